This is an optimization exercise on Yosys and OpenROAD, whose aim is small area, a short achievable clock period and few clock cycles, not a production implementation.
Only simulation tests tie the RTL to the original design; equivalence was not proved.
The runs stand in the order in which they began. Some may have run side by side, so a run need not build on the results above it, and the first need not be the original design.
Some runs may be left out. An edit can pass the tests and still lose a function that they never use.

==> design/flow/design.v <==
module fu64 (
    input  wire        clk,
    input  wire        rst,
    input  wire        flush,
    input  wire        in_valid,
    output wire        in_ready,
    input  wire [4:0]  in_op,
    input  wire [63:0] in_a,
    input  wire [63:0] in_b,
    input  wire [19:0] in_imm,
    input  wire [63:0] in_pc,
    output wire        out_valid,
    input  wire        out_ready,
    output wire [63:0] out_result,
    output wire        out_taken,
    output wire        out_fault,
    output wire        out_div0
);
    localparam OP_ADD  = 5'd0,  OP_SUB  = 5'd1,  OP_AND  = 5'd2,  OP_OR   = 5'd3;
    localparam OP_XOR  = 5'd4,  OP_SLL  = 5'd5,  OP_SRL  = 5'd6,  OP_SRA  = 5'd7;
    localparam OP_MUL  = 5'd8,  OP_DIV  = 5'd9,  OP_DIVU = 5'd10, OP_REM  = 5'd11;
    localparam OP_REMU = 5'd12, OP_ADDI = 5'd13, OP_ANDI = 5'd14, OP_ORI  = 5'd15;
    localparam OP_XORI = 5'd16, OP_SLLI = 5'd17, OP_SRLI = 5'd18, OP_SRAI = 5'd19;
    localparam OP_LD   = 5'd20, OP_SD   = 5'd21, OP_BEQ  = 5'd22, OP_BNE  = 5'd23;
    localparam OP_BLT  = 5'd24, OP_BGE  = 5'd25, OP_LUI  = 5'd26, OP_JAL  = 5'd27;
    localparam ST_IDLE = 2'd0, ST_DIV = 2'd1, ST_DONE = 2'd2, ST_MUL = 2'd3;
    reg  [1:0]  state;
    reg  [63:0] res_q;
    reg         taken_q;
    reg         fault_q;
    reg         div0_q;
    reg  [63:0] dv_quo;      
    reg  [64:0] dv_rem;      
    reg  [63:0] dv_den;      
    reg  [6:0]  dv_cnt;
    reg         dv_neg_q;    
    reg         dv_neg_r;    
    reg         dv_want_rem;
    reg         dv_ovf;
    reg  [63:0] mul_acc;
    reg  [63:0] mul_a;
    reg  [63:0] mul_b;
    assign in_ready   = (state == ST_IDLE) || (state == ST_DONE && out_ready);
    assign out_valid  = (state == ST_DONE);
    assign out_result = res_q;
    assign out_taken  = taken_q;
    assign out_fault  = fault_q;
    assign out_div0   = div0_q;
    wire accept = in_valid && in_ready && !flush;
    wire [63:0] imm64  = {{44{in_imm[19]}}, in_imm};
    wire [5:0]  sh_reg = in_b[5:0];
    wire [5:0]  sh_imm = in_imm[5:0];
    wire        is_mul_op = (in_op == OP_MUL);
    wire        is_div_op = (in_op == OP_DIV) || (in_op == OP_DIVU) ||
                            (in_op == OP_REM) || (in_op == OP_REMU);
    reg  [63:0] alu_res;
    reg         alu_taken;
    always @(*) begin
        alu_res   = 64'd0;
        alu_taken = 1'b0;
        case (in_op)
            OP_ADD:  alu_res = in_a + in_b;
            OP_SUB:  alu_res = in_a - in_b;
            OP_AND:  alu_res = in_a & in_b;
            OP_OR:   alu_res = in_a | in_b;
            OP_XOR:  alu_res = in_a ^ in_b;
            OP_SLL:  alu_res = in_a << sh_reg;
            OP_SRL:  alu_res = in_a >> sh_reg;
            OP_SRA:  alu_res = $signed(in_a) >>> sh_reg;
            OP_ADDI: alu_res = in_a + imm64;
            OP_ANDI: alu_res = in_a & imm64;
            OP_ORI:  alu_res = in_a | imm64;
            OP_XORI: alu_res = in_a ^ imm64;
            OP_SLLI: alu_res = in_a << sh_imm;
            OP_SRLI: alu_res = in_a >> sh_imm;
            OP_SRAI: alu_res = $signed(in_a) >>> sh_imm;
            OP_LD:   alu_res = in_a + imm64;
            OP_SD:   alu_res = in_a + imm64;
            OP_BEQ, OP_BNE, OP_BLT, OP_BGE: begin
                case (in_op)
                    OP_BEQ:  alu_taken = (in_a == in_b);
                    OP_BNE:  alu_taken = (in_a != in_b);
                    OP_BLT:  alu_taken = ($signed(in_a) <  $signed(in_b));
                    default: alu_taken = ($signed(in_a) >= $signed(in_b));
                endcase
                alu_res = alu_taken ? (in_pc + {imm64[62:0], 1'b0}) : (in_pc + 64'd4);
            end
            OP_LUI:  alu_res = {imm64[51:0], 12'd0};
            OP_JAL:  alu_res = in_pc + 64'd4;
            default: alu_res = 64'd0;
        endcase
    end
    wire        div_signed = (in_op == OP_DIV) || (in_op == OP_REM);
    wire        b_zero     = (in_b == 64'd0);
    wire [63:0] den_in     = b_zero ? 64'd1 : in_b;
    wire        a_neg      = div_signed && in_a[63];
    wire        d_neg      = div_signed && den_in[63];
    wire [63:0] a_mag      = a_neg ? (64'd0 - in_a) : in_a;
    wire [63:0] d_mag      = d_neg ? (64'd0 - den_in) : den_in;
    wire        ovf_in     = div_signed && (in_a == 64'h8000000000000000) &&
                             (den_in == 64'hFFFFFFFFFFFFFFFF);
    wire [64:0] dv_shift = {dv_rem[63:0], dv_quo[63]};
    wire [64:0] dv_diff  = dv_shift - {1'b0, dv_den};
    wire        dv_ge    = !dv_diff[64];
    wire [63:0] quo_fix  = dv_neg_q ? (64'd0 - dv_quo) : dv_quo;
    wire [63:0] rem_fix  = dv_neg_r ? (64'd0 - dv_rem[63:0]) : dv_rem[63:0];
    always @(posedge clk) begin
        if (rst) begin
            state <= ST_IDLE;
        end else if (flush) begin
            state <= ST_IDLE;
        end else begin
            case (state)
                ST_IDLE, ST_DONE: begin
                    if (accept) begin
                        if (is_mul_op) begin
                            state   <= ST_MUL;
                            mul_acc <= 64'd0;
                            mul_a   <= in_a;
                            mul_b   <= in_b;
                            dv_cnt  <= 7'd0;
                            taken_q <= 1'b0;
                            fault_q <= 1'b0;
                            div0_q  <= 1'b0;
                        end else if (is_div_op) begin
                            state       <= ST_DIV;
                            dv_quo      <= a_mag;
                            dv_rem      <= 65'd0;
                            dv_den      <= d_mag;
                            dv_cnt      <= 7'd0;
                            dv_neg_q    <= a_neg ^ d_neg;
                            dv_neg_r    <= a_neg;
                            dv_want_rem <= (in_op == OP_REM) || (in_op == OP_REMU);
                            dv_ovf      <= ovf_in;
                            div0_q      <= b_zero;
                            taken_q     <= 1'b0;
                        end else begin
                            state   <= ST_DONE;
                            res_q   <= alu_res;
                            taken_q <= alu_taken;
                            fault_q <= 1'b0;
                            div0_q  <= 1'b0;
                        end
                    end else if (state == ST_DONE && out_ready) begin
                        state <= ST_IDLE;
                    end
                end
                ST_DIV: begin
                    if (dv_cnt == 7'd64) begin
                        state   <= ST_DONE;
                        fault_q <= dv_ovf;
                        if (dv_ovf)
                            res_q <= 64'd0;
                        else
                            res_q <= dv_want_rem ? rem_fix : quo_fix;
                    end else begin
                        dv_cnt <= dv_cnt + 7'd1;
                        dv_quo <= {dv_quo[62:0], dv_ge};
                        dv_rem <= dv_ge ? dv_diff : dv_shift;
                    end
                end
                ST_MUL: begin
                    if (dv_cnt == 7'd64) begin
                        state <= ST_DONE;
                        res_q <= mul_acc;
                    end else begin
                        dv_cnt  <= dv_cnt + 7'd1;
                        if (mul_b[0])
                            mul_acc <= mul_acc + mul_a;
                        mul_a   <= {mul_a[62:0], 1'b0};
                        mul_b   <= {1'b0, mul_b[63:1]};
                    end
                end
                default: state <= ST_IDLE;
            endcase
        end
    end
endmodule
==> design/flow/run.sh <==
#!/bin/bash
# synth_recipe.tcl (not shown) runs the flow's synth.tcl, then flattens the netlist and writes it again
# the make line also repeats each setting of config.mk as NAME=value (left out here)
make -C /OpenROAD-flow-scripts/flow DESIGN_CONFIG=/design/flow/config.mk WORK_HOME=/design/flow/orfs CLKGATE_MAP_FILE= SYNTH_SCRIPT=/design/flow/synth_recipe.tcl finish
==> design/flow/config.mk <==
export PLATFORM = sky130hd
export DESIGN_NAME = fu64
export DESIGN_NICKNAME = fu64
export VERILOG_FILES = /design/flow/design.v
export SDC_FILE = /design/flow/constraint.sdc
export NUM_CORES = 4
export LEC_CHECK = 0
export CAP_MARGIN = 20
export CORE_MARGIN = 2
export CORE_UTILIZATION = 40
export PLACE_DENSITY = 0.6
export SLEW_MARGIN = 20
==> design/flow/constraint.sdc <==
create_clock -name core_clock -period 9.0 [get_ports {clk}]
set_input_delay 1.8000 -clock core_clock [delete_from_list [all_inputs] [get_ports {clk}]]
set_output_delay 1.8000 -clock core_clock [all_outputs]
set_load 0.01 [all_outputs]
==> results.cfg, run 1 <==
[yosys]
netlist_area_mm2 = 0.0643
synthFlopType = edfxtp_1
synthCells = 8099
yosysSeqAreaShare = 0.216
synth_area_per_cell_um2 = 7.94
synth.distinct_cells = 103
yosys_warnings = 1
synth.ff_latch_count = 464
syn_nets = 8665
ys_async_sr_fraction = 0
synth_edf_count = 462

[clock_tree]
cts-root-buf = clkbuf_16
cts_resized = 0
cts_tree = done
clk_latency_ns = 0.75
ctsHoldBuffers = 0
path_clk_slew_ns = 0.07
postCtsSetupBuffers = 0
clock_path_buffers = 3
cts-htree-levels = 2
numCtsBuffers = 61
clkSinkCount = 464

[route]
vias = 73700
viasPerCell = 7.13
route.detailed.drc = 0
ant_nets = 0
dr.pass1.iters = 10
totalWireLength_um = 415000
wl_per_cell_um = 40.1
drtIter0Drc = 12900

[timing]
tightest_slew_ns = 1.36
setup_viol = 0
finClkSkew_ns = 0.0724
fmax_mhz = 128
drv_slew = 0
relSlewSlack = 0.0818
period_needed_ns = 7.82
setup_tns_ns = 0
rsz0062_at_grt = no
period_share = 0.869
final_hold_viol_count = 0

[final_layout]
final_util = 0.455
mostFrequentLayoutCell = nand2_1
stdcell_count = 10300
drive_above_1_share = 0.103
nets = 8750
syn_to_final_growth_pct = 13.2
layout_common_cells = nand2_1 (1115), a21oi_1 (698), o21ai_0 (613), nor2_1 (483), edfxtp_1 (462)

[placement]
port-buffer-count = 290
gp_congestion = 1.12
post-dp-hpwl_um = 331000
dp.cells = 10200

[worst_setup_path]
r2r_slack_ns = 3.01
worstPathRequired_ns = 9.43
crit_end = res_q[25]
crit_fanout = 26
r2r_end = dv_rem[22]
crit_path_start = in_op[0]
r2r-start = dv_quo[63]
timing_worst_setup_path_type = in -> reg
crit_path_end_kind = register
worst_r2r_path_depth = 17
start_kind = input pin
arrival_ns = 8.26

[global_routing]
grt_max_degree = 129
gr-usage-all-layers = 0.486
grt_overflow = 0
antenna_found_initial = 43
grt_first_pass_wirelength_um = 555000
grt_pass1_vias = 67000

[job]
max_cap_viol_count = 0

[floorplanning]
dieArea_mm2 = 0.164
ios = 291
row_count = 147
core_mm2 = 0.160
initial_utilization = 0.402
die_y_um = 405
die_width_um = 405

[min_path]
hp-class = reg -> reg
holdPathStages = 2

[status]
status = no timing/DRC/antenna violations
-- sequential cells by signal, indices dropped and copies added (netlist names), 2 cells and up --
signal	flops
dv_den	64
dv_quo	64
dv_rem	64
state	2
res_q	64
mul_acc	64
mul_a	64
mul_b	64
dv_cnt	7
-- through the flow --
stage	cell area [um2]	setup WS [ns]	hold slack (ns)
after floorplan	64300	0.592	0.496
after global placement	70500	0.808	0.502
after detailed placement	70500	0.780	0.513
after CTS	72600	1.50	0.527
after global routing	72700	1.02	0.546
final	72700	1.18	0.524
-- layout make-up --
cell class	instances	area (um2)
multi-input cells	6723	47200
flip-flops and latches	464	13900
repair buffers	681	5950
fillers	16000	87300
inverters	253	950
diodes	23	57.6
well taps	2086	2610
clock buffers	70	1580
clock inverters	44	513
-- kinds of logic (layout without fill, tap and decap cells) --
kind of cell               after synthesis  in the layout  synth area share
AOI/OAI and AO/OA                     2603           2603             0.259
and+or+nand+nor                       2520           2520             0.179
buffers and inverters                  912           1048            0.0564
xor gates and xnor gates               639            639            0.0871
muxes                                  617            617             0.134
DFF                                    464            464             0.216
adders and majority gates              344            344            0.0676
other                                    0             23                 0
-- worst min path at each step --
stage / startpoint / to / slack, ns
4_1_cts: mul_b[4] / mul_b[3] / 0.53
3_3_place_gp: mul_b[47] / mul_b[46] / 0.50
6_report: mul_b[14] / mul_b[13] / 0.52
2_1_floorplan: mul_b[1] / mul_b[0] / 0.50
5_1_grt: mul_b[19] / mul_b[18] / 0.55
3_5_place_dp: mul_b[4] / mul_b[3] / 0.51
-- Yosys cell counts, drive strengths merged (198+ instances only) --
cell / number / area share
clkbuf: 526 / 0.031
xnor2: 378 / 0.052
nand3: 198 / 0.015
a21o: 205 / 0.024
ha: 339 / 0.066
nand2: 1121 / 0.066
edfxtp: 462 / 0.22
o21ai: 664 / 0.052
nor2: 497 / 0.029
a21oi: 703 / 0.055
xor2: 261 / 0.036
mux2i: 384 / 0.060
inv: 247 / 0.014
-- layer usage --
layer,global-route usage,wire length [um]
met1,0.632,161000
met2,0.677,164000
met3,0.193,60200
met4,0.279,29700
met5,0,289
-- worst max-delay path: stages --
cell             delay [ns]
clkdlybuf4s50_1        0.79
buf_4                  0.32
nor2b_1                0.55
nand2_1                0.24
mux2i_4                0.84
buf_12                 0.33
mux4_2                 0.34
mux2i_1                0.53
mux2i_1                0.22
nor2_1                 0.35
a211oi_1               0.09
nor3_1                 0.73
o221ai_1               0.55
a222oi_1               0.42
nand2_1                0.09
Testbench counts, summed over its fixed seeds: cycles 61,851.
Power of run 1 is not shown: the default activity estimate is doubtful for this run.
==> run 2: changes to the inputs <==
==> design/flow/design.v (replaced) <==
module fu64_lzc8 (
    input  wire [7:0] x,
    output wire       nz,
    output wire [2:0] n
);
    assign nz = |x;
    assign n[2] = ~|x[7:4];
    wire [3:0] h = n[2] ? x[3:0] : x[7:4];
    assign n[1] = ~|h[3:2];
    wire [1:0] q = n[1] ? h[1:0] : h[3:2];
    assign n[0] = ~q[1];
endmodule
module fu64_lzc64 (
    input  wire [63:0] x,
    output wire [6:0]  n
);
    wire [7:0]  nz;
    wire [23:0] nb;
    genvar g;
    generate
        for (g = 0; g < 8; g = g + 1) begin : byte_lzc
            fu64_lzc8 u (.x(x[8*g+7:8*g]), .nz(nz[g]), .n(nb[3*g+2:3*g]));
        end
    endgenerate
    wire [7:0] z = ~nz;
    wire       b2 = &z[7:4];
    wire [3:0] zh = b2 ? z[3:0] : z[7:4];
    wire       b1 = &zh[3:2];
    wire [1:0] zq = b1 ? zh[1:0] : zh[3:2];
    wire       b0 = zq[1];
    wire [2:0] hi = {b2, b1, b0};
    wire [2:0] byte_idx = 3'd7 - hi;
    reg  [2:0] lo;
    always @(*) begin
        case (byte_idx)
            3'd0: lo = nb[2:0];
            3'd1: lo = nb[5:3];
            3'd2: lo = nb[8:6];
            3'd3: lo = nb[11:9];
            3'd4: lo = nb[14:12];
            3'd5: lo = nb[17:15];
            3'd6: lo = nb[20:18];
            default: lo = nb[23:21];
        endcase
    end
    assign n = (~|nz) ? 7'd64 : {1'b0, hi, lo};
endmodule
module fu64 (
    input  wire        clk,
    input  wire        rst,
    input  wire        flush,
    input  wire        in_valid,
    output wire        in_ready,
    input  wire [4:0]  in_op,
    input  wire [63:0] in_a,
    input  wire [63:0] in_b,
    input  wire [19:0] in_imm,
    input  wire [63:0] in_pc,
    output wire        out_valid,
    input  wire        out_ready,
    output wire [63:0] out_result,
    output wire        out_taken,
    output wire        out_fault,
    output wire        out_div0
);
    localparam OP_ADD  = 5'd0,  OP_SUB  = 5'd1,  OP_AND  = 5'd2,  OP_OR   = 5'd3;
    localparam OP_XOR  = 5'd4,  OP_SLL  = 5'd5,  OP_SRL  = 5'd6,  OP_SRA  = 5'd7;
    localparam OP_MUL  = 5'd8,  OP_DIV  = 5'd9,  OP_DIVU = 5'd10, OP_REM  = 5'd11;
    localparam OP_REMU = 5'd12, OP_ADDI = 5'd13, OP_ANDI = 5'd14, OP_ORI  = 5'd15;
    localparam OP_XORI = 5'd16, OP_SLLI = 5'd17, OP_SRLI = 5'd18, OP_SRAI = 5'd19;
    localparam OP_LD   = 5'd20, OP_SD   = 5'd21, OP_BEQ  = 5'd22, OP_BNE  = 5'd23;
    localparam OP_BLT  = 5'd24, OP_BGE  = 5'd25, OP_LUI  = 5'd26, OP_JAL  = 5'd27;
    localparam D_ABS = 3'd0, D_LZC = 3'd1, D_ALIGN = 3'd2, D_ITER = 3'd3, D_FIN = 3'd4;
    reg         x_v;
    reg  [63:0] A, B, P;
    reg  [11:0] I;
    reg         k_add, k_log, k_sh, k_br, k_mul, k_div;
    reg  [1:0]  lsel;        
    reg         sh_left, sh_arith;
    reg  [1:0]  brt;         
    reg         x_sub;
    reg         bprev;       
    reg         d_signed, d_rem;
    reg  [2:0]  dst;
    reg  [6:0]  cnt;
    reg         d_negq, d_negr, d_ovf, d_dz;
    reg         o_v, o2_v;
    reg  [63:0] o_res, o2_res;
    reg         o_tk, o_flt, o_dz, o2_tk, o2_flt, o2_dz;
    reg         rdy_q;
    assign in_ready   = rdy_q;
    assign out_valid  = o_v;
    assign out_result = o_res;
    assign out_taken  = o_tk;
    assign out_fault  = o_flt;
    assign out_div0   = o_dz;
    wire accept = in_valid && rdy_q && !rst && !flush;
    wire hand   = o_v && out_ready;
    wire i_add = (in_op == OP_ADD) || (in_op == OP_SUB) || (in_op == OP_ADDI) ||
                 (in_op == OP_LD) || (in_op == OP_SD) || (in_op == OP_LUI) ||
                 (in_op == OP_JAL);
    wire i_log = (in_op == OP_AND) || (in_op == OP_OR) || (in_op == OP_XOR) ||
                 (in_op == OP_ANDI) || (in_op == OP_ORI) || (in_op == OP_XORI);
    wire i_sh  = (in_op == OP_SLL) || (in_op == OP_SRL) || (in_op == OP_SRA) ||
                 (in_op == OP_SLLI) || (in_op == OP_SRLI) || (in_op == OP_SRAI);
    wire i_br  = (in_op == OP_BEQ) || (in_op == OP_BNE) || (in_op == OP_BLT) ||
                 (in_op == OP_BGE);
    wire i_mul = (in_op == OP_MUL);
    wire i_div = (in_op == OP_DIV) || (in_op == OP_DIVU) || (in_op == OP_REM) ||
                 (in_op == OP_REMU);
    wire i_imm = (in_op >= OP_ADDI) && (in_op <= OP_SD);
    wire i_lui = (in_op == OP_LUI);
    wire i_jal = (in_op == OP_JAL);
    wire [63:0] imm64 = {{44{in_imm[19]}}, in_imm};
    wire [63:0] a_in  = i_jal ? in_pc : (i_lui ? 64'd0 : in_a);
    wire [63:0] b_in  = i_imm ? imm64 :
                        i_lui ? {imm64[51:0], 12'd0} :
                        i_jal ? 64'd4 : in_b;
    wire        i_mul_last = (&in_b[63:3]) || (~|in_b[63:3]);
    wire d_abs  = k_div && (dst == D_ABS);
    wire d_lzc  = k_div && (dst == D_LZC);
    wire d_algn = k_div && (dst == D_ALIGN);
    wire d_iter = k_div && (dst == D_ITER);
    wire d_fin  = k_div && (dst == D_FIN);
    wire        nb_abs = d_signed && B[63];
    wire        na_abs = d_signed && A[63];
    wire        add_sub = (!k_div && x_sub) || d_iter ||
                          (d_abs && nb_abs) ||
                          (d_fin && (d_rem ? d_negr : d_negq));
    wire [63:0] add_x = (d_abs || d_fin) ? 64'd0 : A;
    wire [63:0] add_y = add_sub ? ~B : B;
    wire [64:0] sum   = {1'b0, add_x} + {1'b0, add_y} + {64'd0, add_sub};
    wire [63:0] log_res = (lsel == 2'd0) ? (A & B) :
                          (lsel == 2'd1) ? (A | B) : (A ^ B);
    function [63:0] rev64(input [63:0] v);
        integer i;
        for (i = 0; i < 64; i = i + 1) rev64[i] = v[63 - i];
    endfunction
    wire [63:0] sh_src = d_algn ? rev64(B) : (sh_left ? rev64(A) : A);
    wire [5:0]  sh_amt = d_algn ? cnt[5:0] : B[5:0];
    wire        sh_fill = sh_arith && A[63] && !d_algn;
    wire [127:0] sh_ext = {{64{sh_fill}}, sh_src} >> sh_amt;
    wire [63:0] sh_r   = sh_ext[63:0];
    wire [63:0] sh_res = (sh_left || d_algn) ? rev64(sh_r) : sh_r;
    wire        br_eq = (A == B);
    wire        br_lt = (A[63] != B[63]) ? A[63] : sum[63];
    wire        br_tk = (brt == 2'd0) ? br_eq :
                        (brt == 2'd1) ? !br_eq :
                        (brt == 2'd2) ? br_lt : !br_lt;
    wire [13:0] tl_t  = {1'b0, P[12:0]} + {1'b0, I, 1'b0};
    wire [13:0] tl_n  = {1'b0, P[12:0]} + 14'd4;
    wire [50:0] th    = P[63:13];
    wire [50:0] th_p  = th + 51'd1;
    wire [50:0] th_m  = th - 51'd1;
    wire        t_up  = br_tk ? (tl_t[13] & ~I[11]) : tl_n[13];
    wire        t_dn  = br_tk & ~tl_t[13] & I[11];
    wire [63:0] br_res = {t_up ? th_p : (t_dn ? th_m : th),
                          br_tk ? tl_t[12:0] : tl_n[12:0]};
    wire b0m = bprev, b0l = B[0], b0h = B[1];
    wire b1m = B[1],  b1l = B[2], b1h = B[3];
    wire one0 = d_abs || (b0l ^ b0m);
    wire two0 = !d_abs && ((b0h & ~b0l & ~b0m) | (~b0h & b0l & b0m));
    wire neg0 = d_abs ? na_abs : b0h;
    wire one1 = !d_abs && (b1l ^ b1m);
    wire two1 = !d_abs && ((b1h & ~b1l & ~b1m) | (~b1h & b1l & b1m));
    wire neg1 = !d_abs && b1h;
    wire [63:0] A2   = {A[62:0], 1'b0};
    wire [63:0] pp0  = (({64{one0}} & A) | ({64{two0}} & A2)) ^ {64{neg0}};
    wire [63:0] m1   = ({64{one1}} & A) | ({64{two1}} & A2);
    wire [63:0] pp1  = {m1[61:0], 2'b00} ^ {64{neg1}};
    wire [63:0] cs_s = P ^ pp0 ^ pp1;
    wire [63:0] cs_c = {(P[62:0] & pp0[62:0]) | (P[62:0] & pp1[62:0]) | (pp0[62:0] & pp1[62:0]), neg1};
    wire [63:0] mul_acc = cs_s + cs_c + {63'd0, neg0};
    wire        mul_last = (&B[63:3]) || (~|B[63:3]);
    wire        mul_last_nx = (&B[63:7]) || (~|B[63:7]);
    wire        b_zero = (B == 64'd0);
    wire        ovf    = d_signed && (A == 64'h8000000000000000) && (&B);
    wire [6:0]  lz_a, lz_b;
    fu64_lzc64 u_lza (.x(A), .n(lz_a));
    fu64_lzc64 u_lzb (.x(B), .n(lz_b));
    wire [6:0]  lz_d = lz_b - lz_a;
    wire        q_ge = sum[64];
    wire [63:0] q_nx = {P[62:0], q_ge};
    wire [63:0] r_nx = q_ge ? sum[63:0] : A;
    wire x_last = k_add || k_log || k_sh || k_br || (k_mul && mul_last) || d_fin;
    wire x_fire = x_v && x_last && !o2_v;
    wire x_step = x_v && !x_last;
    wire [63:0] x_res = ({64{k_add || k_div}} & sum[63:0]) |
                        ({64{k_log}} & log_res) |
                        ({64{k_sh}}  & sh_res) |
                        ({64{k_br}}  & br_res) |
                        ({64{k_mul}} & mul_acc);
    wire x_tk  = k_br && br_tk;
    wire x_flt = k_div && d_ovf;
    wire x_dz  = k_div && d_dz;
    wire o_free = !o_v || hand;
    wire o2_v_nx = o2_v ? !o_free : (x_fire && !o_free);
    always @(posedge clk) begin
        if (rst || flush) begin
            o_v  <= 1'b0;
            o2_v <= 1'b0;
        end else begin
            if (o_free) begin
                o_v <= o2_v || x_fire;
                o2_v <= 1'b0;
            end else if (x_fire) begin
                o2_v <= 1'b1;
            end
        end
        if (o_free) begin
            if (o2_v) begin
                o_res <= o2_res;
                o_tk  <= o2_tk;
                o_flt <= o2_flt;
                o_dz  <= o2_dz;
            end else begin
                o_res <= x_res;
                o_tk  <= x_tk;
                o_flt <= x_flt;
                o_dz  <= x_dz;
            end
        end else if (!o2_v) begin
            o2_res <= x_res;
            o2_tk  <= x_tk;
            o2_flt <= x_flt;
            o2_dz  <= x_dz;
        end
    end
    reg x_last_nx;
    always @(*) begin
        if (x_step && k_mul)
            x_last_nx = mul_last_nx;
        else if (x_step && k_div)
            x_last_nx = (d_lzc && (d_ovf || lz_d[6])) ||
                        (d_iter && cnt == 7'd0);
        else
            x_last_nx = 1'b1;
    end
    always @(posedge clk) begin
        if (rst || flush) begin
            x_v   <= 1'b0;
            rdy_q <= 1'b1;
        end else if (accept) begin
            x_v   <= 1'b1;
            rdy_q <= !o2_v_nx && !i_div && (!i_mul || i_mul_last);
        end else begin
            x_v   <= x_v && !x_fire;
            rdy_q <= !(x_v && !x_fire) || (x_last_nx && !o2_v_nx);
        end
        if (accept) begin
            A        <= a_in;
            B        <= b_in;
            P        <= (i_mul || i_div) ? 64'd0 : in_pc;
            I        <= in_imm[11:0];
            k_add    <= i_add;
            k_log    <= i_log;
            k_sh     <= i_sh;
            k_br     <= i_br;
            k_mul    <= i_mul;
            k_div    <= i_div;
            lsel     <= (in_op == OP_AND || in_op == OP_ANDI) ? 2'd0 :
                        (in_op == OP_OR  || in_op == OP_ORI)  ? 2'd1 : 2'd2;
            sh_left  <= (in_op == OP_SLL) || (in_op == OP_SLLI);
            sh_arith <= (in_op == OP_SRA) || (in_op == OP_SRAI);
            brt      <= in_op[1:0] - 2'd2;
            x_sub    <= (in_op == OP_SUB) || i_br;
            bprev    <= 1'b0;
            d_signed <= (in_op == OP_DIV) || (in_op == OP_REM);
            d_rem    <= (in_op == OP_REM) || (in_op == OP_REMU);
            dst      <= D_ABS;
        end else if (x_step && k_mul) begin
            A     <= {A[59:0], 4'd0};
            B     <= {{4{B[63]}}, B[63:4]};
            P     <= mul_acc;
            bprev <= B[3];
        end else if (x_step && k_div) begin
            case (dst)
                D_ABS: begin
                    A      <= mul_acc;
                    B      <= {sum[63:1], sum[0] | b_zero};
                    d_negq <= na_abs ^ nb_abs;
                    d_negr <= na_abs;
                    d_ovf  <= ovf;
                    d_dz   <= b_zero;
                    dst    <= D_LZC;
                end
                D_LZC: begin
                    if (d_ovf || lz_d[6]) begin
                        B   <= (d_rem && !d_ovf) ? A : 64'd0;
                        dst <= D_FIN;
                    end else begin
                        cnt <= lz_d;
                        dst <= D_ALIGN;
                    end
                end
                D_ALIGN: begin
                    B   <= sh_res;
                    dst <= D_ITER;
                end
                default: begin
                    A   <= r_nx;
                    P   <= q_nx;
                    cnt <= cnt - 7'd1;
                    if (cnt == 7'd0) begin
                        B   <= d_rem ? r_nx : q_nx;
                        dst <= D_FIN;
                    end else begin
                        B   <= {1'b0, B[63:1]};
                    end
                end
            endcase
        end
    end
endmodule
--- a/design/flow/config.mk
+++ b/design/flow/config.mk
@@ -8,5 +8,6 @@
 export CAP_MARGIN = 20
 export CORE_MARGIN = 2
-export CORE_UTILIZATION = 40
-export PLACE_DENSITY = 0.6
+export CORE_UTILIZATION = 35
+export PLACE_DENSITY = 0.55
+export SETUP_SLACK_MARGIN = 5
 export SLEW_MARGIN = 20
==> run 2 against run 1 <==
Against the previous run:
- critical endpoint is now o_res[35]
- via count down 12%
- die area down 8.7%
- non-clock buffer count up 424
- count of clock-buffer cells in the layout down 13
- largest cell class unchanged
- still clean
==> results.cfg, run 2 <==
[status]
status = no timing/DRC/antenna violations

[clock_tree]
numCtsBuffers = 51
clk_latency_ns = 0.71
path_clk_slew_ns = 0.07
clkSinkCount = 372
clock_path_buffers = 3
cts-root-buf = clkbuf_16
cts-htree-levels = 2
ctsHoldBuffers = 0
cts_tree = done

[yosys]
synth_area_per_cell_um2 = 7.83
ys_async_sr_fraction = 0
yosys.area.top_type = edfxtp_1
synth.distinct_cells = 107
synth_edf_count = 364
syn_nets = 7114
synthFlopType = edfxtp_1
synth_top_cell_area_share = 0.213
muxShareOfSynthArea = 0.0922
netlist_area_mm2 = 0.0513
synthSimpleGateAreaFrac = 0.173
synthXorXnorAreaFrac = 0.0630
synthCells = 6549
yosysSeqAreaShare = 0.216
synth.ff_latch_count = 372
synth_compound_gate_area_share = 0.295
ys_top_cells_by_area = edfxtp_1 (21%), ha_1 (6.7%), o21ai_0 (5.7%)
yosys_warnings = 2
yosys-top-cells-count = nand2_1 (718), o21ai_0 (589), clkbuf_1 (526)
synth_most_common_cell = nand2_1
synth_comb_area_leader = compound AO/OA/AOI/OAI gates
synthAdderAreaFrac = 0.0935

[route]
viasPerCell = 7.21
ant_nets = 0
totalWireLength_um = 388000
route.detailed.drc = 0
dr.pass1.iters = 8
vias = 65200
drtIter0Drc = 10900
wl_per_cell_um = 42.8

[timing]
final_hold_viol_count = 0
setup_tns_ns = 0
fmax_mhz = 168
period_needed_ns = 5.96
layout_setup_ws_ns = 3.04
drv_slew = 0
rsz0062_at_grt = yes
tightest_slew_ns = 1.39
setup_viol = 0
finClkSkew_ns = 0.0356
period_share = 0.662
relSlewSlack = 0.0766

[worst_setup_path]
crit_path_start = B[11]
crit_buf_inv = 4
r2r_slack_ns = 3.04
cpPeakStageDelay_ns = 0.87
r2r-start = B[11]
timing_worst_setup_path_type = reg -> reg
arrival_ns = 6.36
start_kind = register
slowest_stage = edfxtp_1
crit_path_end_kind = register
cp_top_family = simple AND/OR/NAND/NOR gates
crit_fanout = 10
worstPathRequired_ns = 9.40
worst_r2r_path_depth = 17
cp.depth = 17
crit_end = o_res[35]
r2r_end = o_res[35]
path_cells = inv_1 > ha_1 > nor4_1 > nand4_1 > nor4_1 > a32oi_1 > and3b_1 > o21ba_2 > a2111oi_4 > and2_4 > buf_12 > buf_12 > mux2_4 > buf_6 > o31ai_4 > xnor2_1 > o22ai_1

[global_routing]
gr-usage-all-layers = 0.490
grt_pass1_vias = 59900
grt_first_pass_wirelength_um = 512000
grt_max_degree = 114
antenna_found_initial = 36
grt_overflow = 0

[final_layout]
drive_above_1_share = 0.290
layout_common_cells = nand2_1 (658), buf_4 (586), a21oi_1 (404), nor2_1 (369), edfxtp_1 (364)
seq_area_mm2 = 0.0111
syn_to_final_growth_pct = 40.3
nFillCells = 13900
final_cell_area_mm2 = 0.0720
mostFrequentLayoutCell = nand2_1
nets = 7636
multi_input_area_mm2 = 0.0446

[placement]
pre_cts_slack_ns = 1.93
port-buffer-count = 290
place_area_mm2 = 0.0577
gp_congestion = 1.12
post-dp-hpwl_um = 276000

[floorplanning]
initial_utilization = 0.352
core_mm2 = 0.146
die_y_um = 387
dieArea_mm2 = 0.150
row_count = 140
ios = 291
die_width_um = 387

[job]
max_cap_viol_count = 0

[min_path]
hp-class = reg -> reg
==> run 2: changes by cell type after synthesis, moves of 108 or more <==
cell and delta:
nand2_1 -401, xnor2_1 -197, a21oi_1 -182, mux2i_1 -134, mux4_2 -121, a22oi_1 +110, a21o_1 -108
==> run 2: worst min-delay path by stage <==
stage | startpoint | end | depth (start not counted)
global route | bprev | bprev | 2
global placement | bprev | bprev | 2
finish | bprev | bprev | 2
CTS | bprev | bprev | 2
detailed placement | bprev | bprev | 2
floorplan | bprev | bprev | 2
==> run 2: cells by family after synthesis <==
| kind of cell | count (synthesis) |
|---|---|
| AO/OA/AOI/OAI | 2299 |
| multiplexers | 377 |
| buffers and inverters | 889 |
| adder cells (fa/ha/maj) | 343 |
| XOR/XNOR | 369 |
| flip-flops | 372 |
| AND/OR/NAND/NOR | 1900 |
==> run 2: cell type report <==
type / instances / share of cell area
Inverter: 236 / 0.0126
Antenna cell: 27 / 0.000939
Timing Repair inverter: 1 / 0.0000695
Clock inverter: 36 / 0.00497
Timing Repair Buffer: 1105 / 0.156
Clock buffer: 57 / 0.0183
Multi-Input combinational cell: 5304 / 0.620
Tap cell: 1917 / 0.0333
Sequential cell: 372 / 0.154
==> run 2: tightest hold or removal path, delay by kind of cell (launching register included) <==
kind | cells | cell delay, ns
DFF | 1 | 0.35
AOI/OAI and AO/OA | 1 | 0.06
and+or+nand+nor | 1 | 0.07
==> run 2: per-stage QoR <==
stage	hold slack (ns)	utilization	cells
2_1_floorplan	0.484	-	6549
3_3_place_gp	0.503	0.396	8372
3_5_place_dp	0.516	0.397	8374
4_1_cts	0.524	0.469	8857
5_1_grt	0.583	0.494	9032
6_report	0.527	0.495	9055
==> run 2: repair_timing <==
action	CTS	global route
hold endpoints to repair	0	0
pin swaps	274	280
setup buffers	343	168
gates cloned	47	3
gates resized for setup	994	395
endpoints found under the setup margin	539	510
==> run 2: metal layers <==
metal	vias up	share of wire	track usage
met3	1718	0.15	0.213
met5	-	0.0020	0.0188
li1	25800	-	-
met1	31900	0.36	0.586
met4	36	0.11	0.399
met2	5751	0.39	0.675
Testbench counts for the RTL of run 2, summed over its fixed seeds: cycles 19,625.
Power of run 2 is not shown: the default activity estimate is doubtful for this run.
==> run 3: changes to the inputs <==
==> design/flow/design.v (replaced) <==
module fu64_lzc8 (
    input  wire [7:0] x,
    output wire       nz,
    output wire [2:0] n
);
    assign nz = |x;
    assign n[2] = ~|x[7:4];
    wire [3:0] h = n[2] ? x[3:0] : x[7:4];
    assign n[1] = ~|h[3:2];
    wire [1:0] q = n[1] ? h[1:0] : h[3:2];
    assign n[0] = ~q[1];
endmodule
module fu64_lzc64 (
    input  wire [63:0] x,
    output wire [6:0]  n
);
    wire [7:0]  nz;
    wire [23:0] nb;
    genvar g;
    generate
        for (g = 0; g < 8; g = g + 1) begin : byte_lzc
            fu64_lzc8 u (.x(x[8*g+7:8*g]), .nz(nz[g]), .n(nb[3*g+2:3*g]));
        end
    endgenerate
    wire [7:0] z = ~nz;
    wire       b2 = &z[7:4];
    wire [3:0] zh = b2 ? z[3:0] : z[7:4];
    wire       b1 = &zh[3:2];
    wire [1:0] zq = b1 ? zh[1:0] : zh[3:2];
    wire       b0 = zq[1];
    wire [2:0] hi = {b2, b1, b0};
    wire [2:0] byte_idx = 3'd7 - hi;
    reg  [2:0] lo;
    always @(*) begin
        case (byte_idx)
            3'd0: lo = nb[2:0];
            3'd1: lo = nb[5:3];
            3'd2: lo = nb[8:6];
            3'd3: lo = nb[11:9];
            3'd4: lo = nb[14:12];
            3'd5: lo = nb[17:15];
            3'd6: lo = nb[20:18];
            default: lo = nb[23:21];
        endcase
    end
    assign n = (~|nz) ? 7'd64 : {1'b0, hi, lo};
endmodule
module fu64 (
    input  wire        clk,
    input  wire        rst,
    input  wire        flush,
    input  wire        in_valid,
    output wire        in_ready,
    input  wire [4:0]  in_op,
    input  wire [63:0] in_a,
    input  wire [63:0] in_b,
    input  wire [19:0] in_imm,
    input  wire [63:0] in_pc,
    output wire        out_valid,
    input  wire        out_ready,
    output wire [63:0] out_result,
    output wire        out_taken,
    output wire        out_fault,
    output wire        out_div0
);
    localparam OP_ADD  = 5'd0,  OP_SUB  = 5'd1,  OP_AND  = 5'd2,  OP_OR   = 5'd3;
    localparam OP_XOR  = 5'd4,  OP_SLL  = 5'd5,  OP_SRL  = 5'd6,  OP_SRA  = 5'd7;
    localparam OP_MUL  = 5'd8,  OP_DIV  = 5'd9,  OP_DIVU = 5'd10, OP_REM  = 5'd11;
    localparam OP_REMU = 5'd12, OP_ADDI = 5'd13, OP_ANDI = 5'd14, OP_ORI  = 5'd15;
    localparam OP_XORI = 5'd16, OP_SLLI = 5'd17, OP_SRLI = 5'd18, OP_SRAI = 5'd19;
    localparam OP_LD   = 5'd20, OP_SD   = 5'd21, OP_BEQ  = 5'd22, OP_BNE  = 5'd23;
    localparam OP_BLT  = 5'd24, OP_BGE  = 5'd25, OP_LUI  = 5'd26, OP_JAL  = 5'd27;
    reg         x_v;
    reg  [63:0] A, B, P;
    reg  [11:0] I;
    reg         k_add, k_log, k_sh, k_br, k_mul, k_div;
    reg         l_x, l_g;        
    reg         sh_left, sh_arith;
    reg  [1:0]  brt;             
    reg         add_sub;         
    reg         add_zx;          
    reg         one0, two0, neg0, one1, two1, neg1;    
    reg         d_signed, d_rem;
    reg         s_abs, s_lzc, s_algn, s_iter, s_fin;    
    reg  [6:0]  cnt;
    reg  [6:0]  lzq_a, lzq_b;   
    reg         xl_q;            
    reg         d_negq, d_negr, d_ovf, d_dz;
    reg         o_v;
    reg  [63:0] o_res;
    reg         o_tk, o_flt, o_dz;
    assign out_valid  = o_v;
    assign out_result = o_res;
    assign out_taken  = o_tk;
    assign out_fault  = o_flt;
    assign out_div0   = o_dz;
    wire i_add = (in_op == OP_ADD) || (in_op == OP_SUB) || (in_op == OP_ADDI) ||
                 (in_op == OP_LD) || (in_op == OP_SD) || (in_op == OP_LUI) ||
                 (in_op == OP_JAL);
    wire i_log = (in_op == OP_AND) || (in_op == OP_OR) || (in_op == OP_XOR) ||
                 (in_op == OP_ANDI) || (in_op == OP_ORI) || (in_op == OP_XORI);
    wire i_sh  = (in_op == OP_SLL) || (in_op == OP_SRL) || (in_op == OP_SRA) ||
                 (in_op == OP_SLLI) || (in_op == OP_SRLI) || (in_op == OP_SRAI);
    wire i_br  = (in_op == OP_BEQ) || (in_op == OP_BNE) || (in_op == OP_BLT) ||
                 (in_op == OP_BGE);
    wire i_mul = (in_op == OP_MUL);
    wire i_div = (in_op == OP_DIV) || (in_op == OP_DIVU) || (in_op == OP_REM) ||
                 (in_op == OP_REMU);
    wire i_sdiv = (in_op == OP_DIV) || (in_op == OP_REM);
    wire i_imm = (in_op >= OP_ADDI) && (in_op <= OP_SD);
    wire i_lui = (in_op == OP_LUI);
    wire i_jal = (in_op == OP_JAL);
    wire [14:0] ne_a, ne_b, top_a;
    genvar gj;
    generate
        for (gj = 0; gj < 15; gj = gj + 1) begin : grp
            assign ne_a[gj] = in_a[4*gj+6:4*gj+3] != {4{in_a[63]}};
            assign ne_b[gj] = in_b[4*gj+6:4*gj+3] != {4{in_b[63]}};
            if (gj == 14) begin : top
                assign top_a[gj] = ne_a[gj];
            end else begin : below
                assign top_a[gj] = ne_a[gj] | top_a[gj+1];
            end
        end
    endgenerate
    wire        mul_swap = i_mul && |(ne_b & ~top_a);
    wire        i_bz  = (in_b == 64'd0);
    wire        i_abs = i_sdiv && (in_a[63] || in_b[63]);
    wire [63:0] imm64 = {{44{in_imm[19]}}, in_imm};
    wire [63:0] a_in  = i_jal ? in_pc : (mul_swap ? in_b : in_a);
    wire [63:0] b_in  = i_imm ? imm64 :
                        i_lui ? {imm64[51:0], 12'd0} :
                        i_jal ? 64'd4 :
                        mul_swap ? in_a : {in_b[63:1], in_b[0] | (i_div && i_bz)};
    wire [63:0] add_x = add_zx ? 64'd0 : A;
    wire [63:0] add_y = add_sub ? ~B : B;
    wire [64:0] sum   = {1'b0, add_x} + {1'b0, add_y} + {64'd0, add_sub};
    wire [63:0] log_res = ((A ^ B) & {64{l_x}}) | ((A & B) & {64{l_g}});
    function [63:0] rev64(input [63:0] v);
        integer i;
        for (i = 0; i < 64; i = i + 1) rev64[i] = v[63 - i];
    endfunction
    wire [63:0] sh_src = s_algn ? rev64(B) : (sh_left ? rev64(A) : A);
    wire [5:0]  sh_amt = s_algn ? lz_d[5:0] : B[5:0];
    wire        sh_fill = sh_arith && A[63];
    wire [127:0] sh_ext = {{64{sh_fill}}, sh_src} >> sh_amt;
    wire [63:0] sh_r   = sh_ext[63:0];
    wire [63:0] sh_res = (sh_left || s_algn) ? rev64(sh_r) : sh_r;
    wire        br_eq = (A == B);
    wire        br_lt = (A[63] != B[63]) ? A[63] : sum[63];
    wire        br_tk = (brt == 2'd0) ? br_eq :
                        (brt == 2'd1) ? !br_eq :
                        (brt == 2'd2) ? br_lt : !br_lt;
    wire [13:0] tl_t  = {1'b0, P[12:0]} + {1'b0, I, 1'b0};
    wire [13:0] tl_n  = {1'b0, P[12:0]} + 14'd4;
    wire [50:0] th    = P[63:13];
    wire [50:0] th_p  = th + 51'd1;
    wire [50:0] th_m  = th - 51'd1;
    wire        t_up  = br_tk ? (tl_t[13] & ~I[11]) : tl_n[13];
    wire        t_dn  = br_tk & ~tl_t[13] & I[11];
    wire [63:0] br_res = {t_up ? th_p : (t_dn ? th_m : th),
                          br_tk ? tl_t[12:0] : tl_n[12:0]};
    wire na_abs = d_signed && A[63];
    function [5:0] booth2(input [4:0] m);    
        booth2[5] = m[3] ^ m[2];                                       
        booth2[4] = (m[4] & ~m[3] & ~m[2]) | (~m[4] & m[3] & m[2]);    
        booth2[3] = m[4];                                              
        booth2[2] = m[1] ^ m[0];                                       
        booth2[1] = (m[2] & ~m[1] & ~m[0]) | (~m[2] & m[1] & m[0]);    
        booth2[0] = m[2];                                              
    endfunction
    wire [5:0] bsel_in = booth2({b_in[3:0], 1'b0});
    wire [5:0] bsel_nx = booth2(B[7:3]);
    wire [63:0] A2   = {A[62:0], 1'b0};
    wire [63:0] pp0  = (({64{one0}} & A) | ({64{two0}} & A2)) ^ {64{neg0}};
    wire [63:0] m1   = ({64{one1}} & A) | ({64{two1}} & A2);
    wire [63:0] pp1  = {m1[61:0], 2'b00} ^ {64{neg1}};
    wire [63:0] cs_s = P ^ pp0 ^ pp1;
    wire [63:0] cs_c = {(P[62:0] & pp0[62:0]) | (P[62:0] & pp1[62:0]) | (pp0[62:0] & pp1[62:0]), neg1};
    wire [63:0] mul_acc = cs_s + cs_c + {63'd0, neg0};
    wire        mul_last_nx = (&B[63:7]) || (~|B[63:7]);
    wire        mul_last_in = (&b_in[63:3]) || (~|b_in[63:3]);
    wire        ovf    = d_signed && (A == 64'h8000000000000000) && (&B);
    wire [6:0]  lz_a, lz_b;
    fu64_lzc64 u_lza (.x(A), .n(lz_a));
    fu64_lzc64 u_lzb (.x(B), .n(lz_b));
    wire [6:0]  lz_d = lzq_b - lzq_a;
    wire        q_ge = sum[64];
    wire [63:0] q_nx = {P[62:0], q_ge};
    wire [63:0] r_nx = q_ge ? sum[63:0] : A;
    wire        neg_v = d_rem ? d_negr : d_negq;
    wire o_free = !o_v || out_ready;
    wire x_fire = x_v && xl_q && o_free;
    wire x_step = x_v && !xl_q;
    assign in_ready = !x_v || x_fire;
    wire accept = in_valid && in_ready && !rst && !flush;
    wire [63:0] x_res = ({64{k_add || k_div}} & sum[63:0]) |
                        ({64{k_log}} & log_res) |
                        ({64{k_sh}}  & sh_res) |
                        ({64{k_br}}  & br_res) |
                        ({64{k_mul}} & mul_acc);
    always @(posedge clk) begin
        if (rst || flush)
            o_v <= 1'b0;
        else if (o_free)
            o_v <= x_fire;
        if (x_fire) begin
            o_res <= x_res;
            o_tk  <= k_br && br_tk;
            o_flt <= k_div && d_ovf;
            o_dz  <= k_div && d_dz;
        end
    end
    always @(posedge clk) begin
        if (rst || flush)
            x_v <= 1'b0;
        else if (accept)
            x_v <= 1'b1;
        else if (x_fire)
            x_v <= 1'b0;
        if (accept) begin
            A        <= a_in;
            B        <= b_in;
            P        <= (i_mul || i_div) ? 64'd0 : in_pc;
            I        <= in_imm[11:0];
            k_add    <= i_add;
            k_log    <= i_log;
            k_sh     <= i_sh;
            k_br     <= i_br;
            k_mul    <= i_mul;
            k_div    <= i_div;
            l_x      <= !((in_op == OP_AND) || (in_op == OP_ANDI));
            l_g      <= !((in_op == OP_XOR) || (in_op == OP_XORI));
            sh_left  <= (in_op == OP_SLL) || (in_op == OP_SLLI);
            sh_arith <= (in_op == OP_SRA) || (in_op == OP_SRAI);
            brt      <= in_op[1:0] - 2'd2;
            add_sub  <= (in_op == OP_SUB) || i_br || (i_sdiv && in_b[63]) ||
                        (i_div && !i_abs);
            add_zx   <= (i_div && i_abs) || i_lui;
            if (i_div) begin
                {one1, two1, neg1} <= 3'b000;
                {one0, two0, neg0} <= {2'b10, i_sdiv && in_a[63]};
            end else begin
                {one1, two1, neg1, one0, two0, neg0} <= bsel_in;
            end
            d_signed <= i_sdiv;
            d_rem    <= (in_op == OP_REM) || (in_op == OP_REMU);
            s_abs    <= i_div && i_abs;
            s_lzc    <= i_div && !i_abs;
            d_negq   <= 1'b0;
            d_negr   <= 1'b0;
            d_ovf    <= 1'b0;
            d_dz     <= i_bz;
            s_algn   <= 1'b0;
            s_iter   <= 1'b0;
            s_fin    <= 1'b0;
            xl_q     <= i_add || i_log || i_sh || i_br || (i_mul && mul_last_in);
        end else if (x_step && k_mul) begin
            xl_q  <= mul_last_nx;
            A     <= {A[59:0], 4'd0};
            B     <= {{4{B[63]}}, B[63:4]};
            P     <= mul_acc;
            {one1, two1, neg1, one0, two0, neg0} <= bsel_nx;
        end else if (x_step && s_abs) begin
            A      <= mul_acc;
            B      <= sum[63:0];
            d_negq <= na_abs ^ (d_signed && B[63]);
            d_negr <= na_abs;
            d_ovf  <= ovf;
            add_sub <= 1'b1;
            add_zx  <= 1'b0;
            s_abs  <= 1'b0;
            s_lzc  <= 1'b1;
        end else if (x_step && s_lzc) begin
            s_lzc <= 1'b0;
            lzq_a <= lz_a;
            lzq_b <= lz_b;
            if (d_ovf || !q_ge) begin
                B       <= (d_rem && !d_ovf) ? A : 64'd0;
                add_sub <= neg_v;
                add_zx  <= 1'b1;
                s_fin   <= 1'b1;
                xl_q    <= 1'b1;
            end else begin
                s_algn <= 1'b1;
            end
        end else if (x_step && s_algn) begin
            B       <= sh_res;
            cnt     <= lz_d;
            s_algn  <= 1'b0;
            s_iter  <= 1'b1;
        end else if (x_step && s_iter) begin
            A   <= r_nx;
            P   <= q_nx;
            cnt <= cnt - 7'd1;
            if (cnt == 7'd0) begin
                B       <= d_rem ? r_nx : q_nx;
                add_sub <= neg_v;
                add_zx  <= 1'b1;
                s_iter  <= 1'b0;
                s_fin   <= 1'b1;
                xl_q    <= 1'b1;
            end else begin
                B <= {1'b0, B[63:1]};
            end
        end
    end
endmodule
==> run 3 against run 2 <==
Against the previous run:
- hold slack worse by 0.067 ns
- synthesized cell count down 9.6%
- sequential share of layout area down 0.81 points
- final area down 7.9%
- global-route usage about the same
- via count down 8.0%
- sequential cell count down 47
- core utilization up 0.41 points
- critical path depth up 2
- area after synthesis down 8.9%
- worst setup slack better by 0.54 ns
- first-iteration DRC count up 5.2%
==> results.cfg, run 3 <==
[global_routing]
antenna_found_initial = 24
grt_overflow = 0
grt_pass1_vias = 55200
gr-usage-all-layers = 0.490
grt_max_degree = 135
grt_first_pass_wirelength_um = 466000

[yosys]
yosys_warnings = 2
muxShareOfSynthArea = 0.0968
synth_edf_count = 318
synthXorXnorAreaFrac = 0.0728
synth.ff_latch_count = 325
synthFlopType = edfxtp_1
synthCells = 5918
ys_async_sr_fraction = 0
syn_nets = 6420
synth.distinct_cells = 105
synth_most_common_cell = nand2_1
ys_top_cells_by_area = edfxtp_1 (20%), mux2i_1 (7.1%), ha_1 (5.7%)
synthSimpleGateAreaFrac = 0.179
yosysSeqAreaShare = 0.207
synth_top_cell_area_share = 0.204
synth_area_per_cell_um2 = 7.89
yosys-top-cells-count = nand2_1 (630), nor2_1 (464), clkbuf_1 (442)
synthAdderAreaFrac = 0.0858
yosys.area.top_type = edfxtp_1
synth_comb_area_leader = compound AO/OA/AOI/OAI gates
synth_compound_gate_area_share = 0.299
netlist_area_mm2 = 0.0467

[route]
drtIter0Drc = 11500
viasPerCell = 7.22
wl_per_cell_um = 42.2
totalWireLength_um = 351000
route.detailed.drc = 0
dr.pass1.iters = 11
ant_nets = 0
vias = 60000

[timing]
setup_viol = 0
finClkSkew_ns = 0.0507
period_share = 0.602
setup_tns_ns = 0
tightest_slew_ns = 1.33
fmax_mhz = 185
drv_slew = 0
period_needed_ns = 5.42
final_hold_viol_count = 0
rsz0062_at_grt = yes
relSlewSlack = 0.109

[final_layout]
nets = 6993
layout_common_cells = nand2_1 (583), buf_4 (516), nor2_1 (409), edfxtp_1 (318), a21oi_1 (317)
mostFrequentLayoutCell = nand2_1
syn_to_final_growth_pct = 42.0
drive_above_1_share = 0.294

[placement]
post-dp-hpwl_um = 250000
port-buffer-count = 290
gp_congestion = 1.15

[worst_setup_path]
crit_path_end_kind = register
start_kind = register
worstPathRequired_ns = 9.37
r2r-start = one0
worst_r2r_path_depth = 19
crit_path_start = one0
r2r_end = A[57]
timing_worst_setup_path_type = reg -> reg
crit_fanout = 8
r2r_slack_ns = 3.58
arrival_ns = 5.79

[floorplanning]
ios = 291
initial_utilization = 0.351
core_mm2 = 0.133
die_width_um = 369
dieArea_mm2 = 0.136
die_y_um = 369
row_count = 134

[clock_tree]
clock_path_buffers = 3
cts-htree-levels = 2
cts-root-buf = clkbuf_16
path_clk_slew_ns = 0.06
clkSinkCount = 325
cts_tree = done
clk_latency_ns = 0.69
numCtsBuffers = 47

[status]
status = no timing/DRC/antenna violations

[min_path]
whs_endpoint = d_negq
holdPathStages = 2
hp-class = reg -> reg
hp-start = d_negq

[job]
max_cap_viol_count = 0
## run 3: logic make-up after synthesis
family	after synthesis
and+or+nand+nor	1784
buffers and inverters	706
DFF	325
adders and majority gates	280
xor gates and xnor gates	388
AOI/OAI and AO/OA	2007
muxes	428
## run 3: critical path, cell delays in order (launching register included)
cell	delay, ns
edfxtp_1	0.45
buf_12	0.20
a22oi_2	0.24
xnor2_2	0.16
fa_1	0.49
ha_4	0.30
and4_1	0.23
a211o_4	0.37
o2111a_2	0.34
nand3b_1	0.22
a21o_4	0.26
a41o_4	0.28
a31oi_4	0.26
o31ai_4	0.10
a221oi_4	0.29
buf_12	0.18
o21ai_2	0.08
xor2_2	0.18
a222oi_1	0.37
o21ai_1	0.11
## run 3: metrics by stage
| step | setup slack, ns | hold WS (ns) | util | instance area, um2 | instances |
|---|---|---|---|---|---|
| finish | 3.58 | 0.460 | 0.499 | 66300 | 8315 |
| global route | 3.53 | 0.502 | 0.498 | 66300 | 8302 |
| CTS | 3.73 | 0.456 | 0.473 | 62900 | 8160 |
| detailed placement | 1.80 | 0.448 | 0.390 | 51800 | 7652 |
| global placement | 1.81 | 0.441 | 0.390 | 51800 | 7652 |
| floorplan | 3.78 | 0.431 | - | 46900 | 5918 |
## run 3: worst max-delay path by stage
stage               slack (ns)   endpoint  cells after the start
finish                    3.58      A[57]                     19
floorplan                 3.78       P[0]                      8
global placement          1.81       xl_q                     16
global route              3.53  o_res[59]                     20
CTS                       3.73  o_res[60]                     19
detailed placement        1.80       xl_q                     16
## run 3: cell type report
class / count / area (um2)
Fill cell: 12500 / 66700
Multi-Input combinational cell: 4897 / 41100
Timing Repair Buffer: 1085 / 11100
Sequential cell: 325 / 9690
Tap cell: 1768 / 2210
Clock buffer: 53 / 1220
Inverter: 135 / 549
Clock inverter: 35 / 367
Antenna cell: 17 / 42.5
## run 3: per-layer routing
layer,part of all wire,GRT usage,wire [um],up-vias
li1,-,-,-,23700
met1,0.36,0.611,127000,29300
met2,0.38,0.662,133000,5558
met3,0.16,0.216,56100,1466
met4,0.098,0.357,34400,24
met5,0.00099,0,349,-
## run 3: timing repair
action	in CTS	in global routing
gates resized for setup	1342	440
setup buffers	379	134
endpoints found under the setup margin	520	328
hold buffers	0	0
gates cloned	41	3
hold endpoints to repair	0	0
pin swaps	392	242
Testbench counts for the RTL of run 3, summed over its fixed seeds: cycles 17,679.
Power of run 3 is not shown: the default activity estimate is doubtful for this run.
==> run 4: changes to the inputs <==
--- a/design/flow/config.mk
+++ b/design/flow/config.mk
@@ -12,2 +12,3 @@
 export SETUP_SLACK_MARGIN = 5
 export SLEW_MARGIN = 20
+export TNS_END_PERCENT = 0
==> run 4 against run 3 <==
Against the previous run:
- worst setup slack worse by 0.23 ns
- global-route usage fell by 3.1 points
- hold slack improved by 0.0014 ns
- final cell count is 5.3% lower
- wire length decreased by 6.8%
- largest cell class unchanged
- first-iteration DRC count is 6.6% lower
- final area decreased by 16%
- core utilization shrank 7.9 points
- critical path depth decreased by 5
- synthesized cell count is the same
- via count fell by 5.5%
==> results.cfg, run 4 <==
[status]
status = no timing/DRC/antenna violations

[route]
route.detailed.drc = 0
dr.pass1.iters = 13
drtIter0Drc = 10700
ant_nets = 0
wl_per_cell_um = 41.5
totalWireLength_um = 327000
viasPerCell = 7.20
vias = 56700

[clock_tree]
clk_latency_ns = 0.69
cts-htree-levels = 2
cts_tree = done
cts-root-buf = clkbuf_16
numCtsBuffers = 45
path_clk_slew_ns = 0.06
clock_path_buffers = 3
clkSinkCount = 325

[timing]
setup_viol = 0
fmax_mhz = 177
period_needed_ns = 5.65
drv_slew = 0
setup_tns_ns = 0
rsz0062_at_grt = yes
period_share = 0.627
finClkSkew_ns = 0.0717
relSlewSlack = 0.0893
final_hold_viol_count = 0
tightest_slew_ns = 1.36

[global_routing]
grt_pass1_vias = 51500
gr-usage-all-layers = 0.459
antenna_found_initial = 35
grt_max_degree = 120
grt_overflow = 0
grt_first_pass_wirelength_um = 438000

[job]
max_cap_viol_count = 0

[floorplanning]
row_count = 134
die_y_um = 369
ios = 291
initial_utilization = 0.351
die_width_um = 369
core_mm2 = 0.133
dieArea_mm2 = 0.136

[worst_setup_path]
crit_fanout = 7
timing_worst_setup_path_type = reg -> reg
crit_path_end_kind = register
start_kind = register
path_cells = buf_4 > ha_1 > nor4_1 > buf_4 > nand4_1 > nor4_1 > o32ai_2 > buf_4 > o21a_1 > or2_2 > and3_1 > mux2i_1 > xor2_1 > o221ai_1
crit_buf_inv = 3
crit_top_cell = buf_4
arrival_ns = 5.96
cp_top_family = simple AND/OR/NAND/NOR gates
worstPathRequired_ns = 9.31
cpPeakStageDelay_ns = 0.84
slowest_stage = nor4_1

[final_layout]
mostFrequentLayoutCell = nand2_1
syn_to_final_growth_pct = 19.4
nets = 6556
multi_input_area_mm2 = 0.0357
layout_common_cells = nand2_1 (619), nor2_1 (451), a21oi_1 (417), mux2i_1 (327), buf_4 (324)
nFillCells = 13600
seq_area_mm2 = 0.00969
drive_above_1_share = 0.131
stdcell_count = 7878

[yosys]
synth_edf_count = 318
synthCells = 5918
synth.ff_latch_count = 325
ys_async_sr_fraction = 0
yosysSeqAreaShare = 0.207
yosys-top-cells-count = nand2_1 (630), nor2_1 (464), clkbuf_1 (442)
ys_top_cells_by_area = edfxtp_1 (20%), mux2i_1 (7.1%), ha_1 (5.7%)
yosys_warnings = 2
synth.distinct_cells = 105
synthFlopType = edfxtp_1
netlist_area_mm2 = 0.0467
syn_nets = 6420
synth_area_per_cell_um2 = 7.89
synth_most_common_cell = nand2_1
yosys.area.top_type = edfxtp_1
synth_top_cell_area_share = 0.204

[placement]
dp.cells = 7671
gp_congestion = 1.14
post-dp-hpwl_um = 249000
port-buffer-count = 290

[min_path]
hp-class = reg -> reg
run 4: cell count changes in the layout (fill, tap and decap cells not counted), moves of 45 or more:
cell	delta
a21oi_2	-55
o21ai_0	+100
clkdlybuf4s50_1	+56
ha_4	-45
ha_1	+61
a21oi_4	-45
mux2i_1	+62
a21oi_1	+100
mux2i_4	-51
buf_4	-192
buf_6	-151
run 4: tightest hold or removal path, delay by kind of cell (launching register included):
kind / cells / cell delay, ns
compound gates: 1 / 0.05
flops: 1 / 0.31
simple gates: 1 / 0.05
run 4: area by class of cell:
type                    instances  share of cell area
diodes                         27             0.00121
clock buffers                  55              0.0209
clock inverters                21             0.00532
inverters                     135             0.00920
multi-input cells            4891               0.641
flip-flops and latches        325               0.174
well taps                    1768              0.0397
repair buffers                656               0.109
run 4: metal layers:
layer  GRT usage  wire length, um  vias up
met2       0.615           124000     5007
met4       0.270            25100       28
li1            -                -    22800
met3       0.202            51300     1099
met1       0.600           126000    27700
met5      0.0146              491        -
run 4: path summary, 6_finish.rpt:
path                             start   endpoint  slack [ns]  cells past startpoint
worst max-delay path             A[51]  o_res[16]        3.35                     14
worst min register to register  d_negq     d_negq        0.46                      2
worst min-delay path            d_negq     d_negq        0.46                      2
worst max register to register   A[51]  o_res[16]        3.35                     14
run 4: logic make-up after synthesis:
kind of cell / share of synthesized area
AO/OA/AOI/OAI: 0.299
AND/OR/NAND/NOR: 0.179
buffers and inverters: 0.0593
multiplexers: 0.0968
XOR/XNOR: 0.0728
flip-flops: 0.207
adder cells (fa/ha/maj): 0.0858
run 4: what timing repair did:
action / in CTS / in global routing
gates resized for setup: 279 / 42
endpoints found under the setup margin: 516 / 482
cloned: 7 / 1
pin swaps: 82 / 34
hold buffers: 0 / 0
setup buffers: 74 / 20
run 4: through the flow:
stage / utilization / setup slack [ns] / hold slack, ns / instance area (um2)
after detailed placement: 0.391 / 1.70 / 0.451 / 51900
after global placement: 0.390 / 1.66 / 0.440 / 51900
after global routing: 0.419 / 3.43 / 0.498 / 55700
after CTS: 0.416 / 3.67 / 0.458 / 55300
after floorplan: - / 3.78 / 0.431 / 46800
final: 0.419 / 3.35 / 0.462 / 55700
Power of run 4 is not shown: the default activity estimate is doubtful for this run.
==> run 5: changes to the inputs <==
--- a/design/flow/design.v
+++ b/design/flow/design.v
@@ -46,4 +46,27 @@
     assign n = (~|nz) ? 7'd64 : {1'b0, hi, lo};
 endmodule
+module fu64_add64 (
+    input  wire [63:0] a,
+    input  wire [63:0] b,
+    input  wire        ci,
+    output wire [63:0] s,
+    output wire        co
+);
+    wire [63:0] p0 = a ^ b;
+    wire [63:0] g0 = (a & b) | {63'd0, p0[0] & ci};
+    wire [63:0] g1 = g0 | (p0 & {g0[62:0], 1'b0});
+    wire [63:0] p1 = p0 & {p0[62:0], 1'b1};
+    wire [63:0] g2 = g1 | (p1 & {g1[61:0], 2'b0});
+    wire [63:0] p2 = p1 & {p1[61:0], 2'b11};
+    wire [63:0] g3 = g2 | (p2 & {g2[59:0], 4'b0});
+    wire [63:0] p3 = p2 & {p2[59:0], 4'hf};
+    wire [63:0] g4 = g3 | (p3 & {g3[55:0], 8'b0});
+    wire [63:0] p4 = p3 & {p3[55:0], 8'hff};
+    wire [63:0] g5 = g4 | (p4 & {g4[47:0], 16'b0});
+    wire [63:0] p5 = p4 & {p4[47:0], 16'hffff};
+    wire [63:0] g6 = g5 | (p5 & {g5[31:0], 32'b0});
+    assign s  = p0 ^ {g6[62:0], ci};
+    assign co = g6[63];
+endmodule
 module fu64 (
     input  wire        clk,
@@ -135,5 +158,6 @@
     wire [63:0] add_x = add_zx ? 64'd0 : A;
     wire [63:0] add_y = add_sub ? ~B : B;
-    wire [64:0] sum   = {1'b0, add_x} + {1'b0, add_y} + {64'd0, add_sub};
+    wire [64:0] sum;
+    fu64_add64 u_add (.a(add_x), .b(add_y), .ci(add_sub), .s(sum[63:0]), .co(sum[64]));
     wire [63:0] log_res = ((A ^ B) & {64{l_x}}) | ((A & B) & {64{l_g}});
     function [63:0] rev64(input [63:0] v);
@@ -178,5 +202,7 @@
     wire [63:0] cs_s = P ^ pp0 ^ pp1;
     wire [63:0] cs_c = {(P[62:0] & pp0[62:0]) | (P[62:0] & pp1[62:0]) | (pp0[62:0] & pp1[62:0]), neg1};
-    wire [63:0] mul_acc = cs_s + cs_c + {63'd0, neg0};
+    wire [63:0] mul_acc;
+    wire        mul_co;
+    fu64_add64 u_cpa (.a(cs_s), .b(cs_c), .ci(neg0), .s(mul_acc), .co(mul_co));
     wire        mul_last_nx = (&B[63:7]) || (~|B[63:7]);
     wire        mul_last_in = (&b_in[63:3]) || (~|b_in[63:3]);
==> run 5 against run 4 <==
Against the previous run:
- sequential share of layout area fell by 1.1 points
- synthesized cell count rose by 2.1%
- critical path type unchanged
- critical endpoint is now o_res[19]
- count of clock-buffer cells in the layout fell by 2
- final cell count rose by 2.7%
- final area rose by 6.7%
- sequential cell count did not move
- global-route usage rose by 2.9 points
==> results.cfg, run 5 <==
[status]
status = no timing/DRC/antenna violations

[timing]
final_hold_viol_count = 0
drv_slew = 0
period_needed_ns = 5.32
rsz0062_at_grt = yes
finClkSkew_ns = 0.0777
setup_tns_ns = 0
setup_viol = 0
fmax_mhz = 188
period_share = 0.592
relSlewSlack = 0.229
tightest_slew_ns = 1.16

[global_routing]
grt_first_pass_wirelength_um = 477000
grt_pass1_vias = 54700
gr-usage-all-layers = 0.488
antenna_found_initial = 43
grt_max_degree = 125
grt_overflow = 0

[placement]
port-buffer-count = 290
gp_congestion = 1.10
post-dp-hpwl_um = 268000

[route]
viasPerCell = 7.30
totalWireLength_um = 358000
vias = 59100
dr.pass1.iters = 13
route.detailed.drc = 0
drtIter0Drc = 10800
wl_per_cell_um = 44.3
ant_nets = 0

[worst_setup_path]
crit_end = o_res[19]
crit_fanout = 12
path_cells = buf_4 > ha_1 > nor4_1 > nand4_1 > nor4_4 > xnor2_1 > o21ai_2 > nor2b_2 > a21oi_1 > buf_4 > nand2_2 > o22ai_1 > xnor2_1 > o211ai_1
crit_path_end_kind = register
timing_worst_setup_path_type = reg -> reg
worst_r2r_path_depth = 14
worstPathRequired_ns = 9.41
arrival_ns = 5.73
r2r_slack_ns = 3.68
start_kind = register
crit_path_start = A[1]
slowest_stage = nor4_4
cpPeakStageDelay_ns = 0.59
r2r-start = A[1]
r2r_end = o_res[19]

[clock_tree]
clkSinkCount = 325
cts-htree-levels = 2
cts-root-buf = clkbuf_16
cts_tree = done
path_clk_slew_ns = 0.07
clock_path_buffers = 3
clk_latency_ns = 0.72
numCtsBuffers = 48

[yosys]
synthFlopType = edfxtp_1
synth_top_cell_area_share = 0.200
yosys.area.top_type = edfxtp_1
ys_top_cells_by_area = edfxtp_1 (20%), mux2i_1 (8.1%), ha_1 (5.6%)
synth_area_per_cell_um2 = 7.91
ys_async_sr_fraction = 0
yosys-top-cells-count = nand2_1 (610), clkbuf_1 (493), a21oi_1 (421)
synth_most_common_cell = nand2_1
yosys_warnings = 2
synth_edf_count = 318
synthCells = 6044
syn_nets = 6546
yosysSeqAreaShare = 0.203
synth.distinct_cells = 93
synth.ff_latch_count = 325
netlist_area_mm2 = 0.0478

[final_layout]
mostFrequentLayoutCell = nand2_1
nets = 6750
syn_to_final_growth_pct = 24.4
layout_common_cells = nand2_1 (598), nor2_1 (394), a21oi_1 (379), buf_4 (372), mux2i_1 (352)
drive_above_1_share = 0.181

[floorplanning]
dieArea_mm2 = 0.140
die_width_um = 374
core_mm2 = 0.135
ios = 291
initial_utilization = 0.353
row_count = 135
die_y_um = 374

[min_path]
hp-class = reg -> reg

[job]
max_cap_viol_count = 0
## run 5: changes by cell type in the layout (fill, tap and decap cells not counted), sizes merged, moves of 21 or more
cell,previous run,this run
a222oi,118,95
mux2,87,112
inv,134,159
and3,56,77
buf,362,443
mux2i,331,385
nand2,631,610
clkdlybuf4s50,252,226
nor2,464,413
## run 5: worst min path at each step
stage                         to    from  depth (start not counted)  slack, ns
after CTS                 d_negr  d_negr                          2       0.46
after detailed placement  d_negq  d_negq                          2       0.45
after global placement    d_negr  d_negr                          2       0.44
final                     d_negr  d_negr                          2       0.46
after global routing      d_negq  d_negq                          2       0.50
after floorplan           d_negq  d_negq                          2       0.43
## run 5: what timing repair did
| item | CTS | global route |
|---|---|---|
| pin swaps | 104 | 105 |
| hold buffers | 0 | 0 |
| setup endpoints to repair | 356 | 355 |
| gates resized for setup | 452 | 217 |
| setup buffers | 139 | 29 |
| cloned | 17 | 5 |
## run 5: logic make-up after synthesis
family | after synthesis | share of synthesized area
compound gates | 2024 | 0.295
xor+xnor | 388 | 0.0714
fa+ha+maj | 280 | 0.0838
buf+inv | 749 | 0.0596
flops | 325 | 0.203
mux | 504 | 0.110
simple gates | 1774 | 0.177
## run 5: final cells by class
type	instances	area, um2
inverters	158	597
flip-flops and latches	325	9690
diodes	22	55.1
clock inverters	35	370
fillers	13800	76000
clock buffers	53	1220
multi-input cells	4976	38200
well taps	1781	2230
repair buffers	739	7110
## run 5: critical path, delay by kind of cell, from the launching register on
family	cells	cell delay, ns
fa+ha+maj	1	0.44
compound gates	4	1.37
xor+xnor	2	0.24
flops	1	0.52
simple gates	5	1.85
buf+inv	2	0.59
## run 5: stage by stage
stage | worst slack, ns | std cells | hold slack (ns) | instance area (um2) | util
global route | 3.76 | 8068 | 0.498 | 59400 | 0.439
detailed placement | 1.65 | 7788 | 0.453 | 53100 | 0.392
CTS | 3.92 | 8032 | 0.461 | 58000 | 0.428
finish | 3.68 | 8089 | 0.463 | 59500 | 0.439
floorplan | 3.58 | 6044 | 0.431 | 47900 | -
global placement | 1.61 | 7788 | 0.442 | 53100 | 0.392
## run 5: layer usage
layer  vias to the layer above  share of wire  global-route usage  routed length, um
met5                         -         0.0014                   0                518
met4                        50          0.092               0.337              32900
met3                      1411           0.15               0.199              52100
met2                      5202           0.40               0.693             142000
met1                     28900           0.36               0.597             131000
li1                      23500              -                   -                  -
Testbench counts for the RTL of run 5, summed over its fixed seeds: cycles 17,679.
Power of run 5 is not shown: the default activity estimate is doubtful for this run.
==> run 6: changes to the inputs <==
--- a/design/flow/design.v
+++ b/design/flow/design.v
@@ -51,8 +51,12 @@
     input  wire        ci,
     output wire [63:0] s,
-    output wire        co
+    output wire        co,
+    output wire [63:0] px,       
+    output wire [63:0] gx        
 );
     wire [63:0] p0 = a ^ b;
     wire [63:0] g0 = (a & b) | {63'd0, p0[0] & ci};
+    assign px = p0;
+    assign gx = a & b;
     wire [63:0] g1 = g0 | (p0 & {g0[62:0], 1'b0});
     wire [63:0] p1 = p0 & {p0[62:0], 1'b1};
@@ -159,6 +163,8 @@
     wire [63:0] add_y = add_sub ? ~B : B;
     wire [64:0] sum;
-    fu64_add64 u_add (.a(add_x), .b(add_y), .ci(add_sub), .s(sum[63:0]), .co(sum[64]));
-    wire [63:0] log_res = ((A ^ B) & {64{l_x}}) | ((A & B) & {64{l_g}});
+    wire [63:0] add_p, add_g;
+    fu64_add64 u_add (.a(add_x), .b(add_y), .ci(add_sub), .s(sum[63:0]), .co(sum[64]),
+                      .px(add_p), .gx(add_g));
+    wire [63:0] log_res = (add_p & {64{l_x}}) | (add_g & {64{l_g}});
     function [63:0] rev64(input [63:0] v);
         integer i;
@@ -171,5 +177,5 @@
     wire [63:0] sh_r   = sh_ext[63:0];
     wire [63:0] sh_res = (sh_left || s_algn) ? rev64(sh_r) : sh_r;
-    wire        br_eq = (A == B);
+    wire        br_eq = &add_p;
     wire        br_lt = (A[63] != B[63]) ? A[63] : sum[63];
     wire        br_tk = (brt == 2'd0) ? br_eq :
@@ -204,5 +210,7 @@
     wire [63:0] mul_acc;
     wire        mul_co;
-    fu64_add64 u_cpa (.a(cs_s), .b(cs_c), .ci(neg0), .s(mul_acc), .co(mul_co));
+    wire [63:0] mul_p, mul_g;
+    fu64_add64 u_cpa (.a(cs_s), .b(cs_c), .ci(neg0), .s(mul_acc), .co(mul_co),
+                      .px(mul_p), .gx(mul_g));
     wire        mul_last_nx = (&B[63:7]) || (~|B[63:7]);
     wire        mul_last_in = (&b_in[63:3]) || (~|b_in[63:3]);
==> run 6 against run 5 <==
Against the previous run:
- final cell count shrank 2.8%
- synthesized cell count down 1.5%
- register-to-register slack lost 0.40 ns
- wire length shrank 1.9%
- critical endpoint is now o_res[21]
- largest cell class unchanged
- still clean on timing, DRC and antenna
==> results.cfg, run 6 <==
[status]
status = no timing/DRC/antenna violations

[yosys]
ys_async_sr_fraction = 0
yosys-top-cells-count = nor2_1 (513), clkbuf_1 (466), a21oi_1 (462)
synthAdderAreaFrac = 0.0686
synth_edf_count = 318
yosys.area.top_type = edfxtp_1
synthXorXnorAreaFrac = 0.0711
synthSimpleGateAreaFrac = 0.173
yosysSeqAreaShare = 0.206
synth_top_cell_area_share = 0.203
syn_nets = 6392
netlist_area_mm2 = 0.0469
synth.distinct_cells = 107
synth.ff_latch_count = 325
synthFlopType = edfxtp_1
synth_area_per_cell_um2 = 7.88
ys_top_cells_by_area = edfxtp_1 (20%), mux2i_1 (9.4%), a21oi_1 (4.9%)
muxShareOfSynthArea = 0.120
synth_comb_area_leader = compound AO/OA/AOI/OAI gates
synth_most_common_cell = nor2_1
yosys_warnings = 2
synth_compound_gate_area_share = 0.296
synthCells = 5953

[global_routing]
gr-usage-all-layers = 0.492
grt_max_degree = 131
grt_overflow = 0
grt_first_pass_wirelength_um = 467000
grt_pass1_vias = 53700
antenna_found_initial = 45

[final_layout]
nets = 6479
drive_above_1_share = 0.135
nFillCells = 13700
final_util = 0.420
multi_input_area_mm2 = 0.0358
layout_common_cells = nor2_1 (498), nand2_1 (450), a21oi_1 (441), mux2i_1 (424), o21ai_0 (344)
stdcell_count = 7865
mostFrequentLayoutCell = nor2_1
seq_area_mm2 = 0.00969
syn_to_final_growth_pct = 19.3

[clock_tree]
clk_latency_ns = 0.71
cts-root-buf = clkbuf_16
clock_path_buffers = 3
ctsHoldBuffers = 0
numCtsBuffers = 46
path_clk_slew_ns = 0.06
cts-htree-levels = 2
cts_tree = done
clkSinkCount = 325

[route]
route.detailed.drc = 0
vias = 57700
dr.pass1.iters = 10
ant_nets = 0
totalWireLength_um = 351000
drtIter0Drc = 10300
viasPerCell = 7.34
wl_per_cell_um = 44.7

[min_path]
hp-start = d_negq
whs_endpoint = d_negq
holdPathStages = 2
hp-class = reg -> reg

[floorplanning]
row_count = 134
ios = 291
core_mm2 = 0.133
die_y_um = 370
dieArea_mm2 = 0.137
die_width_um = 370
initial_utilization = 0.352

[worst_setup_path]
timing_worst_setup_path_type = reg -> reg
arrival_ns = 6.08
crit_path_end_kind = register
worstPathRequired_ns = 9.36
crit_fanout = 34
r2r-start = lzq_b[0]
worst_r2r_path_depth = 14
r2r_slack_ns = 3.28
crit_path_start = lzq_b[0]
start_kind = register
r2r_end = o_res[21]

[timing]
period_share = 0.636
fmax_mhz = 175
rsz0062_at_grt = yes
finClkSkew_ns = 0.0647
setup_viol = 0
timing.hold.ws_ns = 0.470
drv_slew = 0
tightest_slew_ns = 1.34
period_needed_ns = 5.72
final_hold_viol_count = 0
relSlewSlack = 0.107
setup_tns_ns = 0

[placement]
dp.cells = 7633
gp_congestion = 1.11
port-buffer-count = 290
post-dp-hpwl_um = 268000

[job]
max_cap_viol_count = 0
[run 6: cell types whose count changed in the layout (fill, tap and decap cells not counted), sizes merged, moves of 43 or more]
cell	change
nand2	-153
nor2	+101
buf	-95
ha	-63
mux2i	+56
a21oi	+43
[run 6: worst max-delay path by stage]
stage | to | slack, ns
global route | o_res[27] | 3.37
detailed placement | xl_q | 1.59
global placement | xl_q | 1.56
finish | o_res[21] | 3.28
floorplan | P[0] | 3.63
CTS | o_res[63] | 3.62
[run 6: timing repair]
action | CTS | global route
setup buffers | 93 | 23
resized for setup | 284 | 58
hold endpoints to repair | 0 | 0
gates cloned | 8 | 3
setup endpoints to repair | 524 | 490
pin swaps | 68 | 25
[run 6: cell families after synthesis]
family | after synthesis
buffers and inverters | 759
XOR/XNOR | 381
adder cells (fa/ha/maj) | 217
AO/OA/AOI/OAI | 2021
AND/OR/NAND/NOR | 1704
multiplexers | 546
flip-flops | 325
[run 6: layout make-up]
cell class / count / area share
multi-input cells: 4873 / 0.640
flip-flops and latches: 325 / 0.173
repair buffers: 643 / 0.109
well taps: 1768 / 0.0395
clock buffers: 50 / 0.0208
inverters: 151 / 0.0103
clock inverters: 34 / 0.00604
diodes: 21 / 0.000939
[run 6: metal layers]
layer  track usage  routed length, um  share of wire
met1         0.576             125000           0.36
met2         0.703             140000           0.40
met3         0.198              48200           0.14
met4         0.404              37600           0.11
met5             0                193        0.00055
[run 6: through the flow]
| stage | instance area (um2) | setup slack (ns) |
|---|---|---|
| floorplan | 47000 | 3.63 |
| global placement | 51700 | 1.56 |
| detailed placement | 51700 | 1.59 |
| CTS | 55400 | 3.62 |
| global route | 55900 | 3.37 |
| finish | 56000 | 3.28 |
[run 6: worst max-delay path: stages, from the launching register on]
cell	delay [ns]
edfxtp_1	0.36
inv_1	0.07
ha_1	0.15
inv_1	0.05
fa_1	0.62
mux2_2	0.44
buf_6	0.41
mux2i_1	0.29
o21ai_0	0.33
mux2i_1	0.34
o21ai_0	0.17
o21ai_1	0.58
mux2i_1	0.40
a222oi_1	0.95
o211ai_1	0.21
Testbench counts for the RTL of run 6, summed over its fixed seeds: cycles 17,679.
Power of run 6 is not shown: the default activity estimate is doubtful for this run.
==> run 7: changes to the inputs <==
--- a/design/flow/design.v
+++ b/design/flow/design.v
@@ -102,4 +102,5 @@
     reg  [11:0] I;
     reg         k_add, k_log, k_sh, k_br, k_mul, k_div;
+    reg         k_jal;           
     reg         l_x, l_g;        
     reg         sh_left, sh_arith;
@@ -123,6 +124,5 @@
     assign out_div0   = o_dz;
     wire i_add = (in_op == OP_ADD) || (in_op == OP_SUB) || (in_op == OP_ADDI) ||
-                 (in_op == OP_LD) || (in_op == OP_SD) || (in_op == OP_LUI) ||
-                 (in_op == OP_JAL);
+                 (in_op == OP_LD) || (in_op == OP_SD) || (in_op == OP_LUI);
     wire i_log = (in_op == OP_AND) || (in_op == OP_OR) || (in_op == OP_XOR) ||
                  (in_op == OP_ANDI) || (in_op == OP_ORI) || (in_op == OP_XORI);
@@ -130,5 +130,5 @@
                  (in_op == OP_SLLI) || (in_op == OP_SRLI) || (in_op == OP_SRAI);
     wire i_br  = (in_op == OP_BEQ) || (in_op == OP_BNE) || (in_op == OP_BLT) ||
-                 (in_op == OP_BGE);
+                 (in_op == OP_BGE) || (in_op == OP_JAL);
     wire i_mul = (in_op == OP_MUL);
     wire i_div = (in_op == OP_DIV) || (in_op == OP_DIVU) || (in_op == OP_REM) ||
@@ -155,8 +155,7 @@
     wire        i_abs = i_sdiv && (in_a[63] || in_b[63]);
     wire [63:0] imm64 = {{44{in_imm[19]}}, in_imm};
-    wire [63:0] a_in  = i_jal ? in_pc : (mul_swap ? in_b : in_a);
+    wire [63:0] a_in  = mul_swap ? in_b : in_a;
     wire [63:0] b_in  = i_imm ? imm64 :
                         i_lui ? {imm64[51:0], 12'd0} :
-                        i_jal ? 64'd4 :
                         mul_swap ? in_a : {in_b[63:1], in_b[0] | (i_div && i_bz)};
     wire [63:0] add_x = add_zx ? 64'd0 : A;
@@ -179,5 +178,6 @@
     wire        br_eq = &add_p;
     wire        br_lt = (A[63] != B[63]) ? A[63] : sum[63];
-    wire        br_tk = (brt == 2'd0) ? br_eq :
+    wire        br_tk = k_jal ? 1'b0 :
+                        (brt == 2'd0) ? br_eq :
                         (brt == 2'd1) ? !br_eq :
                         (brt == 2'd2) ? br_lt : !br_lt;
@@ -262,4 +262,5 @@
             k_sh     <= i_sh;
             k_br     <= i_br;
+            k_jal    <= i_jal;
             k_mul    <= i_mul;
             k_div    <= i_div;
==> run 7 against run 6 <==
Against the previous run:
- still clean
- critical path depth increased by 2
- sequential cell count increased by 1
- register-to-register slack improved by 0.13 ns
- critical endpoint is now B[16]
==> results.cfg, run 7 <==
[status]
status = no timing/DRC/antenna violations

[yosys]
synth_most_common_cell = nand2_1
yosysSeqAreaShare = 0.209
yosys-top-cells-count = nand2_1 (619), clkbuf_1 (491), a21oi_1 (423)
synthFlopType = edfxtp_1
ys_async_sr_fraction = 0
yosys_warnings = 2
synth_area_per_cell_um2 = 7.89
synth_edf_count = 319
synth.ff_latch_count = 326
synthCells = 5877
netlist_area_mm2 = 0.0464
ys_top_cells_by_area = edfxtp_1 (21%), mux2i_1 (7.3%), nand2_1 (5.0%)
synth_top_cell_area_share = 0.206
synth.distinct_cells = 100
yosys.area.top_type = edfxtp_1
syn_nets = 6316

[clock_tree]
clkSinkCount = 326
clock_path_buffers = 3
clk_latency_ns = 0.70
path_clk_slew_ns = 0.06
cts_tree = done
cts-htree-levels = 2
numCtsBuffers = 47
cts-root-buf = clkbuf_16
ctsHoldBuffers = 0

[final_layout]
drive_above_1_share = 0.171
nets = 6502
final_util = 0.437
syn_to_final_growth_pct = 23.8
mostFrequentLayoutCell = nand2_1
layout_common_cells = nand2_1 (615), a21oi_1 (394), nor2_1 (371), buf_4 (354), mux2i_1 (322)
nFillCells = 13300

[route]
route.detailed.drc = 0
vias = 57500
dr.pass1.iters = 14
totalWireLength_um = 352000
wl_per_cell_um = 44.6
drtIter0Drc = 9759
viasPerCell = 7.29
ant_nets = 0

[worst_setup_path]
crit_path_end_kind = register
start_kind = register
crit_fanout = 17
crit_path_start = add_sub
path_cells = buf_12 > bufbuf_16 > xor2_1 > ha_2 > a21o_1 > a21o_1 > a21oi_1 > nor2_1 > o41a_1 > o22ai_1 > nor2_4 > buf_4 > nand2_1 > o31a_1 > a21o_4 > buf_4
slowest_stage = o22ai_1
arrival_ns = 5.93
worstPathRequired_ns = 9.34
timing_worst_setup_path_type = reg -> reg
cpPeakStageDelay_ns = 0.52
r2r-start = add_sub

[global_routing]
grt_overflow = 0
grt_first_pass_wirelength_um = 469000
gr-usage-all-layers = 0.499
grt_pass1_vias = 52900
grt_max_degree = 109
antenna_found_initial = 34

[floorplanning]
ios = 291
die_y_um = 368
row_count = 133
core_mm2 = 0.131
die_width_um = 368
initial_utilization = 0.353
dieArea_mm2 = 0.135

[timing]
fmax_mhz = 179
setup_viol = 0
timing.hold.ws_ns = 0.455
finClkSkew_ns = 0.0518
tightest_slew_ns = 1.37
final_hold_viol_count = 0
period_share = 0.621
drv_slew = 0
relSlewSlack = 0.0860
setup_tns_ns = 0
rsz0062_at_grt = yes
period_needed_ns = 5.59

[job]
max_cap_viol_count = 0

[min_path]
hp-class = reg -> reg
hp-start = d_negq

[placement]
gp_congestion = 1.11
post-dp-hpwl_um = 261000
port-buffer-count = 290
==> run 7: timing repair <==
action | 4_1_cts | 5_1_grt
hold endpoints to repair | 0 | 0
pin swaps | 56 | 66
gates cloned | 11 | 4
setup endpoints to repair | 523 | 506
setup buffers | 100 | 41
resized for setup | 354 | 225
==> run 7: area by class of cell <==
cell class / instances / area [um2] / area share
antenna: 22 / 55.1 / 0.000958
clock buffer: 57 / 1280 / 0.0222
clock inverter: 30 / 447 / 0.00778
tap: 1755 / 2200 / 0.0382
inverter: 144 / 561 / 0.00976
sequential: 326 / 9720 / 0.169
timing repair buffer: 721 / 6890 / 0.120
multi-input combinational: 4823 / 36300 / 0.632
==> run 7: per-layer routing <==
| layer | wire length (um) | global-route usage |
|---|---|---|
| met5 | 108 | 0.00321 |
| met4 | 40500 | 0.438 |
| met3 | 44200 | 0.192 |
| met2 | 140000 | 0.703 |
| met1 | 127000 | 0.587 |
==> run 7: path summary, 6_finish.rpt <==
check / to / slack [ns] / cells after the start
worst max-delay path: B[16] / 3.41 / 16
worst min-delay path: d_negq / 0.46 / 2
worst max register to register: B[16] / 3.41 / 16
worst min register to register: d_negq / 0.46 / 2
==> run 7: cells by family after synthesis <==
group | count (synthesis) | share of synthesized area
compound gates | 1996 | 0.300
flops | 326 | 0.209
mux | 467 | 0.108
fa+ha+maj | 217 | 0.0694
simple gates | 1756 | 0.180
xor+xnor | 384 | 0.0727
buf+inv | 731 | 0.0601
==> run 7: worst max-delay path: cells and delay by family, from the launching register on <==
| family | cells | cell delay (ns) |
|---|---|---|
| and+or+nand+nor | 3 | 0.41 |
| DFF | 1 | 0.41 |
| AOI/OAI and AO/OA | 7 | 2.41 |
| adders and majority gates | 1 | 0.40 |
| xor gates and xnor gates | 1 | 0.32 |
| buffers and inverters | 4 | 1.19 |
==> run 7: metrics by stage <==
step / instances / instance area [um2] / setup slack, ns
floorplan: 5877 / 46500 / 3.50
global placement: 7604 / 51700 / 1.81
detailed placement: 7606 / 51800 / 1.80
CTS: 7804 / 56100 / 3.69
global route: 7857 / 57400 / 3.55
finish: 7878 / 57400 / 3.41
Testbench counts for the RTL of run 7, summed over its fixed seeds: cycles 17,679.
Power of run 7 is not shown: the default activity estimate is doubtful for this run.
==> run 8: changes to the inputs <==
--- a/design/flow/design.v
+++ b/design/flow/design.v
@@ -144,13 +144,10 @@
             assign ne_a[gj] = in_a[4*gj+6:4*gj+3] != {4{in_a[63]}};
             assign ne_b[gj] = in_b[4*gj+6:4*gj+3] != {4{in_b[63]}};
-            if (gj == 14) begin : top
-                assign top_a[gj] = ne_a[gj];
-            end else begin : below
-                assign top_a[gj] = ne_a[gj] | top_a[gj+1];
-            end
+            assign top_a[gj] = |ne_a[14:gj];
         end
     endgenerate
     wire        mul_swap = i_mul && |(ne_b & ~top_a);
     wire        i_bz  = (in_b == 64'd0);
+    wire        i_ovf = i_sdiv && (in_a == 64'h8000000000000000) && (&in_b);
     wire        i_abs = i_sdiv && (in_a[63] || in_b[63]);
     wire [63:0] imm64 = {{44{in_imm[19]}}, in_imm};
@@ -158,5 +155,6 @@
     wire [63:0] b_in  = i_imm ? imm64 :
                         i_lui ? {imm64[51:0], 12'd0} :
-                        mul_swap ? in_a : {in_b[63:1], in_b[0] | (i_div && i_bz)};
+                        mul_swap ? in_a :
+                        {in_b[63:1] & {63{!i_ovf}}, (in_b[0] && !i_ovf) || (i_div && i_bz)};
     wire [63:0] add_x = add_zx ? 64'd0 : A;
     wire [63:0] add_y = add_sub ? ~B : B;
@@ -200,5 +198,7 @@
         booth2[0] = m[2];                                              
     endfunction
-    wire [5:0] bsel_in = booth2({b_in[3:0], 1'b0});
+    wire [5:0] bsel_ia = booth2({in_a[3:0], 1'b0});
+    wire [5:0] bsel_ib = booth2({in_b[3:0], 1'b0});
+    wire [5:0] bsel_in = mul_swap ? bsel_ia : bsel_ib;
     wire [5:0] bsel_nx = booth2(B[7:3]);
     wire [63:0] A2   = {A[62:0], 1'b0};
@@ -214,6 +214,7 @@
                       .px(mul_p), .gx(mul_g));
     wire        mul_last_nx = (&B[63:7]) || (~|B[63:7]);
-    wire        mul_last_in = (&b_in[63:3]) || (~|b_in[63:3]);
-    wire        ovf    = d_signed && (A == 64'h8000000000000000) && (&B);
+    wire        last_ia = (&in_a[63:3]) || (~|in_a[63:3]);
+    wire        last_ib = (&in_b[63:3]) || (~|in_b[63:3]);
+    wire        mul_last_in = mul_swap ? last_ia : last_ib;
     wire [6:0]  lz_a, lz_b;
     fu64_lzc64 u_lza (.x(A), .n(lz_a));
@@ -270,5 +271,5 @@
             sh_arith <= (in_op == OP_SRA) || (in_op == OP_SRAI);
             brt      <= in_op[1:0] - 2'd2;
-            add_sub  <= (in_op == OP_SUB) || i_br || (i_sdiv && in_b[63]) ||
+            add_sub  <= (in_op == OP_SUB) || i_br || (i_sdiv && in_b[63] && !i_ovf) ||
                         (i_div && !i_abs);
             add_zx   <= (i_div && i_abs) || i_lui;
@@ -281,14 +282,14 @@
             d_signed <= i_sdiv;
             d_rem    <= (in_op == OP_REM) || (in_op == OP_REMU);
-            s_abs    <= i_div && i_abs;
+            s_abs    <= i_div && i_abs && !i_ovf;
             s_lzc    <= i_div && !i_abs;
             d_negq   <= 1'b0;
             d_negr   <= 1'b0;
-            d_ovf    <= 1'b0;
+            d_ovf    <= i_ovf;
             d_dz     <= i_bz;
             s_algn   <= 1'b0;
             s_iter   <= 1'b0;
-            s_fin    <= 1'b0;
-            xl_q     <= i_add || i_log || i_sh || i_br || (i_mul && mul_last_in);
+            s_fin    <= i_ovf;
+            xl_q     <= i_add || i_log || i_sh || i_br || (i_mul && mul_last_in) || i_ovf;
         end else if (x_step && k_mul) begin
             xl_q  <= mul_last_nx;
@@ -302,5 +303,4 @@
             d_negq <= na_abs ^ (d_signed && B[63]);
             d_negr <= na_abs;
-            d_ovf  <= ovf;
             add_sub <= 1'b1;
             add_zx  <= 1'b0;
@@ -311,6 +311,6 @@
             lzq_a <= lz_a;
             lzq_b <= lz_b;
-            if (d_ovf || !q_ge) begin
-                B       <= (d_rem && !d_ovf) ? A : 64'd0;
+            if (!q_ge) begin
+                B       <= d_rem ? r_nx : q_nx;
                 add_sub <= neg_v;
                 add_zx  <= 1'b1;
==> run 8 against run 7 <==
Against the previous run:
- global-route usage down 0.44 points
- synthesized cell count grew 3.3%
- register-to-register slack got worse by 0.04 ns
- critical path depth decreased by 4
- via count up 2.9%
- critical path type unchanged
- highest routed layer unchanged
- final area is 0.29% lower
- non-clock buffer count shrank 13
==> results.cfg, run 8 <==
[clock_tree]
clk_latency_ns = 0.69
ctsHoldBuffers = 0
cts_tree = done
numCtsBuffers = 48
cts-root-buf = clkbuf_16
clkSinkCount = 326
clock_path_buffers = 3
cts-htree-levels = 2
path_clk_slew_ns = 0.07

[timing]
setup_tns_ns = 0
tightest_slew_ns = 1.38
fmax_mhz = 178
rsz0062_at_grt = yes
finClkSkew_ns = 0.0372
layout_setup_ws_ns = 3.37
drv_slew = 0
relSlewSlack = 0.0787
final_hold_viol_count = 0
period_needed_ns = 5.63
timing.hold.ws_ns = 0.460
period_share = 0.625
setup_viol = 0

[route]
dr.pass1.iters = 15
vias = 59100
wl_per_cell_um = 44.2
viasPerCell = 7.38
drtIter0Drc = 11800
ant_nets = 0
totalWireLength_um = 354000
route.detailed.drc = 0

[global_routing]
grt_max_degree = 99
antenna_found_initial = 34
grt_first_pass_wirelength_um = 468000
grt_pass1_vias = 53800
grt_overflow = 0
gr-usage-all-layers = 0.495

[final_layout]
mostFrequentLayoutCell = nand2_1
nets = 6636
nFillCells = 13600
stdcell_count = 8015
syn_to_final_growth_pct = 22.4
drive_above_1_share = 0.163
layout_common_cells = nand2_1 (568), a21oi_1 (548), nor2_1 (448), o21ai_0 (399), buf_4 (353)

[placement]
port-buffer-count = 290
dp.cells = 7761
post-dp-hpwl_um = 264000
pre_cts_slack_ns = 2.04
gp_congestion = 1.10

[yosys]
ys_top_cells_by_area = edfxtp_1 (21%), mux2i_1 (6.6%), a21oi_1 (6.3%)
synth_edf_count = 320
ys_async_sr_fraction = 0
synth.ff_latch_count = 326
netlist_area_mm2 = 0.0468
yosys.area.top_type = edfxtp_1
syn_nets = 6513
synthCells = 6072
synth_most_common_cell = a21oi_1
synth_area_per_cell_um2 = 7.71
yosys-top-cells-count = a21oi_1 (590), nand2_1 (575), clkbuf_1 (527)
yosys_warnings = 2
synth_top_cell_area_share = 0.205
synth.distinct_cells = 103
synthFlopType = edfxtp_1
yosysSeqAreaShare = 0.208

[worst_setup_path]
worstPathRequired_ns = 9.33
crit_fanout = 34
start_kind = register
timing_worst_setup_path_type = reg -> reg
crit_path_end_kind = register
arrival_ns = 5.96

[floorplanning]
die_y_um = 370
initial_utilization = 0.352
die_width_um = 370
row_count = 134
core_mm2 = 0.133
ios = 291
dieArea_mm2 = 0.137

[job]
max_cap_viol_count = 0

[status]
status = no timing/DRC/antenna violations

[min_path]
hp-class = reg -> reg
-- run 8: through the flow --
| stage | util | area [um2] |
|---|---|---|
| 2_1_floorplan | - | 46900 |
| 3_3_place_gp | 0.389 | 51800 |
| 3_5_place_dp | 0.389 | 51800 |
| 4_1_cts | 0.423 | 56400 |
| 5_1_grt | 0.430 | 57200 |
| 6_report | 0.430 | 57300 |
-- run 8: path summary, 6_finish.rpt --
kind                            startpoint        end  slack [ns]  depth (start not counted)
worst max-delay path                s_algn  o_res[17]        3.37                         12
worst min-delay path                d_negr     d_negr        0.46                          2
worst max register to register      s_algn  o_res[17]        3.37                         12
worst min register to register      d_negr     d_negr        0.46                          2
-- run 8: routing by layer --
layer  up-vias  GRT usage  routed length (um)
met2      5459      0.650              133000
li1      23300          -                   -
met5         -     0.0118                 481
met4        40      0.325               30400
met1     29000      0.637              134000
met3      1261      0.228               56700
-- run 8: cell type report --
class                      count  area, um2  area share
multi-input combinational   4975      36400       0.636
clock inverter                24        319     0.00557
antenna                       15       37.5    0.000655
inverter                     136        517     0.00902
clock buffer                  63       1290      0.0225
tap                         1768       2210      0.0386
timing repair buffer         708       6750       0.118
sequential                   326       9730       0.170
-- run 8: cell families (layout without fill, tap and decap cells) --
group                    after synthesis  count (layout)  share of synthesized area
AO/OA/AOI/OAI                       2198            2198                      0.316
other                                  0              15                          0
AND/OR/NAND/NOR                     1764            1765                      0.180
adder cells (fa/ha/maj)              219             219                     0.0693
flip-flops                           326             326                      0.208
XOR/XNOR                             372             372                     0.0696
buffers and inverters                774             931                     0.0634
multiplexers                         419             421                     0.0943
-- run 8: repair_timing --
| item | CTS | global route |
|---|---|---|
| pin swaps | 77 | 54 |
| gates resized for setup | 379 | 120 |
| setup buffers | 109 | 28 |
| cloned | 13 | 2 |
| setup endpoints to repair | 531 | 507 |
| endpoints found under the hold margin | 0 | 0 |
-- run 8: critical path, stage by stage, from the launching register on --
cell,delay (ns)
dfxtp_2,0.76
buf_4,0.56
o21ai_0,0.43
mux2i_1,0.67
and2_1,0.28
o31a_1,0.53
nand2_1,0.12
nand2_1,0.30
o22ai_1,0.11
nor2_1,0.59
nor2_1,0.09
o21ai_1,0.48
o211ai_1,0.33
Testbench counts for the RTL of run 8, summed over its fixed seeds: cycles 17,679.
Power of run 8 is not shown: the default activity estimate is doubtful for this run.
==> run 9: changes to the inputs <==
--- a/design/flow/config.mk
+++ b/design/flow/config.mk
@@ -8,5 +8,5 @@
 export CAP_MARGIN = 20
 export CORE_MARGIN = 2
-export CORE_UTILIZATION = 35
+export CORE_UTILIZATION = 45
 export PLACE_DENSITY = 0.55
 export SETUP_SLACK_MARGIN = 5
==> run 9 against run 8 <==
Against the previous run:
- critical path type unchanged
- sequential share of layout area increased by 0.22 points
- wire length decreased by 9.3%
- still clean on timing, DRC and antenna
- via count increased by 1.9%
- final cell count decreased by 5.1%
- critical path depth increased by 5
- global-route usage increased by 7.6 points
- core utilization increased by 12 points
- clock skew decreased by 0.017 ns
- non-clock buffer count decreased by 24
- critical endpoint is now o_res[8]
==> results.cfg, run 9 <==
[status]
status = no timing/DRC/antenna violations

[timing]
setup_tns_ns = 0
period_share = 0.613
setup_viol = 0
period_needed_ns = 5.52
finClkSkew_ns = 0.0201
relSlewSlack = 0.137
drv_slew = 0
rsz0062_at_grt = yes
fmax_mhz = 181
final_hold_viol_count = 0
tightest_slew_ns = 1.30

[job]
max_cap_viol_count = 0

[yosys]
synthCells = 6072
yosys_warnings = 2
ys_async_sr_fraction = 0
synth_most_common_cell = a21oi_1
synth_edf_count = 320
synthFlopType = edfxtp_1
synth.ff_latch_count = 326
syn_nets = 6513
yosysSeqAreaShare = 0.208
yosys.area.top_type = edfxtp_1
synth.distinct_cells = 103
ys_top_cells_by_area = edfxtp_1 (21%), mux2i_1 (6.6%), a21oi_1 (6.3%)
synth_top_cell_area_share = 0.205
netlist_area_mm2 = 0.0468
synth_area_per_cell_um2 = 7.71
yosys-top-cells-count = a21oi_1 (590), nand2_1 (575), clkbuf_1 (527)

[placement]
dp.cells = 7342
gp_congestion = 1.17
post-dp-hpwl_um = 234000
port-buffer-count = 290

[final_layout]
stdcell_count = 7607
drive_above_1_share = 0.158
nets = 6608
layout_common_cells = nand2_1 (564), a21oi_1 (530), nor2_1 (453), o21ai_0 (405), buf_4 (334)
nFillCells = 9856
syn_to_final_growth_pct = 20.8
mostFrequentLayoutCell = nand2_1
final_util = 0.547

[route]
vias = 60200
wl_per_cell_um = 42.2
ant_nets = 0
totalWireLength_um = 321000
dr.pass1.iters = 15
viasPerCell = 7.92
drtIter0Drc = 13300
route.detailed.drc = 0

[clock_tree]
cts-htree-levels = 2
cts_tree = done
cts-root-buf = clkbuf_16
ctsHoldBuffers = 0
numCtsBuffers = 46
clkSinkCount = 326
clock_path_buffers = 3
path_clk_slew_ns = 0.06
clk_latency_ns = 0.68

[floorplanning]
dieArea_mm2 = 0.107
die_width_um = 327
core_mm2 = 0.103
row_count = 118
initial_utilization = 0.453
die_y_um = 327
ios = 291

[global_routing]
grt_first_pass_wirelength_um = 430000
grt_overflow = 0
grt_max_degree = 98
grt_pass1_vias = 53800
gr-usage-all-layers = 0.570
antenna_found_initial = 34

[worst_setup_path]
start_kind = register
crit_fanout = 7
worstPathRequired_ns = 9.48
arrival_ns = 6.00
crit_path_end_kind = register
timing_worst_setup_path_type = reg -> reg

[min_path]
hp-class = reg -> reg
-- run 9: worst max-delay path, stage by stage, from the launching register on --
cell and delay, ns:
edfxtp_1 0.40, inv_1 0.09, ha_1 0.17, inv_1 0.05, fa_1 0.40, xor2_1 0.28
buf_4 0.29, mux2_4 0.28, buf_4 0.20, buf_4 0.13, a211oi_1 0.09, a21oi_1 0.56
a21oi_1 0.21, mux2i_1 0.27, o22ai_1 0.12, nor2_1 0.85, a21oi_1 0.54, o221ai_1 0.39
-- run 9: per-layer routing --
layer,GRT usage,share of wire
met5,0.0657,0.0047
met3,0.332,0.19
met4,0.405,0.10
met2,0.743,0.36
met1,0.683,0.34
-- run 9: worst paths after layout --
kind | startpoint | endpoint | slack (ns) | cells after the start
max | lzq_b[0] | o_res[8] | 3.48 | 17
min | d_negr | d_negr | 0.48 | 2
max reg2reg | lzq_b[0] | o_res[8] | 3.48 | 17
min reg2reg | d_negr | d_negr | 0.48 | 2
-- run 9: cells by family (layout without fill, tap and decap cells) --
family	Yosys count	in the layout	synth area share
flops	326	326	0.208
mux	419	420	0.0943
xor+xnor	372	372	0.0696
fa+ha+maj	219	219	0.0693
other cells	0	24	0
simple gates	1764	1764	0.180
buf+inv	774	904	0.0634
compound gates	2198	2198	0.316
-- run 9: final cells by class --
| type | count | area [um2] | area share |
|---|---|---|---|
| Clock buffer | 54 | 1180 | 0.0209 |
| Inverter | 136 | 517 | 0.00914 |
| Tap cell | 1380 | 1730 | 0.0305 |
| Timing Repair Buffer | 684 | 6630 | 0.117 |
| Antenna cell | 24 | 60.1 | 0.00106 |
| Multi-Input combinational cell | 4973 | 36400 | 0.643 |
| Sequential cell | 326 | 9730 | 0.172 |
| Clock inverter | 30 | 320 | 0.00567 |
-- run 9: through the flow --
stage	cell area [um2]	setup WS, ns	hold slack (ns)
after floorplan	46900	3.65	0.431
final	56500	3.48	0.481
after global routing	56500	3.60	0.492
after global placement	51100	2.06	0.439
after detailed placement	51100	2.07	0.454
after CTS	55500	3.87	0.466
-- run 9: what timing repair did --
item | CTS | global route
cloned | 14 | 2
setup buffers | 118 | 23
pin swaps | 97 | 67
resized for setup | 332 | 173
endpoints found under the setup margin | 496 | 501
Power of run 9 is not shown: the default activity estimate is doubtful for this run.
==> run 10: changes to the inputs <==
==> design/flow/design.v: back to that of run 3 <==
--- a/design/flow/config.mk
+++ b/design/flow/config.mk
@@ -8,5 +8,6 @@
 export CAP_MARGIN = 20
 export CORE_MARGIN = 2
-export CORE_UTILIZATION = 45
+export CORE_UTILIZATION = 35
+export GPL_ROUTABILITY_DRIVEN = 0
 export PLACE_DENSITY = 0.55
 export SETUP_SLACK_MARGIN = 5
==> run 10 against run 9 <==
Against the previous run:
- non-clock buffer count down 114
- die area increased by 28%
- maximum frequency decreased by 5.9%
- register-to-register slack worse by 0.35 ns
- sequential share of layout area up 0.32 points
- first-iteration DRC count is 4.1% lower
- worst setup slack lost 0.35 ns
- hold slack got worse by 0.0092 ns
- final cell count rose by 2.6%
- core utilization fell by 13 points
==> results.cfg, run 10 <==
[yosys]
synth_most_common_cell = nand2_1
synth.distinct_cells = 105
netlist_area_mm2 = 0.0467
yosys-top-cells-count = nand2_1 (630), nor2_1 (464), clkbuf_1 (442)
synth.ff_latch_count = 325
syn_nets = 6420
yosys.area.top_type = edfxtp_1
ys_async_sr_fraction = 0
synthCells = 5918
synth_top_cell_area_share = 0.204
synth_area_per_cell_um2 = 7.89
synthFlopType = edfxtp_1
synth_edf_count = 318
yosys_warnings = 2
ys_top_cells_by_area = edfxtp_1 (20%), mux2i_1 (7.1%), ha_1 (5.7%)
yosysSeqAreaShare = 0.207

[worst_setup_path]
timing_worst_setup_path_type = reg -> reg
crit_path_end_kind = register
cpPeakStageDelay_ns = 0.84
start_kind = register
crit_fanout = 63
arrival_ns = 6.16
path_cells = buf_4 > clkinv_2 > buf_6 > mux2i_1 > mux2i_1 > mux2i_1 > nor2_1 > or3_1 > o21ai_0 > o21ai_0 > o21ai_1 > o21ai_0 > a222oi_1 > o211ai_1
worstPathRequired_ns = 9.29
slowest_stage = a222oi_1

[floorplanning]
initial_utilization = 0.351
row_count = 134
dieArea_mm2 = 0.136
core_mm2 = 0.133
die_width_um = 369
ios = 291
die_y_um = 369

[final_layout]
drive_above_1_share = 0.118
mostFrequentLayoutCell = nand2_1
final_util = 0.416
layout_common_cells = nand2_1 (616), nor2_1 (450), a21oi_1 (413), mux2i_1 (327), edfxtp_1 (318)
nets = 6470
syn_to_final_growth_pct = 18.3

[clock_tree]
clock_path_buffers = 3
cts_tree = done
numCtsBuffers = 45
clk_latency_ns = 0.69
ctsHoldBuffers = 0
path_clk_slew_ns = 0.06
cts-htree-levels = 2
cts-root-buf = clkbuf_16
clkSinkCount = 325

[timing]
layout_setup_ws_ns = 3.14
period_needed_ns = 5.86
timing.hold.ws_ns = 0.471
final_hold_viol_count = 0
setup_viol = 0
setup_tns_ns = 0
finClkSkew_ns = 0.0451
rsz0062_at_grt = yes
period_share = 0.652
tightest_slew_ns = 1.44
drv_slew = 0
fmax_mhz = 171
relSlewSlack = 0.0322

[job]
max_cap_viol_count = 0

[route]
route.detailed.drc = 0
totalWireLength_um = 300000
viasPerCell = 7.36
vias = 57500
wl_per_cell_um = 38.5
ant_nets = 0
drtIter0Drc = 12700
dr.pass1.iters = 14

[global_routing]
grt_first_pass_wirelength_um = 411000
antenna_found_initial = 55
grt_overflow = 0
grt_pass1_vias = 51600
gr-usage-all-layers = 0.424
grt_max_degree = 105

[placement]
port-buffer-count = 290
post-dp-hpwl_um = 216000
pre_cts_slack_ns = 1.77

[min_path]
hp-class = reg -> reg

[status]
status = no timing/DRC/antenna violations
## run 10: routing by layer
layer	global-route usage	wire (um)
met5	0.0167	1040
met2	0.562	112000
met1	0.489	102000
met3	0.247	53200
met4	0.332	32300
## run 10: area by class of cell
class,count,area (um2)
Clock inverter,29,273
Tap cell,1768,2210
Timing Repair Buffer,570,5540
Sequential cell,325,9690
Fill cell,13400,77700
Antenna cell,35,87.6
Inverter,135,513
Clock buffer,53,1180
Multi-Input combinational cell,4891,35800
## run 10: what timing repair did
| item | CTS | global route |
|---|---|---|
| setup endpoints to repair | 399 | 384 |
| cloned | 13 | 0 |
| pin swaps | 89 | 34 |
| resized for setup | 233 | 48 |
| setup buffers | 59 | 13 |
## run 10: path summary, 6_finish.rpt
kind                            slack [ns]        end   start  cells after the start
worst min register to register        0.47     d_negq  d_negq                      2
worst max register to register        3.14  o_res[40]  s_algn                     14
worst max-delay path                  3.14  o_res[40]  s_algn                     14
worst min-delay path                  0.47     d_negq  d_negq                      2
## run 10: kinds of logic after synthesis
kind of cell / count (synthesis) / share of synthesized area
AO/OA/AOI/OAI: 2007 / 0.299
XOR/XNOR: 388 / 0.0728
adder cells (fa/ha/maj): 280 / 0.0858
buffers and inverters: 706 / 0.0593
flip-flops: 325 / 0.207
multiplexers: 428 / 0.0968
AND/OR/NAND/NOR: 1784 / 0.179
## run 10: worst max-delay path: cells and delay by family, from the launching register on
family	cells	cell delay (ns)
AO/OA/AOI/OAI	6	2.46
multiplexers	3	1.13
buffers and inverters	3	0.99
flip-flops	1	0.43
AND/OR/NAND/NOR	2	0.39
## run 10: metrics by stage
stage	cells	instance area [um2]
floorplan	5918	46800
global placement	7597	51400
detailed placement	7598	51400
CTS	7752	54700
global route	7780	55200
finish	7806	55300
Testbench counts for the RTL of run 10, summed over its fixed seeds: cycles 17,679.
Power of run 10 is not shown: the default activity estimate is doubtful for this run.

[re-timing with driven ports]
No port has a modelled driver above. Below, the same layouts with a new extraction and two added sets of constraints.
Step 1 assumes that a clkbuf_16 drives the clock port and a buf_2 every other input.
Step 2 also shifts input and output timing later by t, the mid clock arrival at the registers, as if the neighbouring blocks saw the same clock.
Slacks: ideal ports / drivers / drivers and shift; pairs: ideal ports / drivers.
run | t, ns | slack for setup (ns) | pins driven straight from the clock port
run 1 | 0.800 | 1.178 / 1.227 / 0.427 | 1
run 2 | 0.791 | 3.043 / 3.043 / 3.043 | 1
run 3 | 0.756 | 3.582 / 3.582 / 3.125 | 1
run 4 | 0.740 | 3.353 / 3.353 / 2.736 | 1
run 5 | 0.755 | 3.676 / 3.676 / 3.107 | 1
run 6 | 0.759 | 3.280 / 3.280 / 2.718 | 1
run 7 | 0.760 | 3.412 / 3.412 / 2.909 | 1
run 8 | 0.755 | 3.373 / 3.373 / 2.960 | 1
run 9 | 0.754 | 3.482 / 3.482 / 3.012 | 1
run 10 | 0.748 | 3.136 / 3.136 / 2.664 | 1
After both steps every run listed still meets setup and hold. For run 1, which loses most, drivers alone change the setup slack by +0.049 ns; drivers and shift together by -0.751 ns.
